This is an optimization exercise on Yosys and OpenROAD, whose aim is small area, a short achievable clock period and few clock cycles, not a production implementation.
The RTL was checked by simulation tests, not by an equivalence proof against the original design.
The runs stand in the order in which they began. Some may have run side by side, so a run need not build on the results above it, and the first need not be the original design.
Not every run is shown, and edits may drop behaviour that the tests do not exercise.
No activity file was given, so power comes from the tool's default toggle rates.

==> design.v <==
module mtc (
    input  wire        clk,
    input  wire        rst,           
    input  wire        host_req,
    input  wire        host_we,
    input  wire [9:0]  host_addr,     
    input  wire [31:0] host_wdata,
    output reg         host_ack,
    output reg  [31:0] host_rdata,
    output reg         host_err,      
    input  wire        rx_valid,
    input  wire [31:0] rx_data,
    input  wire        rx_last,
    input  wire        rx_empty,      
    output wire        rx_ready,
    output reg         resume,
    output reg         tx_go,
    output reg  [7:0]  tx_len,
    input  wire [5:0]  tx_addr,
    output wire [31:0] tx_data,
    input  wire        tx_done,
    input  wire        tx_ok
);
    localparam DEPTH = 64;
    localparam ST_IDLE = 2'd0, ST_ARMED = 2'd1, ST_PEND = 2'd2, ST_COOL = 2'd3;
    localparam E_OK = 4'd0, E_CFG = 4'd1, E_TRUNC = 4'd2, E_NOSTART = 4'd3,
               E_MALF = 4'd4, E_SHORT = 4'd5, E_BUSY = 4'd6, E_NOFRAME = 4'd7,
               E_ILL = 4'd8, E_BADST = 4'd9, E_TXBUSY = 4'd10;
    localparam C_INV = 3'd0, C_GAP = 3'd1, C_ZERO = 3'd2, C_ONE = 3'd3, C_START = 3'd4;
    localparam F_IDLE = 2'd0, F_DEC = 2'd1, F_RX = 2'd2, F_ACK = 2'd3;
    reg  [1:0]  state;
    reg         cache_valid, mb_full, lh_valid;
    reg         tx_busy, tx_trunc, tx_fail, rx_trunc, rx_drop, wlock;
    reg  [3:0]  err;
    reg  [31:0] result, now_r, sym, rx_frame, hit, last_hit, cache;
    reg  [15:0] frame;
    reg  [7:0]  tx_count, rx_count, cap;
    reg  [31:0] tim_start, tim_bits, wm_start, wm_one, wm_zero, wm_gap, cooldown;
    reg  [6:0]  self_pid;
    reg  [1:0]  self_tid;
    reg  [31:0] tx_buf [0:32];        
    reg  [31:0] rx_buf [0:DEPTH-1];
    reg  [1:0]  fsm;
    reg  [3:0]  op;                   
    reg  [5:0]  dec_j;                
    reg  [31:0] dec_f;                
    reg         cmd_resume;           
    reg  [7:0]  rx_j;                 
    reg         rx_acc;               
    reg         rx_over;              
    wire timing_ok = (tim_start[15:0] != 16'd0) && (tim_start[31:16] != 16'd0) &&
                     (tim_bits[15:0]  != 16'd0) && (tim_bits[31:16]  != 16'd0);
    wire wm_ok = (wm_start[15:0] <= wm_start[31:16]) && (wm_one[15:0] <= wm_one[31:16]) &&
                 (wm_zero[15:0]  <= wm_zero[31:16])  && (wm_gap[15:0] <= wm_gap[31:16]) &&
                 (wm_start[15:0] >  wm_one[31:16])   && (wm_one[15:0] >  wm_zero[31:16]) &&
                 (wm_zero[15:0]  >  wm_gap[31:16]);
    wire [31:0] status = {12'd0, err, 3'd0, wlock, rx_drop, rx_trunc, wm_ok, timing_ok,
                          tx_fail, tx_trunc, tx_busy, lh_valid, mb_full, cache_valid, state};
    function [3:0] quantize(input [7:0] d);
        begin
            if (d > 8'd100)      quantize = 4'd0;
            else if (d <= 8'd1)  quantize = 4'd0;
            else if (d <= 8'd3)  quantize = 4'd1;
            else if (d <= 8'd4)  quantize = 4'd2;
            else if (d <= 8'd6)  quantize = 4'd3;
            else if (d <= 8'd9)  quantize = 4'd4;
            else if (d <= 8'd14) quantize = 4'd5;
            else if (d <= 8'd16) quantize = 4'd6;
            else if (d <= 8'd19) quantize = 4'd7;
            else if (d <= 8'd24) quantize = 4'd8;
            else if (d <= 8'd29) quantize = 4'd9;
            else if (d <= 8'd34) quantize = 4'd10;
            else if (d <= 8'd39) quantize = 4'd11;
            else if (d <= 8'd49) quantize = 4'd12;
            else if (d <= 8'd74) quantize = 4'd13;
            else if (d <= 8'd99) quantize = 4'd14;
            else                 quantize = 4'd15;
        end
    endfunction
    function [6:0] dequantize(input [3:0] c);
        begin
            case (c)
                4'd0:  dequantize = 7'd1;
                4'd1:  dequantize = 7'd2;
                4'd2:  dequantize = 7'd4;
                4'd3:  dequantize = 7'd5;
                4'd4:  dequantize = 7'd7;
                4'd5:  dequantize = 7'd10;
                4'd6:  dequantize = 7'd15;
                4'd7:  dequantize = 7'd17;
                4'd8:  dequantize = 7'd20;
                4'd9:  dequantize = 7'd25;
                4'd10: dequantize = 7'd30;
                4'd11: dequantize = 7'd35;
                4'd12: dequantize = 7'd40;
                4'd13: dequantize = 7'd50;
                4'd14: dequantize = 7'd75;
                default: dequantize = 7'd100;
            endcase
        end
    endfunction
    function [15:0] pack_lo(input [6:0] p, input [1:0] t, input [3:0] c);
        pack_lo = {t, c, 2'b00, 1'b0, p};
    endfunction
    function [31:0] pack(input [6:0] p, input [1:0] t, input [3:0] c);
        pack = {16'd0, pack_lo(p, t, c)};
    endfunction
    function [31:0] df(input [15:0] f);
        df = {1'b1, 8'd0, dequantize(f[13:10]), f[13:10], 2'b00, f[15:14], 1'b0, f[6:0]};
    endfunction
    function [2:0] classify(input [15:0] d);
        begin
            if (wm_start[15:0] <= d && d <= wm_start[31:16])     classify = C_START;
            else if (wm_one[15:0] <= d && d <= wm_one[31:16])    classify = C_ONE;
            else if (wm_zero[15:0] <= d && d <= wm_zero[31:16])  classify = C_ZERO;
            else if (wm_gap[15:0] <= d && d <= wm_gap[31:16])    classify = C_GAP;
            else                                                 classify = C_INV;
        end
    endfunction
    function [4:0] pos(input [4:0] k);
        pos = {k[4:3], ~k[2:0]};
    endfunction
    wire [31:0] cw = host_wdata;
    wire [7:0]  cop = cw[7:0];
    reg         cmd_legal;
    always @* begin
        case (cop)
            8'h01, 8'h05: cmd_legal = (cw[31:16] == 16'd0);
            8'h02:        cmd_legal = (cw[31:12] == 20'd0);
            8'h03:        cmd_legal = ((cw & ~32'h00F37FFF) == 32'd0);
            default:      cmd_legal = (cop <= 8'h0F) && (cw[31:8] == 24'd0);
        endcase
    end
    reg  [31:0] rd_data;
    reg         rd_err;
    always @* begin
        rd_data = 32'd0;
        rd_err  = 1'b0;
        if (host_addr < 10'd21) begin
            case (host_addr[4:0])
                5'd0:  rd_data = {8'd1, 8'd32, 8'd16, 8'd64};
                5'd1:  rd_data = 32'd0;
                5'd2:  rd_data = status;
                5'd3:  rd_data = result;
                5'd4:  rd_data = now_r;
                5'd5:  rd_data = sym;
                5'd6:  rd_data = {16'd0, frame};
                5'd7:  rd_data = {24'd0, tx_count};
                5'd8:  rd_data = {24'd0, rx_count};
                5'd9:  rd_data = rx_frame;
                5'd10: rd_data = hit;
                5'd11: rd_data = last_hit;
                5'd12: rd_data = tim_start;
                5'd13: rd_data = tim_bits;
                5'd14: rd_data = wm_start;
                5'd15: rd_data = wm_one;
                5'd16: rd_data = wm_zero;
                5'd17: rd_data = wm_gap;
                5'd18: rd_data = cooldown;
                5'd19: rd_data = {24'd0, cap};
                default: rd_data = {22'd0, self_tid, 1'b0, self_pid};
            endcase
        end else if (host_addr[9:6] == 4'b0100) begin
            if (host_addr[5:0] <= 6'd32) rd_data = tx_buf[host_addr[5:0]];
            else                         rd_data = 32'd0;
        end else if (host_addr[9:6] == 4'b1000) begin
            rd_data = rx_buf[host_addr[5:0]];
        end else begin
            rd_err = 1'b1;
        end
    end
    assign tx_data = (tx_addr <= 6'd32) ? tx_buf[tx_addr] : 32'd0;
    assign rx_ready = (fsm == F_RX) || (fsm == F_IDLE && !host_req);
    wire [2:0] dec_c     = classify(rx_buf[dec_j][15:0]);
    wire [7:0] dec_lastj = (rx_count > 8'd33) ? 8'd32 : rx_count - 8'd1;
    wire [7:0] enc_n = (cap > 8'd33) ? 8'd33 : cap;
    integer i;
    wire [31:0] frame32 = {16'd0, frame};
    task finish_decode(input ok, input [3:0] derr, input [31:0] f);
        reg [1:0]  st;
        reg        cv;
        reg [31:0] cc;
        reg        res;
        reg        delivered;
        begin
            if (op == 4'h9) begin
                if (ok) begin
                    rx_frame <= f;
                    result   <= df(f[15:0]);
                    err      <= E_OK;
                end else begin
                    rx_frame <= 32'd0;
                    result   <= 32'd0;
                    err      <= derr;
                end
            end else begin
                st  = state;
                cv  = cache_valid;
                cc  = cache;
                res = cmd_resume;
                mb_full <= 1'b0;
                if (ok) begin
                    rx_frame <= f;
                    if (!cv) begin
                        cc = df(f[15:0]);
                        cv = 1'b1;
                        if (st == ST_ARMED) st = ST_PEND;
                    end
                end else begin
                    rx_frame <= 32'd0;
                end
                if (st == ST_ARMED) res = 1'b1;
                delivered = 1'b0;
                if (op == 4'hC) begin
                    if (st == ST_PEND) begin
                        hit       <= cc;
                        cv        = 1'b0;
                        last_hit  <= now_r;
                        lh_valid  <= 1'b1;
                        st        = ST_COOL;
                        delivered = 1'b1;
                    end else begin
                        hit <= 32'd0;
                    end
                end
                state       <= st;
                cache_valid <= cv;
                cache       <= cc;
                resume      <= res;
                if (op == 4'hC)
                    err <= delivered ? E_OK : !ok ? derr : (st == ST_COOL) ? E_BUSY : E_NOFRAME;
                else
                    err <= ok ? E_OK : derr;
            end
            host_ack <= 1'b1;
            fsm      <= F_ACK;
        end
    endtask
    reg [1:0] exp_state;
    reg       exp_resume;
    always @* begin
        exp_state  = state;
        exp_resume = 1'b0;
        if (state == ST_COOL && (now_r - last_hit) >= cooldown) begin
            exp_state  = cache_valid ? ST_PEND : ST_ARMED;
            exp_resume = 1'b1;
        end
    end
    always @(posedge clk) begin
        if (rst) begin
            state <= ST_IDLE;
            cache_valid <= 1'b0; mb_full <= 1'b0; lh_valid <= 1'b0;
            tx_busy <= 1'b0; tx_trunc <= 1'b0; tx_fail <= 1'b0;
            rx_trunc <= 1'b0; rx_drop <= 1'b0; wlock <= 1'b0;
            err <= E_OK;
            result <= 32'd0; now_r <= 32'd0; sym <= 32'd0; frame <= 16'd0;
            tx_count <= 8'd0; rx_count <= 8'd0; rx_frame <= 32'd0;
            hit <= 32'd0; last_hit <= 32'd0; cache <= 32'd0;
            tim_start <= 32'h02580960; tim_bits <= 32'h04B00258;
            wm_start <= 32'd0; wm_one <= 32'd0; wm_zero <= 32'd0; wm_gap <= 32'd0;
            cooldown <= 32'd1500; cap <= DEPTH[7:0];
            self_pid <= 7'd0; self_tid <= 2'd0;
            fsm <= F_IDLE; op <= 4'd0; dec_j <= 6'd0; dec_f <= 32'd0;
            cmd_resume <= 1'b0; rx_j <= 8'd0; rx_acc <= 1'b0; rx_over <= 1'b0;
            host_ack <= 1'b0; host_rdata <= 32'd0; host_err <= 1'b0;
            resume <= 1'b0; tx_go <= 1'b0; tx_len <= 8'd0;
        end else begin
            host_ack <= 1'b0;
            resume   <= 1'b0;
            tx_go    <= 1'b0;
            if (tx_done && tx_busy) begin
                tx_busy <= 1'b0;
                tx_fail <= !tx_ok;
            end
            case (fsm)
            F_IDLE: begin
                if (host_req) begin
                    host_rdata <= 32'd0;
                    host_err   <= 1'b0;
                    host_ack   <= 1'b1;
                    fsm        <= F_ACK;
                    if (!host_we) begin
                        host_rdata <= rd_data;
                        host_err   <= rd_err;
                    end else if (rd_err) begin
                        host_err <= 1'b1;
                    end else if (host_addr == 10'd1) begin
                        if (!cmd_legal) begin
                            err <= E_ILL;
                        end else begin
                            case (cop[3:0])
                            4'h0: err <= E_OK;
                            4'h1: begin result <= {28'd0, quantize(cw[15:8])}; err <= E_OK; end
                            4'h2: begin result <= {25'd0, dequantize(cw[11:8])}; err <= E_OK; end
                            4'h3: begin
                                frame  <= pack_lo(cw[14:8], cw[17:16], cw[23:20]);
                                result <= pack(cw[14:8], cw[17:16], cw[23:20]);
                                err    <= E_OK;
                            end
                            4'h4: begin
                                result <= {16'd0, frame[13:10], 2'b00, frame[15:14], 1'b0, frame[6:0]};
                                err    <= E_OK;
                            end
                            4'h5: begin
                                frame  <= pack_lo(self_pid, self_tid, quantize(cw[15:8]));
                                result <= pack(self_pid, self_tid, quantize(cw[15:8]));
                                err    <= E_OK;
                            end
                            4'h6: begin
                                if (tx_busy)         err <= E_TXBUSY;
                                else if (!timing_ok) err <= E_CFG;
                                else begin
                                    for (i = 0; i < 33; i = i + 1) begin
                                        if (i < enc_n) begin
                                            if (i == 0)
                                                tx_buf[i] <= {tim_start[31:16], tim_start[15:0]};
                                            else if (frame32[pos(i[4:0] - 5'd1)])
                                                tx_buf[i] <= {tim_start[31:16], tim_bits[31:16]};
                                            else
                                                tx_buf[i] <= {tim_start[31:16], tim_bits[15:0]};
                                        end
                                    end
                                    tx_count <= enc_n;
                                    tx_trunc <= (enc_n < 8'd33);
                                    err      <= (enc_n < 8'd33) ? E_TRUNC : E_OK;
                                end
                            end
                            4'h7: begin
                                if (tx_count == 8'd0) err <= E_BADST;
                                else if (tx_busy)     err <= E_TXBUSY;
                                else if (tx_trunc)    err <= E_TRUNC;
                                else begin
                                    tx_busy <= 1'b1;
                                    tx_fail <= 1'b0;
                                    tx_go   <= 1'b1;
                                    tx_len  <= tx_count;
                                    err     <= E_OK;
                                end
                            end
                            4'h8: begin
                                if (!wm_ok) err <= E_CFG;
                                else begin
                                    result <= {29'd0, classify(sym[15:0])};
                                    err    <= E_OK;
                                end
                            end
                            4'h9: begin
                                if (!wm_ok) err <= E_CFG;
                                else begin
                                    op       <= 4'h9;
                                    dec_j    <= 6'd0;
                                    dec_f    <= 32'd0;
                                    host_ack <= 1'b0;
                                    fsm      <= F_DEC;
                                end
                            end
                            4'hA: begin
                                if (state != ST_IDLE)           err <= E_BADST;
                                else if (!timing_ok || !wm_ok)  err <= E_CFG;
                                else begin
                                    state  <= ST_ARMED;
                                    resume <= 1'b1;
                                    err    <= E_OK;
                                end
                            end
                            4'hB, 4'hC: begin
                                if (state == ST_IDLE) err <= E_BADST;
                                else begin
                                    op <= cop[3:0];
                                    if (mb_full) begin
                                        state      <= exp_state;
                                        cmd_resume <= exp_resume;
                                        dec_j      <= 6'd0;
                                        dec_f      <= 32'd0;
                                        host_ack   <= 1'b0;
                                        fsm        <= F_DEC;
                                    end else begin
                                        resume <= exp_resume;
                                        if (cop[3:0] == 4'hC) begin
                                            if (exp_state == ST_PEND) begin
                                                hit         <= cache;
                                                cache_valid <= 1'b0;
                                                last_hit    <= now_r;
                                                lh_valid    <= 1'b1;
                                                state       <= ST_COOL;
                                                err         <= E_OK;
                                            end else begin
                                                hit   <= 32'd0;
                                                state <= exp_state;
                                                err   <= (exp_state == ST_COOL) ? E_BUSY : E_NOFRAME;
                                            end
                                        end else begin
                                            state <= exp_state;
                                            err   <= E_OK;
                                        end
                                    end
                                end
                            end
                            4'hD: begin
                                if (state != ST_COOL) err <= E_BADST;
                                else begin
                                    state  <= cache_valid ? ST_PEND : ST_ARMED;
                                    resume <= 1'b1;
                                    err    <= E_OK;
                                end
                            end
                            4'hE: begin
                                state       <= ST_IDLE;
                                mb_full     <= 1'b0;
                                cache_valid <= 1'b0;
                                cache       <= 32'd0;
                                lh_valid    <= 1'b0;
                                last_hit    <= 32'd0;
                                err         <= E_OK;
                            end
                            default: begin  
                                rx_drop <= 1'b0;
                                wlock   <= 1'b0;
                                err     <= E_OK;
                            end
                            endcase
                        end
                    end else if (host_addr == 10'd4) begin
                        now_r <= host_wdata;
                    end else if (host_addr == 10'd5) begin
                        sym <= host_wdata;
                    end else if (host_addr == 10'd6) begin
                        frame <= host_wdata[15:0];
                    end else if (host_addr == 10'd8 || (host_addr >= 10'd12 && host_addr <= 10'd20) ||
                                 host_addr[9:6] == 4'b1000) begin
                        if (state != ST_IDLE) wlock <= 1'b1;
                        else begin
                            case (host_addr)
                                10'd8:  rx_count  <= (host_wdata[7:0] > DEPTH[7:0]) ? DEPTH[7:0] : host_wdata[7:0];
                                10'd12: tim_start <= host_wdata;
                                10'd13: tim_bits  <= host_wdata;
                                10'd14: wm_start  <= host_wdata;
                                10'd15: wm_one    <= host_wdata;
                                10'd16: wm_zero   <= host_wdata;
                                10'd17: wm_gap    <= host_wdata;
                                10'd18: cooldown  <= host_wdata;
                                10'd19: cap       <= (host_wdata[7:0] > DEPTH[7:0]) ? DEPTH[7:0] : host_wdata[7:0];
                                10'd20: begin self_pid <= host_wdata[6:0]; self_tid <= host_wdata[9:8]; end
                                default: rx_buf[host_addr[5:0]] <= host_wdata;
                            endcase
                        end
                    end
                end else if (rx_valid) begin
                    rx_acc  <= (state != ST_IDLE) && !mb_full;
                    if (state == ST_IDLE || mb_full) begin
                        rx_drop <= 1'b1;
                        if (!rx_last) fsm <= F_RX;
                    end else if (rx_last && rx_empty) begin
                        rx_count <= 8'd0;
                        rx_trunc <= 1'b0;
                        mb_full  <= 1'b1;
                    end else begin
                        if (cap != 8'd0) rx_buf[0] <= rx_data;
                        if (rx_last) begin
                            rx_count <= (cap != 8'd0) ? 8'd1 : 8'd0;
                            rx_trunc <= (cap == 8'd0);
                            mb_full  <= 1'b1;
                        end else begin
                            fsm <= F_RX;
                        end
                    end
                    rx_j    <= 8'd1;
                    rx_over <= (cap == 8'd0);
                end
            end
            F_RX: begin
                if (rx_valid) begin
                    if (rx_acc && rx_j < cap) rx_buf[rx_j[5:0]] <= rx_data;
                    if (rx_j != 8'hFF) rx_j <= rx_j + 8'd1;
                    if (rx_j >= cap) rx_over <= 1'b1;
                    if (rx_last) begin
                        fsm <= F_IDLE;
                        if (rx_acc) begin
                            rx_count <= (rx_j >= cap) ? cap : rx_j + 8'd1;
                            rx_trunc <= (rx_j >= cap) || rx_over;
                            mb_full  <= 1'b1;
                        end
                    end
                end
            end
            F_DEC: begin
                if (rx_count == 8'd0) begin
                    finish_decode(1'b0, E_NOSTART, 32'd0);
                end else if (dec_j == 6'd0) begin
                    if (dec_c != C_START)
                        finish_decode(1'b0, E_NOSTART, 32'd0);
                    else if (dec_lastj == 8'd0)
                        finish_decode(1'b0, E_SHORT, 32'd0);
                    else
                        dec_j <= 6'd1;
                end else begin
                    if (dec_c != C_ONE && dec_c != C_ZERO) begin
                        finish_decode(1'b0, E_MALF, 32'd0);
                    end else begin
                        if (dec_c == C_ONE) dec_f[pos(dec_j[4:0] - 5'd1)] <= 1'b1;
                        if ({2'b00, dec_j} == dec_lastj) begin
                            if (dec_j < 6'd16)
                                finish_decode(1'b0, E_SHORT, 32'd0);
                            else
                                finish_decode(1'b1, E_OK,
                                    dec_f | ((dec_c == C_ONE) ? (32'd1 << pos(dec_j[4:0] - 5'd1)) : 32'd0));
                        end else begin
                            dec_j <= dec_j + 6'd1;
                        end
                    end
                end
            end
            default: begin  
                fsm <= F_IDLE;
            end
            endcase
        end
    end
endmodule
==> run.sh <==
#!/bin/bash
# synth_recipe.tcl (not shown) runs the flow's synth.tcl, then flattens the netlist and writes it again
# the make line also repeats each setting of config.mk as NAME=value (left out here)
make -C /OpenROAD-flow-scripts/flow DESIGN_CONFIG=/design/flow/config.mk WORK_HOME=/design/flow/orfs CLKGATE_MAP_FILE= SYNTH_SCRIPT=/design/flow/synth_recipe.tcl finish
==> config.mk <==
export PLATFORM = sky130hd
export DESIGN_NAME = mtc
export DESIGN_NICKNAME = mtc
export VERILOG_FILES = /design/flow/design.v
export SDC_FILE = /design/flow/constraint.sdc
export NUM_CORES = 8
export LEC_CHECK = 0
export CAP_MARGIN = 20
export CORE_MARGIN = 2
export CORE_UTILIZATION = 40
export PLACE_DENSITY = 0.6
export SLEW_MARGIN = 20
==> constraint.sdc <==
create_clock -name core_clock -period 10.0 [get_ports {clk}]
set_input_delay 2.0000 -clock core_clock [delete_from_list [all_inputs] [get_ports {clk}]]
set_output_delay 2.0000 -clock core_clock [all_outputs]
set_load 0.01 [all_outputs]
==> impl_metrics.csv, run 1 <==
group,metric,value,unit
outcome,outcome,"finished clean",
min_path,hold_path_startpoint,"host_rdata[9]",
clock_network,cts_hold_buf,0,
yosys,synth_edf_count,3104,
yosys,yosysTopAreaCell,"edfxtp_1",
timing,fin_skew,0.0542,ns
detailed_routing,wire_per_inst,47.5,um
floorplanning,coreArea,0.432,sq mm
power,switching_share,25.3,%
detailed_routing,vias,132000,
yosys,yosysUniqueCellTypes,94,
yosys,synth_ff_type,"edfxtp_1",
floorplanning,boundaryPins,166,
yosys,synth-async-reset-ratio,0,%
run,maxCapViolCount,0,
setup_path,end_kind,"output port",
final_layout,syn_to_final_growth,14.9,%
setup_path,critical_path_class,"in -> out",
final_layout,largest_register,"rx_buf",
yosys,synth_area,0.174,sq mm
global_routing,grt_overflow_total,0,
timing,fin_crit,9.08,ns
power,internal-power,26400,uW
setup_path,arrival,7.08,ns
floorplanning,fp.dieH,663,um
detailed_routing,ant_nets,0,
yosys,synthMostInstantiatedCell,"edfxtp_1",
timing,whs,0.449,ns
yosys,ys_ff_latch,3721,
setup_path,crit_required,8.00,ns
setup_path,crit_chain,"clkdlybuf4s50_1, or2_2, or3_1, nor2_4, buf_12, a22o_1, a221oi_1, nand4_1, nor3_1, o31ai_1, buf_4, clkdlybuf4s50_1",
placed_design,preCtsSetupSlack,1.29,ns
clock_network,cts_setup_buffers,0,
min_path,min_path_type,"reg -> reg",
clock_network,cts_resized,0,
clock_network,cts_buffers,401,
final_layout,fillers,37200,
yosys,synthesis.instances,12000,
setup_path,crit_fanout,21,
power,clkPwrFrac,42.9,%
timing,setup_slack,0.917,ns
power,ir_drop,0.000194,V
yosys,synth_area_per_cell,14.5,sq um
final_layout,fin_cells,18300,
clock_network,cts_buffer_depth,4,
floorplanning,die_w,663,um
timing,post-route-period-util,90.8,%
clock_network,clk_pin_slew,0.05,ns
global_routing,grt_use_total,38.5,%
power,leakage,0.0626,uW
placed_design,dp_hpwl,566000,um
timing,maxSlewHeadroom,6.87,%
timing,tns,0,ns
detailed_routing,wirelength,870000,um
final_layout,layout-drive-gt1-share,22.3,%
final_layout,largest_reg_flops,2048,
power,p_per_area,177,mW/mm^2
global_routing,grt_first_pass_wirelength,1150000,um
clock_network,clock_latency,1.03,ns
setup_path,cp_common_cell,"clkdlybuf4s50_1",
floorplanning,start_util,40.2,%
yosys,ys_seq_area_share,60.8,%
clock_network,cts-root-buf,"clkbuf_16",
yosys,synthTopCellsByArea,"edfxtp_1 54%, mux4_2 13%, dfxtp_1 7.1%",
setup_path,crit_path_start,"tx_addr[2]",
detailed_routing,dr.pass1.iters,11,
yosys,ys_top_cells_by_count,"3104 x edfxtp_1, 1008 x mux4_2, 1003 x nand2_1, 743 x clkbuf_1, 666 x a21oi_1",
setup_path,cp-start-kind,"primary input",
placed_design,dp.cells,17500,
yosys,synth_top_cell_area_share,53.7,%
global_routing,grt_max_degree,108,
timing,fmax,110,MHz
placed_design,portBuffers,165,
yosys,yosys_warnings,2,
setup_path,critPathMaxStageDelay,0.99,ns
detailed_routing,via_per_inst,7.19,
timing,grt_setup_unrepaired,"no",
power,p_seq_share,47.9,%
global_routing,antenna_found_initial,65,
timing,slew_viol_final,0,
timing,hold_violations,0,
detailed_routing,dr.first_iter.drc_count,23800,
clock_network,clock-sinks,3721,
floorplanning,die-area,0.439,sq mm
global_routing,grt_pass1_vias,125000,
power,p_sw,8940,uW
final_layout,top_regs,"rx_buf (2048), tx_buf (1056)",
timing,setup_viol,0,
floorplanning,fp-row-count,241,
placed_design,gp_congestion,1.02,
clock_network,cts_tree,"built",
final_layout,nets,12700,
setup_path,critical-path-slowest-cell,"o31ai_1",
clock_network,htreeDepth,5,
timing,worst_slew_pin_slew,1.39,ns
detailed_routing,drc,0,
power,power,35300,uW
power,combPwrFrac,9.2,%
## power by group through the flow
stage	combinational, uW	sequential (uW)	clock [uW]
global route	3330	16900	15800
finish	3260	16900	15100
global placement	3100	17200	0
detailed placement	3140	17200	0
floorplan	1760	17200	0
CTS	3150	16900	15200
## cells by family (layout without fill, tap and decap cells)
family | count (synthesis) | after routing | share of synthesized area (%)
mux | 1340 | 1340 | 15.2
fa+ha+maj | 435 | 435 | 3.14
other cells | 0 | 66 | 0
compound gates | 2763 | 2763 | 11.4
xor+xnor | 51 | 51 | 0.265
flops | 3721 | 3721 | 60.8
simple gates | 2469 | 2469 | 6.59
buf+inv | 1174 | 1760 | 2.57
## path summary, 6_finish.rpt
path	cells past startpoint	slack, ns	endpoint
worst min-delay path	2	0.45	host_rdata[9]
worst max-delay path	12	0.92	tx_data[1]
worst max register to register	20	1.89	last_hit[0]
worst min register to register	2	0.45	host_rdata[9]
## layout by cell type, fill, tap and decap left out, drive strengths merged, types with 434 or more instances in the layout
| cell | n |
|---|---|
| buf | 633 |
| a22oi | 500 |
| dfxtp | 617 |
| nor2 | 472 |
| ha | 434 |
| clkbuf | 499 |
| a21oi | 666 |
| mux4 | 1008 |
| nand2 | 1003 |
| edfxtp | 3104 |
## critical path, delay by kind of cell
kind	cells	cell delay, ns
buffers and inverters	4	1.90
AO/OA/AOI/OAI	3	1.27
AND/OR/NAND/NOR	5	1.85
## layer usage
layer  routed length (um)  global-route usage, %
met3               112000                   12.8
met1               313000                   48.5
met2               373000                   56.3
met4                73000                   26.2
met5                  321                      0
## through the flow
| step | utilization (%) | area, sq um |
|---|---|---|
| 6_report | 46.2 | 199000 |
| 5_1_grt | 46.2 | 199000 |
| 4_1_cts | 46.2 | 199000 |
| 3_5_place_dp | 43.1 | 186000 |
| 3_3_place_gp | 43.1 | 186000 |
| 2_1_floorplan | - | 174000 |
## layout make-up
type                            instances  area [sq um]  area share (%)
Antenna cell                           66           165          0.0828
Clock buffer                          497         10700            5.38
Clock inverter                        235          2360            1.18
Inverter                              244           920           0.461
Multi-Input combinational cell       7058         65200            32.7
Sequential cell                      3721        106000            52.9
Tap cell                             5710          7140            3.58
Timing Repair Buffer                  784          7320            3.67
Testbench counts, summed over its fixed seeds: cycles 71,387.
==> inputs of run 2 (changes only) <==
==> design.v (replaced) <==
module mtc (
    input  wire        clk,
    input  wire        rst,           
    input  wire        host_req,
    input  wire        host_we,
    input  wire [9:0]  host_addr,     
    input  wire [31:0] host_wdata,
    output wire        host_ack,
    output wire [31:0] host_rdata,
    output wire        host_err,      
    input  wire        rx_valid,
    input  wire [31:0] rx_data,
    input  wire        rx_last,
    input  wire        rx_empty,      
    output wire        rx_ready,
    output wire        resume,
    output wire        tx_go,
    output wire [7:0]  tx_len,
    input  wire [5:0]  tx_addr,
    output wire [31:0] tx_data,
    input  wire        tx_done,
    input  wire        tx_ok
);
    localparam ST_IDLE = 2'd0, ST_ARMED = 2'd1, ST_PEND = 2'd2, ST_COOL = 2'd3;
    localparam E_OK = 4'd0, E_CFG = 4'd1, E_TRUNC = 4'd2, E_NOSTART = 4'd3,
               E_MALF = 4'd4, E_SHORT = 4'd5, E_BUSY = 4'd6, E_NOFRAME = 4'd7,
               E_ILL = 4'd8, E_BADST = 4'd9, E_TXBUSY = 4'd10;
    reg  [1:0]  state;
    reg         cache_valid, mb_full, lh_valid;
    reg         tx_busy, tx_trunc, tx_fail, rx_trunc, rx_drop, wlock;
    reg  [3:0]  err;
    reg  [31:0] result, now_r, sym, rx_frame, last_hit;
    reg  [15:0] frame;
    reg  [5:0]  tx_count;             
    reg  [6:0]  rx_count, cap;        
    reg  [31:0] tim_start, tim_bits, wm_start, wm_one, wm_zero, wm_gap, cooldown;
    reg  [6:0]  self_pid;
    reg  [1:0]  self_tid;
    reg         hit_v;
    reg  [6:0]  hit_p, cch_p;
    reg  [1:0]  hit_t, cch_t;
    reg  [3:0]  hit_c, cch_c;
    reg  [6:0]  hit_d;                
    reg         ge_cool;
    reg         ds_nostart, ds_malf;
    reg  [31:0] ds_f;
    reg         in_batch, b_acc;
    reg  [6:0]  rx_j;                 
    reg         bph;                  
    reg  [31:0] rdq;
    reg         busy;                 
    reg         d_rd, dv;             
    reg  [5:0]  dj, didx;
    reg  [2:0]  wseq;                 
    reg         wacc, wm_ok, timing_ok;
    reg  [15:0] tx_off [0:32];        
    reg  [15:0] tx_on  [0:32];        
    reg         enc_ph, enc2;         
    reg  [31:0] rx_buf [0:63];
    wire timing_ok_c = (tim_start[15:0] != 16'd0) && (tim_start[31:16] != 16'd0) &&
                       (tim_bits[15:0]  != 16'd0) && (tim_bits[31:16]  != 16'd0);
    wire [31:0] status = {12'd0, err, 3'd0, wlock, rx_drop, rx_trunc, wm_ok, timing_ok,
                          tx_fail, tx_trunc, tx_busy, lh_valid, mb_full, cache_valid, state};
    wire [31:0] hit_w = {hit_v, 8'd0, hit_d, hit_c, 2'b00,
                         hit_t, 1'b0, hit_p};
    wire a_reg  = (host_addr[9:5] == 5'd0) && (host_addr[4:0] < 5'd21);
    wire a_tx   = (host_addr[9:6] == 4'b0100);
    wire a_rx   = (host_addr[9:6] == 4'b1000);
    wire a_buf  = a_tx || a_rx;
    wire [20:0] rsel;
    genvar g;
    generate
        for (g = 0; g < 21; g = g + 1) begin : g_rsel
            assign rsel[g] = (host_addr[4:0] == g);
        end
    endgenerate
    wire [31:0] reg_words [0:20];
    assign reg_words[0]  = 32'h01201040;
    assign reg_words[1]  = 32'd0;
    assign reg_words[2]  = status;
    assign reg_words[3]  = result;
    assign reg_words[4]  = now_r;
    assign reg_words[5]  = sym;
    assign reg_words[6]  = {16'd0, frame};
    assign reg_words[7]  = {26'd0, tx_count};
    assign reg_words[8]  = {25'd0, rx_count};
    assign reg_words[9]  = rx_frame;
    assign reg_words[10] = hit_w;
    assign reg_words[11] = last_hit;
    assign reg_words[12] = tim_start;
    assign reg_words[13] = tim_bits;
    assign reg_words[14] = wm_start;
    assign reg_words[15] = wm_one;
    assign reg_words[16] = wm_zero;
    assign reg_words[17] = wm_gap;
    assign reg_words[18] = cooldown;
    assign reg_words[19] = {25'd0, cap};
    assign reg_words[20] = {22'd0, self_tid, 1'b0, self_pid};
    reg [31:0] reg_rd;
    integer k;
    always @* begin
        reg_rd = 32'd0;
        for (k = 0; k < 21; k = k + 1)
            reg_rd = reg_rd | ({32{rsel[k]}} & reg_words[k]);
    end
    wire [5:0] rx_rsel = busy ? dj : host_addr[5:0];
    wire       hold    = busy || (wseq != 3'd0);    
    reg  [31:0] rx_rd;
    always @* begin
        rx_rd = 32'd0;
        for (k = 0; k < 64; k = k + 1)
            rx_rd = rx_rd | ({32{rx_rsel == k}} & rx_buf[k]);
    end
    reg  [31:0] tx_rd, tx_hrd;
    always @* begin
        tx_rd = 32'd0;
        for (k = 0; k < 32; k = k + 1)
            tx_rd = tx_rd | ({32{tx_addr[4:0] == k}} & {tx_off[k], tx_on[k]});
        if (tx_addr[5]) tx_rd = {tx_off[32], tx_on[32]};
        tx_hrd = 32'd0;
        for (k = 0; k < 32; k = k + 1)
            tx_hrd = tx_hrd | ({32{host_addr[4:0] == k}} & {tx_off[k], tx_on[k]});
        if (host_addr[5]) tx_hrd = (host_addr[4:0] == 5'd0) ? {tx_off[32], tx_on[32]} : 32'd0;
    end
    assign tx_data = tx_rd;
    reg  [3:0]  q_cw;
    always @* begin
        if (host_wdata[15:8] > 8'd100)      q_cw = 4'd0;
        else if (host_wdata[15:8] <= 8'd1)  q_cw = 4'd0;
        else if (host_wdata[15:8] <= 8'd3)  q_cw = 4'd1;
        else if (host_wdata[15:8] <= 8'd4)  q_cw = 4'd2;
        else if (host_wdata[15:8] <= 8'd6)  q_cw = 4'd3;
        else if (host_wdata[15:8] <= 8'd9)  q_cw = 4'd4;
        else if (host_wdata[15:8] <= 8'd14) q_cw = 4'd5;
        else if (host_wdata[15:8] <= 8'd16) q_cw = 4'd6;
        else if (host_wdata[15:8] <= 8'd19) q_cw = 4'd7;
        else if (host_wdata[15:8] <= 8'd24) q_cw = 4'd8;
        else if (host_wdata[15:8] <= 8'd29) q_cw = 4'd9;
        else if (host_wdata[15:8] <= 8'd34) q_cw = 4'd10;
        else if (host_wdata[15:8] <= 8'd39) q_cw = 4'd11;
        else if (host_wdata[15:8] <= 8'd49) q_cw = 4'd12;
        else if (host_wdata[15:8] <= 8'd74) q_cw = 4'd13;
        else if (host_wdata[15:8] <= 8'd99) q_cw = 4'd14;
        else                                q_cw = 4'd15;
    end
    reg  [6:0]  dq_cw;
    always @* begin
        case (host_wdata[11:8])
            4'd0: dq_cw = 7'd1;
            4'd1: dq_cw = 7'd2;
            4'd2: dq_cw = 7'd4;
            4'd3: dq_cw = 7'd5;
            4'd4: dq_cw = 7'd7;
            4'd5: dq_cw = 7'd10;
            4'd6: dq_cw = 7'd15;
            4'd7: dq_cw = 7'd17;
            4'd8: dq_cw = 7'd20;
            4'd9: dq_cw = 7'd25;
            4'd10: dq_cw = 7'd30;
            4'd11: dq_cw = 7'd35;
            4'd12: dq_cw = 7'd40;
            4'd13: dq_cw = 7'd50;
            4'd14: dq_cw = 7'd75;
            default: dq_cw = 7'd100;
        endcase
    end
    reg  [6:0]  dq_ds;
    always @* begin
        case (ds_f[13:10])
            4'd0: dq_ds = 7'd1;
            4'd1: dq_ds = 7'd2;
            4'd2: dq_ds = 7'd4;
            4'd3: dq_ds = 7'd5;
            4'd4: dq_ds = 7'd7;
            4'd5: dq_ds = 7'd10;
            4'd6: dq_ds = 7'd15;
            4'd7: dq_ds = 7'd17;
            4'd8: dq_ds = 7'd20;
            4'd9: dq_ds = 7'd25;
            4'd10: dq_ds = 7'd30;
            4'd11: dq_ds = 7'd35;
            4'd12: dq_ds = 7'd40;
            4'd13: dq_ds = 7'd50;
            4'd14: dq_ds = 7'd75;
            default: dq_ds = 7'd100;
        endcase
    end
    wire [3:0]  hit_cn = fillc ? ds_f[13:10] : cch_c;
    reg  [6:0]  dq_hit;
    always @* begin
        case (hit_cn)
            4'd0: dq_hit = 7'd1;
            4'd1: dq_hit = 7'd2;
            4'd2: dq_hit = 7'd4;
            4'd3: dq_hit = 7'd5;
            4'd4: dq_hit = 7'd7;
            4'd5: dq_hit = 7'd10;
            4'd6: dq_hit = 7'd15;
            4'd7: dq_hit = 7'd17;
            4'd8: dq_hit = 7'd20;
            4'd9: dq_hit = 7'd25;
            4'd10: dq_hit = 7'd30;
            4'd11: dq_hit = 7'd35;
            4'd12: dq_hit = 7'd40;
            4'd13: dq_hit = 7'd50;
            4'd14: dq_hit = 7'd75;
            default: dq_hit = 7'd100;
        endcase
    end
    wire [31:0] df_ds  = {1'b1, 8'd0, dq_ds, ds_f[13:10], 2'b00, ds_f[15:14], 1'b0, ds_f[6:0]};
    wire enc_word     = (host_addr == 10'd1) && (host_wdata == 32'h6);
    assign host_ack   = host_req && !hold && (host_we ? !(enc_word && !enc_ph) : (!a_buf || bph));
    wire reg_hz = (host_addr[9:5] == 5'd0);
    assign host_rdata = ({32{reg_hz}} & reg_rd) | rdq;
    assign host_err   = !(a_reg || a_buf);
    assign rx_ready   = !hold;
    wire wr_go = host_req && !hold && host_we && !enc_ph;    
    wire [31:0] cw = host_wdata;
    wire cmd_go = wr_go && (host_addr == 10'd1);
    wire c_hi0  = (cw[31:8] == 24'd0);
    wire c_sys  = c_hi0 && (cw[7:4] == 4'd0);             
    wire       expd   = (state == ST_COOL) && ge_cool;
    wire [1:0] exp_st = expd ? (cache_valid ? ST_PEND : ST_ARMED) : state;
    wire       d_ok   = (rx_count >= 7'd17) && !ds_nostart && !ds_malf;
    wire [3:0] d_err  = (rx_count == 7'd0 || ds_nostart) ? E_NOSTART : ds_malf ? E_MALF : E_SHORT;
    wire       okx    = mb_full && d_ok;
    wire       fillc  = okx && !cache_valid;
    wire [1:0] st1    = (fillc && exp_st == ST_ARMED) ? ST_PEND : exp_st;
    wire       dlv    = (st1 == ST_PEND);
    wire       res_tp = expd || (mb_full && st1 == ST_ARMED);
    wire r_arm    = (state == ST_IDLE) && timing_ok && wm_ok;
    wire r_tp     = (state != ST_IDLE) && res_tp;
    wire r_cancel = (state == ST_COOL);
    wire r_send   = (tx_count != 6'd0) && !tx_busy && !tx_trunc;
    assign resume = cmd_go && c_sys &&
                    ((cw[3:0] == 4'hA && r_arm) || ((cw[3:0] == 4'hB || cw[3:0] == 4'hC) && r_tp) ||
                     (cw[3:0] == 4'hD && r_cancel));
    assign tx_go  = cmd_go && c_sys && cw[3:0] == 4'h7 && r_send;
    assign tx_len = {2'b00, tx_count};
    wire [32:0] thr_s = {1'b0, last_hit} + {1'b0, cooldown};
    wire        ge_w  = thr_s[32] ? (cw >= thr_s[31:0] && cw < last_hit)
                                  : (cw >= thr_s[31:0] || cw < last_hit);
    reg  [15:0] wm_lo;
    always @* begin
        case (wseq[1:0])
            2'd1:    wm_lo = wm_start[15:0];
            2'd2:    wm_lo = wm_one[15:0];
            2'd3:    wm_lo = wm_zero[15:0];
            default: wm_lo = wm_gap[15:0];
        endcase
    end
    wire [15:0] cls_in = busy ? rdq[15:0] : (wseq != 3'd0) ? wm_lo :
                         rx_valid ? rx_data[15:0] : sym[15:0];
    wire le_s = (cls_in <= wm_start[31:16]);
    wire le_o = (cls_in <= wm_one[31:16]);
    wire le_z = (cls_in <= wm_zero[31:16]);
    wire le_g = (cls_in <= wm_gap[31:16]);
    wire in_s = (wm_start[15:0] <= cls_in) && le_s;
    wire in_o = (wm_one[15:0]   <= cls_in) && le_o;
    wire in_z = (wm_zero[15:0]  <= cls_in) && le_z;
    wire in_g = (wm_gap[15:0]   <= cls_in) && le_g;
    wire wchk = (wseq == 3'd1) ? (le_s && !le_o) :
                (wseq == 3'd2) ? (le_o && !le_z) :
                (wseq == 3'd3) ? (le_z && !le_g) : le_g;
    wire is_o = !in_s && in_o;
    wire is_z = !in_s && !in_o && in_z;
    wire [2:0] cls_code = in_s ? 3'd4 : in_o ? 3'd3 : in_z ? 3'd2 : in_g ? 3'd1 : 3'd0;
    wire beat    = rx_valid && !hold;
    wire first   = !in_batch;
    wire acc0    = (state != ST_IDLE) && !mb_full;
    wire acc     = first ? acc0 : b_acc;
    wire empty   = first && rx_last && rx_empty;
    wire [6:0] bj = first ? 7'd0 : rx_j;
    wire store   = beat && acc && !empty && (bj < cap);
    wire [6:0] bj1 = bj + 7'd1;
    wire        rxw_host = wr_go && a_rx && (state == ST_IDLE);
    wire        rxw      = store || rxw_host;
    wire [5:0]  rxw_idx  = rx_valid ? bj[5:0] : host_addr[5:0];
    wire [31:0] rxw_data = rx_valid ? rx_data : host_wdata;
    wire       cls_en  = busy ? dv : (store && bj < 7'd33);
    wire [5:0] cls_idx = busy ? didx : bj[5:0];
    wire [4:0] cls_k   = cls_idx[4:0] - 5'd1;
    wire [4:0] cls_pos = {cls_k[4:3], ~cls_k[2:0]};
    wire [5:0] enc_n  = (cap > 7'd33) ? 6'd33 : cap[5:0];
    wire       enc_go = cmd_go && c_sys && cw[3:0] == 4'h6 && !tx_busy && timing_ok;
    wire [5:0] dec_last = (rx_count > 7'd33) ? 6'd32 : rx_count[5:0] - 6'd1;
    generate
        for (g = 0; g < 33; g = g + 1) begin : g_tx
            always @(posedge clk)
                if (enc_go && cap > g) tx_off[g] <= tim_start[31:16];
            if (g == 0) begin : g0
                always @(posedge clk)
                    if (enc_go && cap > g) tx_on[g] <= tim_start[15:0];
            end else if (g <= 16) begin : gb
                localparam [4:0] KK = g - 1;
                always @(posedge clk)
                    if ((enc_go || (enc_ph && enc2 && frame[{KK[4:3], ~KK[2:0]}])) && cap > g)
                        tx_on[g] <= enc_ph ? tim_bits[31:16] : tim_bits[15:0];
            end else begin : gz
                always @(posedge clk)
                    if (enc_go && cap > g) tx_on[g] <= tim_bits[15:0];
            end
        end
        for (g = 0; g < 64; g = g + 1) begin : g_rx
            always @(posedge clk)
                if (rxw && rxw_idx == g) rx_buf[g] <= rxw_data;
        end
    endgenerate
    always @(posedge clk) begin
        if (rst) begin
            state <= ST_IDLE;
            cache_valid <= 1'b0; mb_full <= 1'b0; lh_valid <= 1'b0;
            tx_busy <= 1'b0; tx_trunc <= 1'b0; tx_fail <= 1'b0;
            rx_trunc <= 1'b0; rx_drop <= 1'b0; wlock <= 1'b0;
            err <= E_OK;
            result <= 32'd0; now_r <= 32'd0; sym <= 32'd0; frame <= 16'd0;
            tx_count <= 6'd0; rx_count <= 7'd0; rx_frame <= 32'd0;
            last_hit <= 32'd0;
            hit_v <= 1'b0; hit_p <= 7'd0; hit_t <= 2'd0; hit_c <= 4'd0; hit_d <= 7'd0;
            cch_p <= 7'd0; cch_t <= 2'd0; cch_c <= 4'd0;
            tim_start <= 32'h02580960; tim_bits <= 32'h04B00258;
            wm_start <= 32'd0; wm_one <= 32'd0; wm_zero <= 32'd0; wm_gap <= 32'd0;
            cooldown <= 32'd1500; cap <= 7'd64;
            self_pid <= 7'd0; self_tid <= 2'd0;
            ge_cool <= 1'b0;
            ds_nostart <= 1'b0; ds_malf <= 1'b0; ds_f <= 32'd0;
            in_batch <= 1'b0; b_acc <= 1'b0; rx_j <= 7'd0;
            bph <= 1'b0; rdq <= 32'd0;
            enc_ph <= 1'b0; enc2 <= 1'b0;
            busy <= 1'b0; d_rd <= 1'b0; dv <= 1'b0; dj <= 6'd0; didx <= 6'd0;
            wseq <= 3'd0; wacc <= 1'b0; wm_ok <= 1'b0; timing_ok <= 1'b1;
        end else begin
            if (tx_done && tx_busy) begin
                tx_busy <= 1'b0;
                tx_fail <= !tx_ok;
            end
            if (enc_ph) enc_ph <= 1'b0;
            else if (cmd_go && enc_word) begin
                enc_ph <= 1'b1;
                enc2   <= enc_go;
            end
            if (busy) begin
                bph <= 1'b0;
                rdq <= d_rd ? rx_rd : 32'd0;
            end else if (host_req && !hold && !host_we && a_buf && !bph) begin
                bph <= 1'b1;
                rdq <= a_tx ? tx_hrd : rx_rd;
            end else begin
                bph <= 1'b0;
                rdq <= 32'd0;
            end
            if (cls_en) begin
                if (cls_idx == 6'd0) begin
                    ds_nostart <= !in_s;
                    ds_malf    <= 1'b0;
                    ds_f       <= 32'd0;
                end else begin
                    if (!is_o && !is_z) ds_malf <= 1'b1;
                    if (is_o) ds_f[cls_pos] <= 1'b1;
                end
            end
            timing_ok <= timing_ok_c;
            if (wseq != 3'd0) begin
                wacc <= (wseq == 3'd1 || wacc) && wchk;
                if (wseq == 3'd4) begin
                    wm_ok <= wacc && wchk;
                    wseq  <= 3'd0;
                end else begin
                    wseq <= wseq + 3'd1;
                end
            end
            if (busy) begin
                if (d_rd) begin
                    dv   <= 1'b1;
                    didx <= dj;
                    if (dj == dec_last) d_rd <= 1'b0;
                    else dj <= dj + 6'd1;
                end else begin
                    dv <= 1'b0;
                end
                if (!d_rd && !dv) begin
                    busy <= 1'b0;
                    if (d_ok) begin
                        rx_frame <= ds_f;
                        result   <= df_ds;
                        err      <= E_OK;
                    end else begin
                        rx_frame <= 32'd0;
                        result   <= 32'd0;
                        err      <= d_err;
                    end
                end
            end
            if (beat) begin
                if (first && !acc0) rx_drop <= 1'b1;
                if (rx_last) begin
                    in_batch <= 1'b0;
                    if (acc) begin
                        mb_full  <= 1'b1;
                        rx_count <= empty ? 7'd0 : (bj1 > cap) ? cap : bj1;
                        rx_trunc <= !empty && (bj1 > cap);
                    end
                end else begin
                    in_batch <= 1'b1;
                    b_acc    <= acc;
                    rx_j     <= (bj1 > 7'd64) ? 7'd64 : bj1;
                end
            end
            if (wr_go) begin
                if (host_addr == 10'd1) begin
                    case (cw[7:0])
                    8'h00: err <= c_hi0 ? E_OK : E_ILL;
                    8'h01: begin
                        if (cw[31:16] != 16'd0) err <= E_ILL;
                        else begin result <= {28'd0, q_cw}; err <= E_OK; end
                    end
                    8'h02: begin
                        if (cw[31:12] != 20'd0) err <= E_ILL;
                        else begin result <= {25'd0, dq_cw}; err <= E_OK; end
                    end
                    8'h03: begin
                        if ((cw & ~32'h00F37FFF) != 32'd0) err <= E_ILL;
                        else begin
                            frame  <= {cw[17:16], cw[23:20], 3'b000, cw[14:8]};
                            result <= {16'd0, cw[17:16], cw[23:20], 3'b000, cw[14:8]};
                            err    <= E_OK;
                        end
                    end
                    8'h04: begin
                        if (!c_hi0) err <= E_ILL;
                        else begin
                            result <= {16'd0, frame[13:10], 2'b00, frame[15:14], 1'b0, frame[6:0]};
                            err    <= E_OK;
                        end
                    end
                    8'h05: begin
                        if (cw[31:16] != 16'd0) err <= E_ILL;
                        else begin
                            frame  <= {self_tid, q_cw, 3'b000, self_pid};
                            result <= {16'd0, self_tid, q_cw, 3'b000, self_pid};
                            err    <= E_OK;
                        end
                    end
                    8'h06: begin
                        if (!c_hi0)          err <= E_ILL;
                        else if (tx_busy)    err <= E_TXBUSY;
                        else if (!timing_ok) err <= E_CFG;
                        else begin
                            tx_count <= enc_n;
                            tx_trunc <= (cap < 7'd33);
                            err      <= (cap < 7'd33) ? E_TRUNC : E_OK;
                        end
                    end
                    8'h07: begin
                        if (!c_hi0)                  err <= E_ILL;
                        else if (tx_count == 6'd0)   err <= E_BADST;
                        else if (tx_busy)            err <= E_TXBUSY;
                        else if (tx_trunc)           err <= E_TRUNC;
                        else begin
                            tx_busy <= 1'b1;
                            tx_fail <= 1'b0;
                            err     <= E_OK;
                        end
                    end
                    8'h08: begin
                        if (!c_hi0)      err <= E_ILL;
                        else if (!wm_ok) err <= E_CFG;
                        else begin
                            result <= {29'd0, cls_code};
                            err    <= E_OK;
                        end
                    end
                    8'h09: begin
                        if (!c_hi0)      err <= E_ILL;
                        else if (!wm_ok) err <= E_CFG;
                        else begin
                            busy <= 1'b1;
                            dj   <= 6'd0;
                            d_rd <= (rx_count != 7'd0);
                            dv   <= 1'b0;
                        end
                    end
                    8'h0A: begin
                        if (!c_hi0)                     err <= E_ILL;
                        else if (state != ST_IDLE)      err <= E_BADST;
                        else if (!timing_ok || !wm_ok)  err <= E_CFG;
                        else begin
                            state <= ST_ARMED;
                            err   <= E_OK;
                        end
                    end
                    8'h0B, 8'h0C: begin
                        if (!c_hi0)                err <= E_ILL;
                        else if (state == ST_IDLE) err <= E_BADST;
                        else begin
                            mb_full <= 1'b0;
                            if (mb_full) rx_frame <= okx ? ds_f : 32'd0;
                            if (fillc) begin
                                cch_p <= ds_f[6:0];
                                cch_t <= ds_f[15:14];
                                cch_c <= ds_f[13:10];
                            end
                            if (cw[0] == 1'b0 && dlv) begin
                                hit_v       <= 1'b1;
                                hit_p       <= fillc ? ds_f[6:0]   : cch_p;
                                hit_t       <= fillc ? ds_f[15:14] : cch_t;
                                hit_c       <= fillc ? ds_f[13:10] : cch_c;
                                hit_d       <= dq_hit;
                                cache_valid <= 1'b0;
                                last_hit    <= now_r;
                                lh_valid    <= 1'b1;
                                state       <= ST_COOL;
                                ge_cool     <= (cooldown == 32'd0);
                                err         <= E_OK;
                            end else begin
                                if (cw[0] == 1'b0) begin
                                    hit_v <= 1'b0; hit_p <= 7'd0; hit_t <= 2'd0; hit_c <= 4'd0; hit_d <= 7'd0;
                                end
                                cache_valid <= cache_valid || fillc;
                                state       <= st1;
                                if (mb_full && !d_ok) err <= d_err;
                                else if (cw[0] == 1'b1) err <= E_OK;
                                else err <= (st1 == ST_COOL) ? E_BUSY : E_NOFRAME;
                            end
                        end
                    end
                    8'h0D: begin
                        if (!c_hi0)                err <= E_ILL;
                        else if (state != ST_COOL) err <= E_BADST;
                        else begin
                            state <= cache_valid ? ST_PEND : ST_ARMED;
                            err   <= E_OK;
                        end
                    end
                    8'h0E: begin
                        if (!c_hi0) err <= E_ILL;
                        else begin
                            state       <= ST_IDLE;
                            mb_full     <= 1'b0;
                            cache_valid <= 1'b0;
                            lh_valid    <= 1'b0;
                            last_hit    <= 32'd0;
                            err         <= E_OK;
                        end
                    end
                    8'h0F: begin
                        if (!c_hi0) err <= E_ILL;
                        else begin
                            rx_drop <= 1'b0;
                            wlock   <= 1'b0;
                            err     <= E_OK;
                        end
                    end
                    default: err <= E_ILL;
                    endcase
                end else if (host_addr == 10'd4) begin
                    now_r   <= cw;
                    ge_cool <= ge_w;
                end else if (host_addr == 10'd5) begin
                    sym <= cw;
                end else if (host_addr == 10'd6) begin
                    frame <= cw[15:0];
                end else if (host_addr == 10'd8 || (host_addr >= 10'd12 && host_addr <= 10'd20) || a_rx) begin
                    if (state != ST_IDLE) wlock <= 1'b1;
                    else begin
                        case (host_addr)
                            10'd8:  rx_count  <= (cw[7:0] > 8'd64) ? 7'd64 : cw[6:0];
                            10'd12: begin tim_start <= cw; wseq <= 3'd1; end
                            10'd13: begin tim_bits  <= cw; wseq <= 3'd1; end
                            10'd14: begin wm_start  <= cw; wseq <= 3'd1; end
                            10'd15: begin wm_one    <= cw; wseq <= 3'd1; end
                            10'd16: begin wm_zero   <= cw; wseq <= 3'd1; end
                            10'd17: begin wm_gap    <= cw; wseq <= 3'd1; end
                            10'd18: cooldown  <= cw;
                            10'd19: cap       <= (cw[7:0] > 8'd64) ? 7'd64 : cw[6:0];
                            10'd20: begin self_pid <= cw[6:0]; self_tid <= cw[9:8]; end
                            default: ;
                        endcase
                    end
                end
            end
        end
    end
endmodule
--- a/config.mk
+++ b/config.mk
@@ -7,6 +7,7 @@
 export LEC_CHECK = 0
 export CAP_MARGIN = 20
 export CORE_MARGIN = 2
-export CORE_UTILIZATION = 40
-export PLACE_DENSITY = 0.6
+export CORE_UTILIZATION = 60
+export PLACE_DENSITY = 0.72
+export SETUP_SLACK_MARGIN = 4.4
 export SLEW_MARGIN = 20
==> run 2 against run 1 <==
  * Still clean
  * Setup slack gained 2.8 ns
  * Sequential cell count shrank 32
  * Non-clock buffer count grew 534
  * Total power shrank 7.4%
  * Critical path depth shrank 1
  * Clock skew grew 0.064 ns
  * Sequential share of layout area grew 3.8 points
  * Global-route usage grew 22 points
  * Sequential power is essentially flat
  * Clock power shrank 5%
  * Die area shrank 41%
  * Utilization grew 27 points
  * Largest cell class unchanged
  * Highest routed layer unchanged
==> impl_metrics.csv, run 2 <==
group,metric,value,unit
yosys,yosys_warnings,4,
placed_design,dp.cells,14500,
floorplanning,boundaryPins,166,
global_routing,grt_use_total,61.0,%
detailed_routing,dr.pass1.iters,22,
setup_path,crit_required,8.00,ns
power,clkPwrFrac,44.1,%
final_layout,nets,12500,
timing,setup_slack,3.68,ns
yosys,synth_area,0.153,sq mm
timing,fmax,158,MHz
floorplanning,fp.dieH,508,um
placed_design,gp_congestion,1.09,
setup_path,ff2ff_path_depth,11,
detailed_routing,dr.first_iter.drc_count,37500,
timing,whs,0.457,ns
clock_network,cts_hold_buf,0,
placed_design,post_dp_cell_area,0.162,sq mm
yosys,synth_top_cell_area_share,61.1,%
min_path,min_to,"result[21]",
min_path,hold_path_startpoint,"dq_ds[5]",
yosys,synth-async-reset-ratio,0,%
yosys,synth_area_per_cell,13.6,sq um
timing,fin_skew,0.118,ns
yosys,ys_ff_latch,3689,
min_path,min_path_type,"reg -> reg",
clock_network,cts_buffer_depth,4,
floorplanning,die-area,0.259,sq mm
final_layout,largest_register,"rx_buf",
run,maxCapViolCount,0,
yosys,synth_ff_type,"edfxtp_1",
power,p_seq_share,50.9,%
detailed_routing,wire_per_inst,51.1,um
setup_path,cp-start-kind,"primary input",
setup_path,critical_path_class,"in -> out",
final_layout,most-common-layout-cells,"3104 x edfxtp_1, 820 x nand2_1, 779 x buf_4, 718 x a22o_1, 666 x a21oi_1",
min_path,hold-path-cell-count,2,
global_routing,grt_max_degree,94,
yosys,synthMostInstantiatedCell,"edfxtp_1",
final_layout,final_common_cell,"edfxtp_1",
power,p_sw,7450,uW
global_routing,grt_overflow_total,0,
timing,post-route-period-util,63.2,%
final_layout,largest_reg_flops,2048,
detailed_routing,vias,136000,
yosys,synthesis.instances,11200,
yosys,ys_top_cells_by_count,"3104 x edfxtp_1, 848 x nand2_1, 776 x a221oi_1, 726 x a21oi_1, 726 x a22o_1",
outcome,outcome,"finished clean",
setup_path,reg2reg_to,"rdq[7]",
power,leakage,0.0627,uW
detailed_routing,ant_nets,0,
yosys,yosysTopAreaCell,"edfxtp_1",
timing,worst_slew_pin_slew,1.35,ns
timing,grt_setup_unrepaired,"yes",
placed_design,preCtsSetupSlack,1.71,ns
setup_path,end_kind,"output port",
timing,slew_viol_final,0,
placed_design,portBuffers,163,
timing,maxSlewHeadroom,9.46,%
yosys,synthTopCellsByArea,"edfxtp_1 61%, dfxtp_1 7.7%, a221oi_1 4.5%",
clock_network,cts_buffers,370,
final_layout,final_area,0.185,sq mm
floorplanning,fp-row-count,185,
global_routing,grt_first_pass_wirelength,1060000,um
clock_network,cts_tree,"built",
power,internal-power,25300,uW
final_layout,fin_cells,15900,
timing,hold_violations,0,
final_layout,syn_to_final_growth,21.1,%
placed_design,dp_hpwl,458000,um
floorplanning,die_w,508,um
detailed_routing,via_per_inst,8.59,
timing,fin_crit,6.32,ns
yosys,ys_seq_area_share,68.7,%
power,ir_drop,0.000286,V
setup_path,r2r_start,"busy",
power,combPwrFrac,5.0,%
detailed_routing,drc,0,
clock_network,htreeDepth,5,
final_layout,layout-drive-gt1-share,20.6,%
clock_network,clock_latency,1.02,ns
setup_path,reg2reg_setup_slack,4.17,ns
yosys,yosysUniqueCellTypes,91,
setup_path,arrival,4.32,ns
power,switching_share,22.8,%
detailed_routing,wirelength,811000,um
timing,tns,0,ns
floorplanning,coreArea,0.253,sq mm
yosys,synth_edf_count,3104,
final_layout,top_regs,"rx_buf (2048), tx_off (528), tx_on (528)",
global_routing,antenna_found_initial,79,
clock_network,cts-root-buf,"clkbuf_16",
clock_network,clock-sinks,3689,
clock_network,clk_pin_slew,0.06,ns
global_routing,grt_pass1_vias,122000,
timing,setup_viol,0,
floorplanning,start_util,60.2,%
power,p_per_area,177,mW/mm^2
setup_path,crit_fanout,8,
-- run 2: cell count changes in the layout (fill, tap and decap cells not counted), moves of 113 or more --
cell and change:
buf_6 +171, nand2_1 -181, nand3_1 +113, buf_4 +247, mux2_2 -232, a22oi_1 +120
a22o_1 +389, mux4_2 -1008, a221oi_2 +123, ha_1 -170, a221oi_1 +286
-- run 2: cells by family (layout without fill, tap and decap cells) --
family | after synthesis | count (layout) | share of synthesized area (%)
flops | 3689 | 3689 | 68.7
compound gates | 3620 | 3620 | 17.8
simple gates | 2479 | 2483 | 7.68
buf+inv | 1023 | 2203 | 2.62
fa+ha+maj | 268 | 268 | 2.20
mux | 98 | 98 | 0.681
xor+xnor | 48 | 48 | 0.275
other cells | 1 | 81 | 0.00246
-- run 2: cell type report --
cell class / count / area, sq um
sequential: 3689 / 105000
fill: 16000 / 68600
multi-input combinational: 6519 / 48400
timing repair buffer: 1318 / 14000
clock buffer: 458 / 9890
tap: 3366 / 4210
clock inverter: 206 / 2350
inverter: 221 / 852
antenna: 79 / 198
-- run 2: power by group through the flow --
stage / combinational, uW / clock (uW) / sequential, uW
after floorplan: 583 / 0 / 17000
final: 1640 / 14400 / 16600
after CTS: 1430 / 14200 / 16600
after global routing: 1600 / 14800 / 16600
after global placement: 1240 / 0 / 17000
after detailed placement: 1260 / 0 / 17000
-- run 2: through the flow --
step / total power [uW] / util [%]
after floorplan: 17600 / -
after global placement: 18200 / 63.9
after detailed placement: 18200 / 63.9
after CTS: 32200 / 72.0
after global routing: 33000 / 72.9
final: 32700 / 73.0
-- run 2: metal layers --
layer	GRT usage, %	wire (um)	up-vias
met4	51.6	99900	80
met5	2.28	1940	-
li1	-	-	47300
met2	79.0	304000	18600
met3	37.1	170000	6274
met1	70.4	235000	63800
-- run 2: what timing repair did --
item,in CTS,in global routing
pin swaps,290,197
setup buffers,468,85
endpoints found under the setup margin,2694,651
resized for setup,1072,234
endpoints found under the hold margin,0,0
cloned,36,7
-- run 2: worst max-delay path, stage by stage --
cell	delay (ns)
buf_12	0.13
or3b_4	0.48
buf_6	0.15
nor2_4	0.24
buf_12	0.22
buf_6	0.13
a22oi_1	0.07
nand3_1	0.13
nor3_4	0.07
a21oi_4	0.48
buf_6	0.19
-- run 2: worst max path at each step --
stage	cells past startpoint	to	from	slack, ns
floorplan	11	tx_off[27][0]	host_addr[7]	3.69
global placement	10	tx_go	host_wdata[20]	1.65
detailed placement	11	host_rdata[19]	host_addr[3]	1.71
CTS	11	resume	host_addr[8]	3.89
global route	12	tx_data[9]	tx_addr[3]	3.80
finish	11	tx_data[17]	tx_addr[3]	3.68
Testbench counts for the RTL of run 2, summed over its fixed seeds: cycles 36,508.
==> inputs of run 3 (changes only) <==
--- a/design.v
+++ b/design.v
@@ -78,7 +78,7 @@
     assign reg_words[0]  = 32'h01201040;
     assign reg_words[1]  = 32'd0;
     assign reg_words[2]  = status;
-    assign reg_words[3]  = result;
+    assign reg_words[3]  = {result[31], 8'd0, result[22:8], 1'b0, result[6:0]};   
     assign reg_words[4]  = now_r;
     assign reg_words[5]  = sym;
     assign reg_words[6]  = {16'd0, frame};
@@ -96,12 +96,16 @@
     assign reg_words[18] = cooldown;
     assign reg_words[19] = {25'd0, cap};
     assign reg_words[20] = {22'd0, self_tid, 1'b0, self_pid};
-    reg [31:0] reg_rd;
+    localparam [20:0] FAST = 21'd1167;    
+    wire a_slow = (host_addr[9:5] == 5'd0) && (host_addr[4:0] < 5'd21) && !FAST[host_addr[4:0]];
+    reg [31:0] reg_rd, slow_rd;
     integer k;
     always @* begin
-        reg_rd = 32'd0;
+        reg_rd  = 32'd0;
+        slow_rd = 32'd0;
         for (k = 0; k < 21; k = k + 1)
-            reg_rd = reg_rd | ({32{rsel[k]}} & reg_words[k]);
+            if (FAST[k]) reg_rd  = reg_rd  | ({32{rsel[k]}} & reg_words[k]);
+            else         slow_rd = slow_rd | ({32{rsel[k]}} & reg_words[k]);
     end
     wire [5:0] rx_rsel = busy ? dj : host_addr[5:0];
     wire       hold    = busy || (wseq != 3'd0);    
@@ -143,73 +147,58 @@
         else if (host_wdata[15:8] <= 8'd99) q_cw = 4'd14;
         else                                q_cw = 4'd15;
     end
-    reg  [6:0]  dq_cw;
-    always @* begin
-        case (host_wdata[11:8])
-            4'd0: dq_cw = 7'd1;
-            4'd1: dq_cw = 7'd2;
-            4'd2: dq_cw = 7'd4;
-            4'd3: dq_cw = 7'd5;
-            4'd4: dq_cw = 7'd7;
-            4'd5: dq_cw = 7'd10;
-            4'd6: dq_cw = 7'd15;
-            4'd7: dq_cw = 7'd17;
-            4'd8: dq_cw = 7'd20;
-            4'd9: dq_cw = 7'd25;
-            4'd10: dq_cw = 7'd30;
-            4'd11: dq_cw = 7'd35;
-            4'd12: dq_cw = 7'd40;
-            4'd13: dq_cw = 7'd50;
-            4'd14: dq_cw = 7'd75;
-            default: dq_cw = 7'd100;
-        endcase
-    end
-    reg  [6:0]  dq_ds;
-    always @* begin
-        case (ds_f[13:10])
-            4'd0: dq_ds = 7'd1;
-            4'd1: dq_ds = 7'd2;
-            4'd2: dq_ds = 7'd4;
-            4'd3: dq_ds = 7'd5;
-            4'd4: dq_ds = 7'd7;
-            4'd5: dq_ds = 7'd10;
-            4'd6: dq_ds = 7'd15;
-            4'd7: dq_ds = 7'd17;
-            4'd8: dq_ds = 7'd20;
-            4'd9: dq_ds = 7'd25;
-            4'd10: dq_ds = 7'd30;
-            4'd11: dq_ds = 7'd35;
-            4'd12: dq_ds = 7'd40;
-            4'd13: dq_ds = 7'd50;
-            4'd14: dq_ds = 7'd75;
-            default: dq_ds = 7'd100;
-        endcase
-    end
+    wire [6:0]  dq_cw = (host_wdata[11:8] == 4'd0) ? 7'd1 :
+                        (host_wdata[11:8] == 4'd1) ? 7'd2 :
+                        (host_wdata[11:8] == 4'd2) ? 7'd4 :
+                        (host_wdata[11:8] == 4'd3) ? 7'd5 :
+                        (host_wdata[11:8] == 4'd4) ? 7'd7 :
+                        (host_wdata[11:8] == 4'd5) ? 7'd10 :
+                        (host_wdata[11:8] == 4'd6) ? 7'd15 :
+                        (host_wdata[11:8] == 4'd7) ? 7'd17 :
+                        (host_wdata[11:8] == 4'd8) ? 7'd20 :
+                        (host_wdata[11:8] == 4'd9) ? 7'd25 :
+                        (host_wdata[11:8] == 4'd10) ? 7'd30 :
+                        (host_wdata[11:8] == 4'd11) ? 7'd35 :
+                        (host_wdata[11:8] == 4'd12) ? 7'd40 :
+                        (host_wdata[11:8] == 4'd13) ? 7'd50 :
+                        (host_wdata[11:8] == 4'd14) ? 7'd75 :
+                        7'd100;
+    wire [6:0]  dq_ds = (ds_f[13:10] == 4'd0) ? 7'd1 :
+                        (ds_f[13:10] == 4'd1) ? 7'd2 :
+                        (ds_f[13:10] == 4'd2) ? 7'd4 :
+                        (ds_f[13:10] == 4'd3) ? 7'd5 :
+                        (ds_f[13:10] == 4'd4) ? 7'd7 :
+                        (ds_f[13:10] == 4'd5) ? 7'd10 :
+                        (ds_f[13:10] == 4'd6) ? 7'd15 :
+                        (ds_f[13:10] == 4'd7) ? 7'd17 :
+                        (ds_f[13:10] == 4'd8) ? 7'd20 :
+                        (ds_f[13:10] == 4'd9) ? 7'd25 :
+                        (ds_f[13:10] == 4'd10) ? 7'd30 :
+                        (ds_f[13:10] == 4'd11) ? 7'd35 :
+                        (ds_f[13:10] == 4'd12) ? 7'd40 :
+                        (ds_f[13:10] == 4'd13) ? 7'd50 :
+                        (ds_f[13:10] == 4'd14) ? 7'd75 :
+                        7'd100;
     wire [3:0]  hit_cn = fillc ? ds_f[13:10] : cch_c;
-    reg  [6:0]  dq_hit;
-    always @* begin
-        case (hit_cn)
-            4'd0: dq_hit = 7'd1;
-            4'd1: dq_hit = 7'd2;
-            4'd2: dq_hit = 7'd4;
-            4'd3: dq_hit = 7'd5;
-            4'd4: dq_hit = 7'd7;
-            4'd5: dq_hit = 7'd10;
-            4'd6: dq_hit = 7'd15;
-            4'd7: dq_hit = 7'd17;
-            4'd8: dq_hit = 7'd20;
-            4'd9: dq_hit = 7'd25;
-            4'd10: dq_hit = 7'd30;
-            4'd11: dq_hit = 7'd35;
-            4'd12: dq_hit = 7'd40;
-            4'd13: dq_hit = 7'd50;
-            4'd14: dq_hit = 7'd75;
-            default: dq_hit = 7'd100;
-        endcase
-    end
+    wire [6:0]  dq_hit = (hit_cn == 4'd0) ? 7'd1 :
+                        (hit_cn == 4'd1) ? 7'd2 :
+                        (hit_cn == 4'd2) ? 7'd4 :
+                        (hit_cn == 4'd3) ? 7'd5 :
+                        (hit_cn == 4'd4) ? 7'd7 :
+                        (hit_cn == 4'd5) ? 7'd10 :
+                        (hit_cn == 4'd6) ? 7'd15 :
+                        (hit_cn == 4'd7) ? 7'd17 :
+                        (hit_cn == 4'd8) ? 7'd20 :
+                        (hit_cn == 4'd9) ? 7'd25 :
+                        (hit_cn == 4'd10) ? 7'd30 :
+                        (hit_cn == 4'd11) ? 7'd35 :
+                        (hit_cn == 4'd12) ? 7'd40 :
+                        (hit_cn == 4'd13) ? 7'd50 :
+                        (hit_cn == 4'd14) ? 7'd75 :
+                        7'd100;
     wire [31:0] df_ds  = {1'b1, 8'd0, dq_ds, ds_f[13:10], 2'b00, ds_f[15:14], 1'b0, ds_f[6:0]};
     wire enc_word     = (host_addr == 10'd1) && (host_wdata == 32'h6);
-    assign host_ack   = host_req && !hold && (host_we ? !(enc_word && !enc_ph) : (!a_buf || bph));
+    assign host_ack   = host_req && !hold && (host_we ? !(enc_word && !enc_ph) : (!(a_buf || a_slow) || bph));
     wire reg_hz = (host_addr[9:5] == 5'd0);
     assign host_rdata = ({32{reg_hz}} & reg_rd) | rdq;
     assign host_err   = !(a_reg || a_buf);
@@ -342,9 +331,9 @@
             if (busy) begin
                 bph <= 1'b0;
                 rdq <= d_rd ? rx_rd : 32'd0;
-            end else if (host_req && !hold && !host_we && a_buf && !bph) begin
+            end else if (host_req && !hold && !host_we && (a_buf || a_slow) && !bph) begin
                 bph <= 1'b1;
-                rdq <= a_tx ? tx_hrd : rx_rd;
+                rdq <= a_tx ? tx_hrd : a_rx ? rx_rd : slow_rd;
             end else begin
                 bph <= 1'b0;
                 rdq <= 32'd0;
--- a/config.mk
+++ b/config.mk
@@ -8,6 +8,8 @@
 export CAP_MARGIN = 20
 export CORE_MARGIN = 2
 export CORE_UTILIZATION = 60
+export CTS_CLUSTER_DIAMETER = 80
+export CTS_CLUSTER_SIZE = 24
 export PLACE_DENSITY = 0.72
 export SETUP_SLACK_MARGIN = 4.4
 export SLEW_MARGIN = 20
==> run 3 against run 2 <==
  * The flow now stops in global routing
  * Synthesized cell count is 2.6% higher
  * Synthesized area increased by 0.50%
==> impl_metrics.csv, run 3 <==
group,metric,value,unit
yosys,ys_top_cells_by_count,"3104 x edfxtp_1, 1165 x a22oi_1, 949 x nand2_1, 708 x a21oi_1, 622 x clkbuf_1",
timing,worst_endpoint_kind,"top-level output",
clock_network,cts_buffer_depth,3,
floorplanning,die_w,510,um
yosys,synthMuxAreaShare,1.30,%
yosys,synthMostInstantiatedCell,"edfxtp_1",
global_routing,grt_max_degree,170,
clock_network,cts-root-buf,"clkbuf_16",
yosys,synth_area_per_cell,13.3,sq um
yosys,synth_edf_count,3104,
clock_network,htreeDepth,4,
yosys,synth-async-reset-ratio,0,%
yosys,synthesis.instances,11500,
yosys,synth_ff_type,"edfxtp_1",
yosys,yosysUniqueCellTypes,97,
placed_design,dp_hpwl,512000,um
global_routing,antenna_found_initial,158,
yosys,synth-adder-area-share,2.08,%
placed_design,gp_congestion,1.09,
outcome,stop_error,"[ERROR GRT-0228] Horizontal edge usage exceeds the maximum allowed. (20, 32) usage=65535 limit=3200",
outcome,haltStage,"global routing",
yosys,ys_seq_area_share,68.2,%
yosys,synth_compound_area_share,17.1,%
yosys,synth_comb_area_leader,"compound AO/OA/AOI/OAI gates",
clock_network,cts_buffers,195,
clock_network,clock-sinks,3673,
outcome,outcome,"aborted with a tool error",
yosys,synth_area,0.153,sq mm
clock_network,cts_hold_buf,0,
yosys,synth_xor_area_share,0.317,%
floorplanning,boundaryPins,166,
placed_design,post_dp_cell_area,0.163,sq mm
timing,crit_endpoint,"tx_data[30]",
yosys,synth_top_cell_area_share,60.7,%
yosys,synthTopCellsByArea,"edfxtp_1 61%, dfxtp_1 7.4%, a22oi_1 5.7%",
yosys,synth_simple_gate_area_share,8.39,%
yosys,yosys_warnings,4,
floorplanning,fp-row-count,185,
floorplanning,fp.dieH,510,um
yosys,yosysTopAreaCell,"edfxtp_1",
placed_design,portBuffers,163,
floorplanning,start_util,60.4,%
yosys,ys_ff_latch,3673,
-- run 3: cell types whose count changed after synthesis, sizes merged, moves of 46 or more --
cell	change
a22oi	+506
a221oi	-302
a22o	-263
nor2	+132
nand2	+99
mux2i	+97
nand4	-60
nor3	+53
o22ai	+46
-- run 3: power groups by stage --
| stage | registers, uW | logic, uW | clock network (uW) |
|---|---|---|---|
| detailed placement | 16900 | 1620 | 0 |
| floorplan | 16900 | 701 | 0 |
| global placement | 16900 | 1590 | 0 |
| CTS | 16600 | 1810 | 9140 |
-- run 3: cells by family after synthesis --
group / after synthesis
DFF: 3673
AOI/OAI and AO/OA: 3578
and+or+nand+nor: 2734
buffers and inverters: 1034
adders and majority gates: 254
muxes: 193
xor gates and xnor gates: 54
other: 1
-- run 3: stage by stage --
step | setup WS (ns) | cells | utilization (%)
global placement | 1.24 | 14800 | 64.0
detailed placement | 1.59 | 14800 | 64.1
CTS | 3.75 | 15500 | 68.9
floorplan | 3.84 | 11500 | -
-- run 3: worst max path at each step --
stage                        start       endpoint  slack [ns]  cells after the start
detailed placement      tx_addr[1]     tx_data[3]        1.59                     10
global placement        tx_addr[0]    tx_data[20]        1.24                     11
CTS                     tx_addr[1]     tx_data[3]        3.75                     12
floorplan           host_wdata[18]  tx_off[21][0]        3.84                      9
-- run 3: what timing repair did --
| action | in CTS |
|---|---|
| resized for setup | 997 |
| cloned | 18 |
| pin swaps | 223 |
| setup buffers | 336 |
| endpoints found under the setup margin | 1651 |
Testbench counts for the RTL of run 3, summed over its fixed seeds: cycles 36,508.
==> inputs of run 4 (changes only) <==
--- a/config.mk
+++ b/config.mk
@@ -7,9 +7,9 @@
 export LEC_CHECK = 0
 export CAP_MARGIN = 20
 export CORE_MARGIN = 2
-export CORE_UTILIZATION = 60
+export CORE_UTILIZATION = 50
 export CTS_CLUSTER_DIAMETER = 80
 export CTS_CLUSTER_SIZE = 24
-export PLACE_DENSITY = 0.72
-export SETUP_SLACK_MARGIN = 4.4
+export PLACE_DENSITY = 0.6
+export SETUP_SLACK_MARGIN = 3.8
 export SLEW_MARGIN = 20
==> run 4 against run 3 <==
  * The run now finishes clean
  * Synthesized cell count unchanged
  * Synthesized area unchanged
==> impl_metrics.csv, run 4 <==
group,metric,value,unit
floorplanning,fp-row-count,203,
min_path,hold_path_startpoint,"rx_frame[12]",
yosys,yosysTopAreaCell,"edfxtp_1",
yosys,ys_top_cells_by_count,"3104 x edfxtp_1, 1165 x a22oi_1, 949 x nand2_1, 708 x a21oi_1, 622 x clkbuf_1",
power,ir_drop,0.000215,V
setup_path,arrival,7.23,ns
final_layout,nets,12200,
clock_network,cts_tree,"built",
timing,hold_violations,0,
setup_path,r2r_start,"busy",
clock_network,cts-root-buf,"clkbuf_16",
power,p_per_area,161,mW/mm^2
yosys,synth_area_per_cell,13.3,sq um
yosys,synthesis.instances,11500,
setup_path,crit_required,10.81,ns
setup_path,cp-start-kind,"primary input",
floorplanning,die_w,558,um
floorplanning,die-area,0.311,sq mm
run,maxCapViolCount,0,
placed_design,gp_congestion,1.05,
yosys,yosysUniqueCellTypes,97,
setup_path,crit_fanout,16,
clock_network,clock_latency,1.02,ns
setup_path,critPathMaxStageDelay,0.98,ns
global_routing,grt_pass1_vias,116000,
final_layout,top_regs,"rx_buf (2048), tx_off (528), tx_on (528)",
clock_network,htreeDepth,4,
floorplanning,boundaryPins,166,
final_layout,largest_reg_flops,2048,
placed_design,portBuffers,163,
setup_path,cp_common_cell,"buf_4",
timing,fin_skew,0.0767,ns
setup_path,critical-path-slowest-cell,"a221oi_1",
detailed_routing,dr.pass1.iters,14,
timing,post-route-period-util,64.2,%
final_layout,largest_register,"rx_buf",
floorplanning,coreArea,0.306,sq mm
final_layout,final_area,0.174,sq mm
yosys,yosys_warnings,4,
setup_path,crit_chain,"clkdlybuf4s50_1, buf_8, buf_4, buf_4, nor3b_1, nor2_2, buf_4, nor2_4, buf_4, nand2_1, o21ai_0, a221oi_1, nand4_1, nor4_1, buf_4, o22ai_1",
detailed_routing,vias,129000,
final_layout,final_common_cell,"edfxtp_1",
clock_network,clock-sinks,3673,
detailed_routing,wirelength,837000,um
placed_design,post_dp_cell_area,0.164,sq mm
power,leakage,0.0565,uW
placed_design,dp_hpwl,519000,um
final_layout,layout-drive-gt1-share,14.3,%
clock_network,cts_buffer_depth,4,
final_layout,syn_to_final_growth,13.5,%
global_routing,antenna_found_initial,68,
detailed_routing,dr.first_iter.drc_count,29300,
global_routing,grt_first_pass_wirelength,1080000,um
timing,tns,0,ns
detailed_routing,wire_per_inst,51.9,um
timing,maxSlewHeadroom,13.4,%
yosys,synth_ff_type,"edfxtp_1",
yosys,ys_ff_latch,3673,
final_layout,ff_latch_area,0.105,sq mm
yosys,synthTopCellsByArea,"edfxtp_1 61%, dfxtp_1 7.4%, a22oi_1 5.7%",
clock_network,clk_pin_slew,0.10,ns
setup_path,critical_path_class,"in -> reg",
timing,fin_crit,6.42,ns
yosys,synth_edf_count,3104,
setup_path,crit_path_start,"host_addr[4]",
timing,grt_setup_unrepaired,"yes",
min_path,min_path_type,"reg -> reg",
detailed_routing,drc,0,
yosys,synthMostInstantiatedCell,"edfxtp_1",
yosys,synth-async-reset-ratio,0,%
global_routing,grt_max_degree,187,
floorplanning,start_util,50.2,%
yosys,synth_area,0.153,sq mm
detailed_routing,ant_nets,0,
floorplanning,fp.dieH,558,um
global_routing,grt_overflow_total,0,
yosys,ys_seq_area_share,68.2,%
power,power,28000,uW
timing,slew_viol_final,0,
clock_network,cts_buffers,203,
timing,worst_slew_pin_slew,1.30,ns
global_routing,grt_use_total,52.5,%
timing,fmax,156,MHz
final_layout,fillers,24400,
final_layout,most-common-layout-cells,"3104 x edfxtp_1, 1163 x a22oi_1, 937 x nand2_1, 656 x buf_4, 637 x a21oi_1",
outcome,outcome,"finished clean",
setup_path,end_kind,"flip-flop",
detailed_routing,via_per_inst,7.98,
yosys,synth_top_cell_area_share,60.7,%
timing,setup_viol,0,
final_layout,multi_input_area,0.0482,sq mm
run 4: cell counts after synthesis:
Identical to the previous run, type by type.
run 4: cell type report:
| cell class | instances | area share [%] |
|---|---|---|
| flip-flops and latches | 3673 | 60.1 |
| multi-input cells | 6818 | 27.7 |
| repair buffers | 961 | 5.15 |
| clock buffers | 235 | 3.06 |
| well taps | 4100 | 2.95 |
| clock inverters | 78 | 0.578 |
| inverters | 222 | 0.478 |
| diodes | 47 | 0.0675 |
run 4: kinds of logic after synthesis:
family,synth area share [%]
compound gates,17.1
xor+xnor,0.317
fa+ha+maj,2.08
buf+inv,2.65
flops,68.2
mux,1.30
other cells,0.00244
simple gates,8.39
run 4: worst paths after layout:
| kind | cells past startpoint | to | slack (ns) |
|---|---|---|---|
| hold / removal | 2 | rx_frame[12] | 0.46 |
| setup reg to reg | 11 | rdq[13] | 4.05 |
| hold reg to reg | 2 | rx_frame[12] | 0.46 |
| setup / recovery | 16 | rdq[13] | 3.58 |
run 4: per-layer routing:
layer	up-vias	track usage, %	wire, um
met5	-	0.401	472
met4	44	43.6	90500
met3	4161	21.5	137000
met2	14400	73.8	340000
met1	63300	62.8	269000
li1	46800	-	-
run 4: through the flow:
stage / setup WS (ns) / cells / utilization, % / hold WS [ns]
floorplan: 3.83 / 11500 / - / 0.420
global placement: 1.66 / 15600 / 53.7 / 0.439
detailed placement: 1.74 / 15600 / 53.8 / 0.447
CTS: 3.71 / 16100 / 56.7 / 0.458
global route: 3.67 / 16100 / 57.0 / 0.481
finish: 3.58 / 16100 / 57.0 / 0.462
run 4: where the power goes:
part	leakage [uW]	internal (uW)	total, uW	switching, uW
Sequential	0.0315	16600	16600	4.17
Clock	0.00309	4110	9570	5460
Combinational	0.0219	461	1880	1420
Total	0.0565	21100	28000	6880
run 4: critical path, delay by kind of cell:
| kind | cells | cell delay [ns] |
|---|---|---|
| AND/OR/NAND/NOR | 6 | 1.92 |
| buffers and inverters | 7 | 2.06 |
| AO/OA/AOI/OAI | 3 | 1.21 |
run 4: repair_timing:
action	CTS	global route
resized for setup	413	126
hold buffers	0	0
pin swaps	109	66
endpoints found under the setup margin	1003	81
gates cloned	8	1
setup buffers	149	22
==> inputs of run 5 (changes only) <==
--- a/config.mk
+++ b/config.mk
@@ -7,9 +7,9 @@
 export LEC_CHECK = 0
 export CAP_MARGIN = 20
 export CORE_MARGIN = 2
-export CORE_UTILIZATION = 50
+export CORE_UTILIZATION = 55
 export CTS_CLUSTER_DIAMETER = 80
 export CTS_CLUSTER_SIZE = 24
-export PLACE_DENSITY = 0.6
-export SETUP_SLACK_MARGIN = 3.8
+export PLACE_DENSITY = 0.66
+export SETUP_SLACK_MARGIN = 4.0
 export SLEW_MARGIN = 20
==> run 5 against run 4 <==
  * Via count increased by 3.1%
  * Clock skew is 0.037 ns higher
  * Sequential share of layout area down 0.56 points
  * Fmax grew 0.91%
  * Synthesized area did not move
  * Total power shrank 0.67%
  * Non-clock buffer count is 123 higher
  * Critical path type is now in -> out
==> impl_metrics.csv, run 5 <==
group,metric,value,unit
clock_network,clock-sinks,3673,
detailed_routing,ant_nets,0,
setup_path,critical_path_class,"in -> out",
detailed_routing,wire_per_inst,52.4,um
detailed_routing,vias,133000,
clock_network,cts_tree,"built",
setup_path,cp-start-kind,"primary input",
timing,hold_violations,0,
detailed_routing,dr.first_iter.drc_count,33000,
setup_path,critical-path-slowest-cell,"nor3_4",
floorplanning,start_util,55.4,%
yosys,synthMuxAreaShare,1.30,%
power,clkPwrFrac,33.3,%
setup_path,crit_fanout,8,
power,p_sw,6830,uW
yosys,synth_area_per_cell,13.3,sq um
placed_design,portBuffers,163,
timing,fin_skew,0.114,ns
final_layout,top_regs,"rx_buf (2048), tx_off (528), tx_on (528)",
timing,fin_crit,6.36,ns
setup_path,cp_num_buf_inv,5,
yosys,synth_edf_count,3104,
setup_path,crit_chain,"buf_12, or3b_4, buf_6, nor2_4, buf_12, buf_12, a22o_1, a221oi_2, nand4_1, nor3_4, a21oi_4, buf_6",
final_layout,most-common-layout-cells,"3104 x edfxtp_1, 1156 x a22oi_1, 934 x nand2_1, 687 x buf_4, 634 x a21oi_1",
clock_network,htreeDepth,4,
global_routing,grt_pass1_vias,119000,
timing,tns,0,ns
yosys,synth_comb_area_leader,"compound AO/OA/AOI/OAI gates",
clock_network,cts_buffers,198,
floorplanning,fp-row-count,193,
timing,worst_slew_pin_slew,1.35,ns
yosys,synth_top_cell_area_share,60.7,%
setup_path,cp_common_cell,"buf_12",
yosys,synth_ff_type,"edfxtp_1",
yosys,synth_simple_gate_area_share,8.39,%
setup_path,arrival,4.36,ns
yosys,synth_area,0.153,sq mm
yosys,ys_ff_latch,3673,
timing,maxSlewHeadroom,9.39,%
clock_network,clock_latency,1.04,ns
final_layout,fin_cells,15900,
power,power,27800,uW
timing,setup_viol,0,
global_routing,grt_overflow_total,0,
power,p_per_area,158,mW/mm^2
final_layout,nets,12300,
yosys,yosys_warnings,4,
placed_design,post_dp_cell_area,0.163,sq mm
power,internal-power,21000,uW
final_layout,largest_register,"rx_buf",
yosys,synth-adder-area-share,2.08,%
detailed_routing,drc,0,
placed_design,dp_hpwl,511000,um
min_path,min_path_type,"reg -> reg",
clock_network,clk_pin_slew,0.08,ns
final_layout,layout-drive-gt1-share,15.7,%
detailed_routing,via_per_inst,8.36,
yosys,synthTopCellsByArea,"edfxtp_1 61%, dfxtp_1 7.4%, a22oi_1 5.7%",
yosys,synthMostInstantiatedCell,"edfxtp_1",
clock_network,cts_hold_buf,0,
floorplanning,boundaryPins,166,
global_routing,grt_first_pass_wirelength,1080000,um
yosys,yosysUniqueCellTypes,97,
setup_path,critPathMaxStageDelay,0.58,ns
timing,post-route-period-util,63.6,%
placed_design,dp.cells,15200,
yosys,ys_top_cells_by_count,"3104 x edfxtp_1, 1165 x a22oi_1, 949 x nand2_1, 708 x a21oi_1, 622 x clkbuf_1",
power,leakage,0.0576,uW
power,combPwrFrac,7.1,%
timing,grt_setup_unrepaired,"yes",
global_routing,antenna_found_initial,80,
floorplanning,fp.dieH,532,um
yosys,synth-async-reset-ratio,0,%
detailed_routing,wirelength,832000,um
yosys,synth_xor_area_share,0.317,%
setup_path,path_delay_family,"simple AND/OR/NAND/NOR gates",
power,switching_share,24.5,%
clock_network,cts_buffer_depth,4,
floorplanning,die-area,0.283,sq mm
final_layout,final_common_cell,"edfxtp_1",
placed_design,gp_congestion,1.07,
timing,slew_viol_final,0,
global_routing,grt_max_degree,77,
outcome,outcome,"finished clean",
power,p_seq_share,59.5,%
clock_network,cts-root-buf,"clkbuf_16",
final_layout,largest_reg_flops,2048,
final_layout,final_area,0.176,sq mm
floorplanning,die_w,532,um
yosys,yosysTopAreaCell,"edfxtp_1",
run,maxCapViolCount,0,
timing,fmax,157,MHz
global_routing,grt_use_total,56.9,%
yosys,synth_compound_area_share,17.1,%
final_layout,syn_to_final_growth,14.6,%
floorplanning,coreArea,0.277,sq mm
detailed_routing,dr.pass1.iters,12,
setup_path,end_kind,"output port",
setup_path,crit_required,8.00,ns
yosys,synthesis.instances,11500,
power,ir_drop,0.000229,V
yosys,ys_seq_area_share,68.2,%
[run 5: cell counts after synthesis]
No cell type changed its count.
[run 5: per-stage QoR]
stage / util, % / setup WS, ns / hold WS [ns]
2_1_floorplan: - / 3.83 / 0.420
3_3_place_gp: 58.9 / 1.45 / 0.442
3_5_place_dp: 58.9 / 1.54 / 0.444
4_1_cts: 62.8 / 3.80 / 0.455
5_1_grt: 63.4 / 3.73 / 0.477
6_report: 63.5 / 3.64 / 0.458
[run 5: kinds of logic (layout without fill, tap and decap cells)]
family | Yosys count | in the layout
compound gates | 3578 | 3578
xor+xnor | 54 | 54
fa+ha+maj | 254 | 254
buf+inv | 1034 | 1596
flops | 3673 | 3673
mux | 193 | 193
other cells | 1 | 85
simple gates | 2734 | 2737
[run 5: repair_timing]
| action | 4_1_cts | 5_1_grt |
|---|---|---|
| gates cloned | 9 | 4 |
| gates resized for setup | 706 | 154 |
| pin swaps | 156 | 109 |
| setup buffers | 249 | 74 |
| setup endpoints to repair | 1150 | 293 |
[run 5: power groups by stage]
stage / logic [uW] / clock network [uW] / registers (uW)
floorplan: 696 / 0 / 16900
global placement: 1610 / 0 / 16900
detailed placement: 1630 / 0 / 16900
CTS: 1760 / 9080 / 16600
global route: 1940 / 9580 / 16600
finish: 1990 / 9270 / 16600
[run 5: path summary, 6_finish.rpt]
path,start,to,slack (ns),cells after the start
max reg2reg,last_hit[0],ge_cool,4.18,18
min reg2reg,rx_frame[3],rx_frame[3],0.46,2
min,rx_frame[3],rx_frame[3],0.46,2
max,tx_addr[3],tx_data[30],3.64,12
[run 5: worst reg2reg max path, cell delays in order (launching register included)]
cell and delay, ns:
dfxtp_1 0.36, ha_1 0.25, fa_1 0.44, a211oi_1 0.32, o21ai_0 0.27, a41oi_1 0.60, o21ai_0 0.20, a221oi_1 0.65
a21oi_1 0.29, xnor2_1 0.19, ha_1 0.30, and3_1 0.16, nand3_1 0.18, nor3_1 0.28, nand3_1 0.15, a221o_1 0.50
nand2b_1 0.12, o211ai_1 0.25, a21oi_1 0.23
[run 5: layout make-up]
class                           count  area (sq um)
Tap cell                         3705          4640
Multi-Input combinational cell   6818         48600
Inverter                          222           845
Clock inverter                     64           821
Fill cell                       20200        101000
Clock buffer                      226          5240
Sequential cell                  3673        105000
Timing Repair Buffer             1084         10900
Antenna cell                       83           208
[run 5: routing by layer]
layer / vias up / part of all wire (%) / GRT usage, %
met5: - / 0.069 / 0.658
met4: 52 / 12 / 51.6
met3: 5308 / 18 / 27.6
met2: 17100 / 39 / 76.9
met1: 63300 / 30 / 66.2
li1: 47000 / - / -
==> inputs of run 6 (changes only) <==
--- a/design.v
+++ b/design.v
@@ -47,6 +47,9 @@
     reg         in_batch, b_acc;
     reg  [6:0]  rx_j;                 
     reg         bph;                  
+    reg         rph;                  
+    reg  [5:0]  ra_q;
+    reg         ra_tx, ra_rx;
     reg  [31:0] rdq;
     reg         busy;                 
     reg         d_rd, dv;             
@@ -105,9 +108,9 @@
         slow_rd = 32'd0;
         for (k = 0; k < 21; k = k + 1)
             if (FAST[k]) reg_rd  = reg_rd  | ({32{rsel[k]}} & reg_words[k]);
-            else         slow_rd = slow_rd | ({32{rsel[k]}} & reg_words[k]);
+            else         slow_rd = slow_rd | ({32{ra_q[4:0] == k}} & reg_words[k]);
     end
-    wire [5:0] rx_rsel = busy ? dj : host_addr[5:0];
+    wire [5:0] rx_rsel = busy ? dj : ra_q;
     wire       hold    = busy || (wseq != 3'd0);    
     reg  [31:0] rx_rd;
     always @* begin
@@ -123,8 +126,8 @@
         if (tx_addr[5]) tx_rd = {tx_off[32], tx_on[32]};
         tx_hrd = 32'd0;
         for (k = 0; k < 32; k = k + 1)
-            tx_hrd = tx_hrd | ({32{host_addr[4:0] == k}} & {tx_off[k], tx_on[k]});
-        if (host_addr[5]) tx_hrd = (host_addr[4:0] == 5'd0) ? {tx_off[32], tx_on[32]} : 32'd0;
+            tx_hrd = tx_hrd | ({32{ra_q[4:0] == k}} & {tx_off[k], tx_on[k]});
+        if (ra_q[5]) tx_hrd = (ra_q[4:0] == 5'd0) ? {tx_off[32], tx_on[32]} : 32'd0;
     end
     assign tx_data = tx_rd;
     reg  [3:0]  q_cw;
@@ -314,7 +317,7 @@
             ge_cool <= 1'b0;
             ds_nostart <= 1'b0; ds_malf <= 1'b0; ds_f <= 32'd0;
             in_batch <= 1'b0; b_acc <= 1'b0; rx_j <= 7'd0;
-            bph <= 1'b0; rdq <= 32'd0;
+            bph <= 1'b0; rdq <= 32'd0; rph <= 1'b0; ra_q <= 6'd0; ra_tx <= 1'b0; ra_rx <= 1'b0;
             enc_ph <= 1'b0; enc2 <= 1'b0;
             busy <= 1'b0; d_rd <= 1'b0; dv <= 1'b0; dj <= 6'd0; didx <= 6'd0;
             wseq <= 3'd0; wacc <= 1'b0; wm_ok <= 1'b0; timing_ok <= 1'b1;
@@ -331,9 +334,16 @@
             if (busy) begin
                 bph <= 1'b0;
                 rdq <= d_rd ? rx_rd : 32'd0;
-            end else if (host_req && !hold && !host_we && (a_buf || a_slow) && !bph) begin
+            end else if (rph) begin
+                rph <= 1'b0;
                 bph <= 1'b1;
-                rdq <= a_tx ? tx_hrd : a_rx ? rx_rd : slow_rd;
+                rdq <= ra_tx ? tx_hrd : ra_rx ? rx_rd : slow_rd;
+            end else if (host_req && !hold && !host_we && (a_buf || a_slow) && !bph) begin
+                rph   <= 1'b1;
+                ra_q  <= host_addr[5:0];
+                ra_tx <= a_tx;
+                ra_rx <= a_rx;
+                rdq   <= 32'd0;
             end else begin
                 bph <= 1'b0;
                 rdq <= 32'd0;
--- a/config.mk
+++ b/config.mk
@@ -7,9 +7,9 @@
 export LEC_CHECK = 0
 export CAP_MARGIN = 20
 export CORE_MARGIN = 2
-export CORE_UTILIZATION = 55
+export CORE_UTILIZATION = 50
 export CTS_CLUSTER_DIAMETER = 80
 export CTS_CLUSTER_SIZE = 24
-export PLACE_DENSITY = 0.66
-export SETUP_SLACK_MARGIN = 4.0
+export PLACE_DENSITY = 0.6
+export SETUP_SLACK_MARGIN = 3.8
 export SLEW_MARGIN = 20
==> run 6 against run 5 <==
  * Highest routed layer unchanged
  * Design area decreased by 1.2%
  * Largest power group unchanged
  * Non-clock buffer count is 122 lower
  * Synthesized cell count increased by 2.7%
==> impl_metrics.csv, run 6 <==
group,metric,value,unit
setup_path,cp_common_cell,"buf_4",
clock_network,cts_buffers,201,
yosys,yosys_warnings,4,
final_layout,syn_to_final_growth,12.4,%
run,maxCapViolCount,0,
floorplanning,boundaryPins,166,
yosys,synth_ff_type,"edfxtp_1",
setup_path,critical_path_class,"reg -> reg",
setup_path,crit_fanout,41,
min_path,hold_path_startpoint,"rx_frame[4]",
clock_network,htreeDepth,4,
detailed_routing,wire_per_inst,51.2,um
final_layout,fin_cells,16400,
timing,fin_crit,6.39,ns
final_layout,nets,12500,
global_routing,grt_pass1_vias,118000,
yosys,synth_area,0.155,sq mm
final_layout,final_common_cell,"edfxtp_1",
yosys,synthTopCellsByArea,"edfxtp_1 60%, dfxtp_1 7.5%, a22oi_1 6.1%",
setup_path,arrival,7.18,ns
setup_path,crit_path_start,"busy",
setup_path,end_kind,"flip-flop",
setup_path,crit_chain,"buf_4, or3_1, nand2_2, buf_4, and3_2, buf_4, a221oi_1, nand4_1, or4_1, a22oi_1, a21oi_1",
floorplanning,die-area,0.314,sq mm
final_layout,largest_reg_flops,2048,
yosys,yosysTopAreaCell,"edfxtp_1",
floorplanning,start_util,50.1,%
timing,post-route-period-util,63.9,%
timing,maxSlewHeadroom,6.43,%
clock_network,clock_latency,1.02,ns
global_routing,grt_use_total,52.0,%
yosys,synth_top_cell_area_share,60.3,%
timing,fmax,156,MHz
floorplanning,coreArea,0.308,sq mm
outcome,outcome,"finished clean",
clock_network,clock-sinks,3682,
yosys,synth-async-reset-ratio,0,%
yosys,ys_top_cells_by_count,"3104 x edfxtp_1, 1331 x nand2_1, 1249 x a22oi_1, 773 x a21oi_1, 614 x clkbuf_1",
global_routing,grt_first_pass_wirelength,1090000,um
setup_path,critical-path-slowest-cell,"or4_1",
detailed_routing,via_per_inst,7.98,
detailed_routing,wirelength,842000,um
placed_design,preCtsSetupSlack,2.07,ns
placed_design,gp_congestion,1.08,
detailed_routing,dr.first_iter.drc_count,30600,
global_routing,grt_overflow_total,0,
setup_path,ff2ff_path_depth,11,
final_layout,layout-drive-gt1-share,13.2,%
timing,tns,0,ns
yosys,ys_seq_area_share,67.8,%
power,leakage,0.0566,uW
floorplanning,die_w,560,um
timing,slew_viol_final,0,
clock_network,cts-root-buf,"clkbuf_16",
yosys,synth_edf_count,3104,
placed_design,dp_hpwl,522000,um
setup_path,crit_required,10.79,ns
yosys,synthMostInstantiatedCell,"edfxtp_1",
timing,worst_slew_pin_slew,1.40,ns
timing,setup_viol,0,
detailed_routing,drc,0,
final_layout,largest_register,"rx_buf",
power,ir_drop,0.000197,V
global_routing,antenna_found_initial,88,
floorplanning,fp-row-count,204,
timing,grt_setup_unrepaired,"yes",
detailed_routing,vias,131000,
final_layout,top_regs,"rx_buf (2048), tx_off (528), tx_on (528)",
yosys,synth_area_per_cell,13.1,sq um
yosys,ys_ff_latch,3682,
min_path,hold-path-cell-count,2,
detailed_routing,dr.pass1.iters,16,
floorplanning,fp.dieH,560,um
setup_path,r2r_start,"busy",
clock_network,cts_tree,"built",
min_path,min_path_type,"reg -> reg",
placed_design,dp.cells,15900,
setup_path,critPathMaxStageDelay,1.05,ns
timing,setup_slack,3.61,ns
timing,fin_skew,0.133,ns
final_layout,fin_util,56.3,%
final_layout,most-common-layout-cells,"3104 x edfxtp_1, 1315 x nand2_1, 1249 x a22oi_1, 721 x a21oi_1, 690 x buf_4",
yosys,synthesis.instances,11800,
timing,hold_violations,0,
detailed_routing,ant_nets,0,
clock_network,cts_buffer_depth,4,
power,p_per_area,157,mW/mm^2
setup_path,cp-start-kind,"flip-flop",
placed_design,portBuffers,163,
clock_network,clk_pin_slew,0.10,ns
global_routing,grt_max_degree,189,
power,power,27200,uW
yosys,yosysUniqueCellTypes,94,
==> run 6: worst max-delay path: cells and delay by family (launching register included) <==
kind	cells	cell delay (ns)
compound gates	3	1.39
flops	1	0.58
buf+inv	3	1.24
simple gates	5	2.87
==> run 6: area by class of cell <==
cell class	count	area, sq um
multi-input cells	7072	47900
well taps	4120	5150
clock buffers	213	5140
repair buffers	962	8630
inverters	226	860
clock inverters	79	1020
fillers	25000	135000
diodes	75	188
flip-flops and latches	3682	105000
==> run 6: cells by family after synthesis <==
family / Yosys count / synth area share [%]
muxes: 71 / 0.486
AOI/OAI and AO/OA: 3746 / 17.7
xor gates and xnor gates: 48 / 0.281
adders and majority gates: 254 / 2.06
and+or+nand+nor: 2950 / 8.84
other: 1 / 0.00243
buffers and inverters: 1085 / 2.85
DFF: 3682 / 67.8
==> run 6: final timing paths <==
check	endpoint	slack, ns
min reg2reg	rx_frame[4]	0.46
max	rdq[3]	3.61
min	rx_frame[4]	0.46
max reg2reg	rdq[3]	3.61
==> run 6: power by group <==
group,internal (uW),switching [uW]
sequential,16600,6.11
clock,3970,5480
combinational,282,875
total,20800,6360
==> run 6: per-stage QoR <==
step,instance area [sq um],hold WS (ns)
2_1_floorplan,155000,0.425
3_3_place_gp,164000,0.438
3_5_place_dp,165000,0.443
4_1_cts,173000,0.457
5_1_grt,174000,0.482
6_report,174000,0.458
==> run 6: per-layer routing <==
layer,vias up,global-route usage (%),part of all wire [%]
met3,4109,20.6,17
met4,61,42.3,10
met2,14800,72.6,41
met1,64500,63.5,32
met5,-,0.335,0.069
li1,47700,-,-
==> run 6: what timing repair did <==
action                     CTS  global route
setup endpoints to repair  526            62
pin swaps                   75            54
hold buffers                 0             0
gates resized for setup    277           112
gates cloned                 1             1
setup buffers              156            27
Testbench counts for the RTL of run 6, summed over its fixed seeds: cycles 36,508.
==> inputs of run 7 (changes only) <==
--- a/config.mk
+++ b/config.mk
@@ -7,9 +7,9 @@
 export LEC_CHECK = 0
 export CAP_MARGIN = 20
 export CORE_MARGIN = 2
-export CORE_UTILIZATION = 50
+export CORE_UTILIZATION = 55
 export CTS_CLUSTER_DIAMETER = 80
 export CTS_CLUSTER_SIZE = 24
-export PLACE_DENSITY = 0.6
-export SETUP_SLACK_MARGIN = 3.8
+export PLACE_DENSITY = 0.66
+export SETUP_SLACK_MARGIN = 4.0
 export SLEW_MARGIN = 20
==> run 7 against run 6 <==
  * Sequential cell count did not move
  * Routed wire length down 1.6%
  * Total power fell by 0.34%
  * Largest power group unchanged
  * Still clean
  * Highest routed layer unchanged
  * Sequential power barely moved
==> impl_metrics.csv, run 7 <==
group,metric,value,unit
final_layout,final_common_cell,"edfxtp_1",
placed_design,gp_congestion,1.08,
global_routing,grt_overflow_total,0,
setup_path,arrival,7.15,ns
timing,fin_skew,0.142,ns
final_layout,top_regs,"rx_buf (2048), tx_off (528), tx_on (528)",
clock_network,cts_tree,"built",
global_routing,grt_pass1_vias,120000,
yosys,synth_ff_type,"edfxtp_1",
detailed_routing,wirelength,828000,um
final_layout,nets,12600,
setup_path,crit_required,10.85,ns
timing,setup_slack,3.70,ns
floorplanning,fp.dieH,534,um
setup_path,critPathMaxStageDelay,0.95,ns
setup_path,r2r_start,"ra_q[1]",
timing,slew_viol_final,0,
final_layout,largest_reg_flops,2048,
yosys,synth_area,0.155,sq mm
floorplanning,fp-row-count,194,
yosys,synthesis.instances,11800,
timing,maxSlewHeadroom,9.97,%
yosys,synth_edf_count,3104,
placed_design,post_dp_cell_area,0.164,sq mm
yosys,ys_ff_latch,3682,
detailed_routing,ant_nets,0,
detailed_routing,vias,135000,
global_routing,grt.busiest_layer,"met2",
min_path,min_to,"rx_frame[22]",
final_layout,final_area,0.175,sq mm
clock_network,cts_buffer_depth,4,
final_layout,largest_register,"rx_buf",
detailed_routing,drc,0,
yosys,synthTopCellsByArea,"edfxtp_1 60%, dfxtp_1 7.5%, a22oi_1 6.1%",
yosys,yosysUniqueCellTypes,94,
timing,fin_crit,6.30,ns
setup_path,crit_path_start,"ra_q[1]",
floorplanning,boundaryPins,166,
power,leakage,0.0577,uW
placed_design,dp_hpwl,507000,um
global_routing,grt_max_degree,136,
min_path,min_path_type,"reg -> reg",
power,ir_drop,0.000169,V
placed_design,preCtsSetupSlack,1.88,ns
detailed_routing,wire_per_inst,51.2,um
min_path,hold_path_startpoint,"rx_frame[22]",
detailed_routing,dr.first_iter.drc_count,34000,
global_routing,grt_use_met1,66.4,%
setup_path,critical_path_class,"reg -> reg",
setup_path,cp_num_buf_inv,2,
clock_network,htreeDepth,4,
yosys,ys_top_cells_by_count,"3104 x edfxtp_1, 1331 x nand2_1, 1249 x a22oi_1, 773 x a21oi_1, 614 x clkbuf_1",
floorplanning,start_util,55.3,%
yosys,yosys_warnings,4,
setup_path,path_delay_family,"simple AND/OR/NAND/NOR gates",
setup_path,critical-path-slowest-cell,"nand4_1",
clock_network,cts_hold_buf,0,
run,maxCapViolCount,0,
setup_path,end_kind,"flip-flop",
placed_design,portBuffers,163,
timing,post-route-period-util,63.0,%
timing,tns,0,ns
final_layout,syn_to_final_growth,13.4,%
setup_path,cp-start-kind,"flip-flop",
clock_network,cts-root-buf,"clkbuf_16",
yosys,synth_top_cell_area_share,60.3,%
final_layout,most-common-layout-cells,"3104 x edfxtp_1, 1312 x nand2_1, 1248 x a22oi_1, 720 x a21oi_1, 707 x buf_4",
global_routing,grt_first_pass_wirelength,1080000,um
setup_path,reg2reg_to,"rdq[10]",
detailed_routing,dr.pass1.iters,20,
power,p_per_area,155,mW/mm^2
setup_path,ff2ff_path_depth,11,
min_path,hold-path-cell-count,2,
setup_path,crit_chain,"or3_1, nand2_2, buf_4, and3_2, buf_4, a22oi_1, nand2_1, nor4_1, nand4_1, a22oi_1, o41ai_2",
timing,fmax,159,MHz
timing,setup_viol,0,
yosys,synth_area_per_cell,13.1,sq um
timing,grt_setup_unrepaired,"yes",
clock_network,clock_latency,1.04,ns
yosys,ys_seq_area_share,67.8,%
outcome,outcome,"finished clean",
timing,worst_slew_pin_slew,1.35,ns
clock_network,cts_buffers,195,
global_routing,grt_use_total,56.4,%
detailed_routing,via_per_inst,8.33,
setup_path,reg2reg_setup_slack,3.70,ns
timing,hold_violations,0,
yosys,yosysTopAreaCell,"edfxtp_1",
final_layout,layout-drive-gt1-share,14.4,%
clock_network,clk_pin_slew,0.11,ns
global_routing,grt_util_met3,29.6,%
floorplanning,die-area,0.285,sq mm
floorplanning,die_w,534,um
yosys,synth-async-reset-ratio,0,%
floorplanning,coreArea,0.279,sq mm
global_routing,antenna_found_initial,103,
clock_network,clock-sinks,3682,
global_routing,grtUsageMet2,75.5,%
yosys,synthMostInstantiatedCell,"edfxtp_1",
setup_path,crit_fanout,25,
[run 7: cell counts after synthesis]
Identical to the previous run, type by type.
[run 7: routing by layer]
layer / wire (um) / part of all wire, % / vias up
li1: - / - / 47900
met1: 254000 / 31 / 64400
met2: 323000 / 39 / 17000
met3: 156000 / 19 / 5279
met4: 94300 / 11 / 85
met5: 1280 / 0.15 / -
[run 7: through the flow]
step / hold slack (ns) / cells / util, % / total power (uW)
after global placement: 0.434 / 15500 / 58.6 / 17900
final: 0.460 / 16200 / 62.8 / 27100
after CTS: 0.459 / 16000 / 62.0 / 26800
after global routing: 0.476 / 16100 / 62.7 / 27400
after detailed placement: 0.441 / 15500 / 58.7 / 18000
after floorplan: 0.425 / 11800 / - / 17400
[run 7: worst max-delay path by stage]
| stage | cells past startpoint | end | slack (ns) |
|---|---|---|---|
| 2_1_floorplan | 9 | tx_off[28][0] | 3.95 |
| 3_3_place_gp | 9 | tx_data[14] | 1.96 |
| 3_5_place_dp | 10 | tx_data[3] | 1.88 |
| 4_1_cts | 11 | tx_data[3] | 3.89 |
| 5_1_grt | 10 | tx_data[3] | 3.77 |
| 6_report | 11 | rdq[10] | 3.70 |
[run 7: timing repair]
| item | CTS | global route |
|---|---|---|
| setup buffers | 201 | 83 |
| gates cloned | 11 | 2 |
| setup endpoints to repair | 732 | 307 |
| resized for setup | 519 | 202 |
| pin swaps | 122 | 103 |
[run 7: power breakdown]
part           switching (uW)  total (uW)  internal, uW
Combinational             911        1230           316
Clock                    5320        9290          3970
Sequential               4.22       16600         16600
Total                    6230       27100         20900
[run 7: tightest hold or removal path, cell delays in order, from the launching register on]
cell and delay, ns:
dfxtp_1 0.32, nand2_1 0.05, a21oi_1 0.05
[run 7: area by class of cell]
type                            instances  area (sq um)
Clock inverter                         67           918
Antenna cell                           96           240
Clock buffer                          226          5130
Fill cell                           20700        104000
Timing Repair Buffer                 1068         10300
Tap cell                             3724          4660
Sequential cell                      3682        105000
Multi-Input combinational cell       7072         48400
Inverter                              226           863
[run 7: kinds of logic (layout without fill, tap and decap cells)]
| group | after synthesis | after routing | synth area share [%] |
|---|---|---|---|
| other | 1 | 98 | 0.00243 |
| adder cells (fa/ha/maj) | 254 | 254 | 2.06 |
| flip-flops | 3682 | 3682 | 67.8 |
| AND/OR/NAND/NOR | 2950 | 2951 | 8.84 |
| AO/OA/AOI/OAI | 3746 | 3746 | 17.7 |
| buffers and inverters | 1085 | 1587 | 2.85 |
| multiplexers | 71 | 71 | 0.486 |
| XOR/XNOR | 48 | 48 | 0.281 |
==> inputs of run 8 (changes only) <==
==> design.v: back to that of run 3 <==
--- a/config.mk
+++ b/config.mk
@@ -11,5 +11,5 @@
 export CTS_CLUSTER_DIAMETER = 80
 export CTS_CLUSTER_SIZE = 24
 export PLACE_DENSITY = 0.66
-export SETUP_SLACK_MARGIN = 4.0
+export SETUP_SLACK_MARGIN = 4.3
 export SLEW_MARGIN = 20
==> run 8 against run 7 <==
  * Non-clock buffer count up 29
  * Register-to-register slack improved by 0.67 ns
  * Global-route usage about the same
  * Clock skew down 0.027 ns
  * Synthesized area fell by 0.73%
  * Sequential power about the same
  * Clock power about the same
  * Design area rose by 0.45%
  * Critical path type is now in -> out
  * Die area decreased by 0.73%
  * Synthesized cell count shrank 2.7%
==> impl_metrics.csv, run 8 <==
group,metric,value,unit
outcome,outcome,"finished clean",
power,leakage,0.0577,uW
yosys,ys_ff_latch,3673,
floorplanning,fp.dieH,532,um
placed_design,post_dp_cell_area,0.163,sq mm
timing,maxSlewHeadroom,10.6,%
timing,post-route-period-util,63.9,%
yosys,synthesis.instances,11500,
power,ir_drop,0.000210,V
clock_network,clock_latency,1.02,ns
setup_path,reg2reg_to,"ge_cool",
setup_path,crit_path_start,"tx_addr[1]",
detailed_routing,dr.pass1.iters,17,
detailed_routing,wirelength,822000,um
timing,slew_viol_final,0,
placed_design,dp_hpwl,488000,um
placed_design,dp.cells,15100,
yosys,synth_area_per_cell,13.3,sq um
final_layout,largest_reg_flops,2048,
yosys,ys_seq_area_share,68.2,%
global_routing,grt_max_degree,94,
run,maxCapViolCount,0,
setup_path,ff2ff_path_depth,22,
clock_network,cts_tree,"built",
clock_network,cts_hold_buf,0,
yosys,yosys_warnings,4,
yosys,synthMostInstantiatedCell,"edfxtp_1",
clock_network,htreeDepth,4,
setup_path,reg2reg_setup_slack,4.37,ns
min_path,min_path_type,"reg -> reg",
detailed_routing,dr.first_iter.drc_count,32100,
yosys,synth_top_cell_area_share,60.7,%
yosys,synth_edf_count,3104,
detailed_routing,via_per_inst,8.30,
clock_network,clk_pin_slew,0.08,ns
yosys,synth_ff_type,"edfxtp_1",
global_routing,antenna_found_initial,83,
setup_path,crit_required,8.00,ns
timing,fin_skew,0.115,ns
timing,fmax,157,MHz
timing,setup_viol,0,
global_routing,grt_overflow_total,0,
clock_network,cts-root-buf,"clkbuf_16",
timing,whs,0.460,ns
final_layout,syn_to_final_growth,14.8,%
yosys,synth_area,0.153,sq mm
final_layout,nets,12400,
global_routing,grt_use_total,56.4,%
timing,fin_crit,6.39,ns
floorplanning,die_w,532,um
detailed_routing,drc,0,
final_layout,top_regs,"rx_buf (2048), tx_off (528), tx_on (528)",
clock_network,clock-sinks,3673,
yosys,synthTopCellsByArea,"edfxtp_1 61%, dfxtp_1 7.4%, a22oi_1 5.7%",
final_layout,final_common_cell,"edfxtp_1",
setup_path,end_kind,"output port",
timing,tns,0,ns
final_layout,most-common-layout-cells,"3104 x edfxtp_1, 1152 x a22oi_1, 934 x nand2_1, 683 x buf_4, 636 x a21oi_1",
floorplanning,coreArea,0.277,sq mm
setup_path,critical_path_class,"in -> out",
floorplanning,boundaryPins,166,
yosys,ys_top_cells_by_count,"3104 x edfxtp_1, 1165 x a22oi_1, 949 x nand2_1, 708 x a21oi_1, 622 x clkbuf_1",
yosys,synth-async-reset-ratio,0,%
yosys,yosysUniqueCellTypes,97,
timing,grt_setup_unrepaired,"yes",
setup_path,r2r_start,"cooldown[1]",
floorplanning,die-area,0.283,sq mm
clock_network,cts_buffers,198,
final_layout,fin_cells,15900,
power,power,27900,uW
timing,hold_violations,0,
clock_network,cts_buffer_depth,4,
floorplanning,fp-row-count,193,
setup_path,crit_fanout,11,
floorplanning,start_util,55.4,%
placed_design,portBuffers,163,
min_path,hold-path-cell-count,2,
placed_design,gp_congestion,1.08,
setup_path,arrival,4.39,ns
setup_path,cp-start-kind,"primary input",
global_routing,grt_pass1_vias,119000,
final_layout,layout-drive-gt1-share,16.3,%
power,p_per_area,158,mW/mm^2
detailed_routing,ant_nets,0,
global_routing,grt_first_pass_wirelength,1070000,um
yosys,yosysTopAreaCell,"edfxtp_1",
detailed_routing,wire_per_inst,51.8,um
final_layout,largest_register,"rx_buf",
timing,worst_slew_pin_slew,1.34,ns
detailed_routing,vias,132000,
setup_path,cp-endpoint,"tx_data[17]",
final_layout,final_area,0.176,sq mm
[run 8: critical path, stage by stage]
cell and delay [ns]:
buf_12 0.11, buf_4 0.14, nand2_8 0.10, buf_4 0.16, nor2_4 0.11, buf_6 0.20, a22o_1 0.21, a221oi_2 0.23
nand4_1 0.20, nor3_4 0.57, a21oi_4 0.14, buf_6 0.17
[run 8: power breakdown]
part	internal, uW	leakage [uW]	switching [uW]
Combinational	526	0.0233	1470
Sequential	16600	0.0315	3.35
Clock	3900	0.00292	5400
Total	21000	0.0577	6880
[run 8: how the worst min path moves through the flow]
| stage | start | to | slack (ns) |
|---|---|---|---|
| after global placement | sym[21] | sym[21] | 0.44 |
| after detailed placement | rx_frame[2] | rx_frame[2] | 0.45 |
| after global routing | rx_frame[0] | rx_frame[0] | 0.48 |
| final | rx_frame[0] | rx_frame[0] | 0.46 |
| after floorplan | hit_d[3] | hit_d[3] | 0.42 |
| after CTS | rx_frame[0] | rx_frame[0] | 0.46 |
[run 8: layout make-up]
cell class	instances	area [sq um]
antenna	72	180
clock buffer	220	5130
clock inverter	64	873
fill	20500	101000
inverter	222	841
multi-input combinational	6817	48800
sequential	3673	105000
tap	3705	4640
timing repair buffer	1097	11100
[run 8: what timing repair did]
item | in CTS | in global routing
gates resized for setup | 895 | 191
setup endpoints to repair | 1129 | 165
gates cloned | 22 | 1
pin swaps | 196 | 117
setup buffers | 282 | 65
[run 8: routing by layer]
layer | vias to the layer above | track usage (%) | part of all wire, %
met1 | 63100 | 65.6 | 30
met5 | - | 0.540 | 0.061
met3 | 5145 | 26.6 | 18
li1 | 47000 | - | -
met2 | 16400 | 76.8 | 40
met4 | 46 | 51.5 | 12
[run 8: cell families (layout without fill, tap and decap cells)]
family | after synthesis | in the layout | synth area share [%]
fa+ha+maj | 254 | 254 | 2.08
flops | 3673 | 3673 | 68.2
simple gates | 2734 | 2736 | 8.39
other cells | 1 | 74 | 0.00244
buf+inv | 1034 | 1603 | 2.65
compound gates | 3578 | 3578 | 17.1
mux | 193 | 193 | 1.30
xor+xnor | 54 | 54 | 0.317
[run 8: stage by stage]
step | worst slack, ns | utilization, %
floorplan | 3.84 | -
global placement | 1.75 | 58.9
detailed placement | 1.77 | 58.9
CTS | 3.84 | 63.0
global route | 3.67 | 63.5
finish | 3.61 | 63.6
Testbench counts for the RTL of run 8, summed over its fixed seeds: cycles 36,508.

## separate check: timing with driven ports
Ports are ideal in the flow. The routed layouts listed here were re-timed in OpenROAD. Step 1 assumes that a clkbuf_16 drives the clock port and a buf_2 every other input. Step 2 moves the port delays by t, midway between the first and last clock arrival at a register: inputs arrive t later, outputs are due t later. That takes back most of the time a late clock gives input paths. Three values: ideal, step 1, step 2; two values: the first two.
run | t, ns | slack for setup (ns) | worst data-port slew with drivers (ns)
run 1 | 1.127 | 0.917 / 0.890 / 0.890 | 0.39
run 2 | 1.067 | 3.681 / 3.618 / 2.828 | 0.36
run 4 | 1.086 | 3.578 / 3.519 / 2.569 | 0.12
run 5 | 1.102 | 3.636 / 3.521 / 2.740 | 0.17
run 6 | 1.074 | 3.606 / 3.606 / 2.674 | 0.24
run 7 | 1.098 | 3.700 / 3.601 / 3.000 | 0.24
run 8 | 1.086 | 3.613 / 3.547 / 2.795 | 0.18
After both steps every run listed still meets setup and hold. The setup slack of run 4, which loses most, moves by -0.059 ns with the drivers and by -1.009 ns with both steps.
